Background: an optimization exercise with open tools, aiming at small area, a short achievable clock period and few clock cycles per item. Do not read the settings as production practice. In this exercise RTL edits were held to simulation tests only and were not proved equivalent to the original. Order is by start time. A run may have started before the one above it ended, and the first run may already hold edits. Not every run is shown, and edits may drop behaviour that the tests do not exercise. No activity file was given, so power comes from the tool's default toggle rates.

==> design.v <==
module pcmq (
    input  wire        clk,
    input  wire        rst,
    input  wire        cmd_valid,
    output wire        cmd_ready,
    input  wire [71:0] cmd_word,
    output wire        rsp_valid,
    input  wire        rsp_ready,
    output wire [71:0] rsp_word
);
    localparam [1:0] PH_IDLE = 2'd0, PH_OPEN = 2'd1, PH_FAULTED = 2'd2;
    localparam       MODE_ENC = 1'b0, MODE_DEC = 1'b1;
    localparam [3:0] ST_OK = 4'h0, ST_INVCFG = 4'h1, ST_INVIN = 4'h2,
                     ST_ABORTED = 4'h3, ST_ILLEGAL = 4'h4;
    localparam [1:0] S_WAIT = 2'd0, S_EXEC = 2'd1, S_DIV = 2'd2;
    reg [1:0]  state;
    reg [71:0] cmd_q;
    reg        rsp_v;
    reg [71:0] rsp_q;
    reg [1:0]  phase;
    reg        mode;
    reg [5:0]  bd;
    reg [71:0] erep;
    reg [63:0] div_rem;
    reg [31:0] div_lo;      
    reg [63:0] div_den;
    reg [4:0]  div_cnt;
    assign cmd_ready = !rst && (state == S_WAIT) && !rsp_v;
    assign rsp_valid = !rst && rsp_v;
    assign rsp_word  = rsp_q;
    wire [3:0]  op    = cmd_q[71:68];
    wire [2:0]  rsv   = cmd_q[67:65];
    wire        flag  = cmd_q[64];
    wire [63:0] data  = cmd_q[63:0];
    wire [7:0]  top   = cmd_q[71:64];
    wire is_benc = (rsv == 3'b0) && (op == 4'h1) && !flag && (data[63:6] == 58'b0);
    wire is_bdec = (rsv == 3'b0) && (op == 4'h2) && !flag && (data[63:6] == 58'b0);
    wire is_qnt  = (rsv == 3'b0) && (op == 4'h3);
    wire is_dqn  = (rsv == 3'b0) && (op == 4'h4) && (data[63:38] == 26'b0);
    wire is_end  = (rsv == 3'b0) && (op == 4'h5) && !flag && (data == 64'b0);
    wire [5:0]  new_bd   = data[5:0];
    wire        bd_valid = (new_bd >= 6'd2) && (new_bd <= 6'd32);
    wire [31:0] half  = 32'd1 << (bd - 6'd1);         
    wire [31:0] maxa  = half - 32'd1;                  
    wire [63:0] mfix  = {maxa, 32'b0};                 
    wire signed [63:0] s_in   = data;
    wire signed [63:0] pmfix  = mfix;
    wire signed [63:0] nmfix  = -mfix;
    wire signed [63:0] s_cl   = (s_in > pmfix) ? pmfix : ((s_in < nmfix) ? nmfix : s_in);
    wire [63:0]        shifted = s_cl + mfix;                          
    wire [95:0]        dividend = ({32'b0, shifted} << (bd - 6'd1)) + {32'b0, mfix};
    wire [63:0]        divisor  = {mfix[62:0], 1'b0};                  
    wire        cinv  = flag;
    wire [5:0]  clen  = data[37:32];
    wire [31:0] cbits = data[31:0];
    wire        code_ok = !cinv && (clen == bd) && ((cbits >> bd) == 32'b0);
    wire signed [33:0] dq_diff = $signed({2'b0, cbits}) - $signed({2'b0, half});
    wire signed [33:0] dq_m    = $signed({2'b0, maxa});
    wire signed [63:0] dq_prod = dq_diff * dq_m;                       
    wire [63:0]        dq_out  = dq_prod << (6'd33 - bd);
    wire [64:0] div_trial = {div_rem, div_lo[31]};
    wire        div_ge    = div_trial >= {1'b0, div_den};
    wire [63:0] div_diff  = div_trial[63:0] - div_den;                 
    always @(posedge clk) begin
        if (rst) begin
            state <= S_WAIT;
            rsp_v <= 1'b0;
            phase <= PH_IDLE;
        end else begin
            if (rsp_v && rsp_ready)
                rsp_v <= 1'b0;
            case (state)
            S_WAIT: begin
                if (cmd_valid && cmd_ready) begin
                    cmd_q <= cmd_word;
                    state <= S_EXEC;
                end
            end
            S_EXEC: begin
                state <= S_WAIT;
                rsp_v <= 1'b1;
                case (phase)
                PH_IDLE: begin
                    if (is_benc || is_bdec) begin
                        mode <= is_bdec ? MODE_DEC : MODE_ENC;
                        bd   <= new_bd;
                        if (bd_valid) begin
                            phase <= PH_OPEN;
                            rsp_q <= {ST_OK, 3'b0, 1'b0, 58'b0, new_bd};
                        end else begin
                            phase <= PH_FAULTED;
                            rsp_q <= {ST_INVCFG, 3'b0, 1'b0, 58'b0, new_bd};
                            erep  <= {ST_INVCFG, 3'b0, 1'b0, 58'b0, new_bd};
                        end
                    end else begin
                        rsp_q <= {ST_ILLEGAL, 3'b0, 1'b0, 56'b0, top};
                    end
                end
                PH_OPEN: begin
                    if (is_qnt && mode == MODE_ENC) begin
                        if (flag) begin
                            phase <= PH_FAULTED;
                            rsp_q <= {ST_INVIN, 3'b0, 1'b1, data};
                            erep  <= {ST_INVIN, 3'b0, 1'b1, data};
                        end else begin
                            state   <= S_DIV;
                            rsp_v   <= 1'b0;
                            div_rem <= dividend[95:32];
                            div_lo  <= dividend[31:0];
                            div_den <= divisor;
                            div_cnt <= 5'd31;
                        end
                    end else if (is_dqn && mode == MODE_DEC) begin
                        if (code_ok) begin
                            rsp_q <= {ST_OK, 3'b0, 1'b0, dq_out};
                        end else begin
                            phase <= PH_FAULTED;
                            rsp_q <= {ST_INVIN, 3'b0, cinv, 18'b0, bd, 2'b0, clen, cbits};
                            erep  <= {ST_INVIN, 3'b0, cinv, 18'b0, bd, 2'b0, clen, cbits};
                        end
                    end else if (is_end) begin
                        phase <= PH_IDLE;
                        rsp_q <= 72'b0;
                    end else begin
                        phase <= PH_FAULTED;
                        rsp_q <= {ST_ILLEGAL, 3'b0, 1'b0, 56'b0, top};
                        erep  <= {ST_ILLEGAL, 3'b0, 1'b0, 56'b0, top};
                    end
                end
                default: begin  
                    if (is_end) begin
                        phase <= PH_IDLE;
                        rsp_q <= erep;
                    end else begin
                        rsp_q <= {ST_ABORTED, 3'b0, 1'b0, 64'b0};
                    end
                end
                endcase
            end
            S_DIV: begin
                if (div_ge) begin
                    div_rem <= div_diff;
                    div_lo  <= {div_lo[30:0], 1'b1};
                end else begin
                    div_rem <= div_trial[63:0];
                    div_lo  <= {div_lo[30:0], 1'b0};
                end
                div_cnt <= div_cnt - 5'd1;
                if (div_cnt == 5'd0) begin
                    state <= S_WAIT;
                    rsp_v <= 1'b1;
                    rsp_q <= {ST_OK, 3'b0, 1'b0, 26'b0, bd, div_ge ? {div_lo[30:0], 1'b1}
                                                               : {div_lo[30:0], 1'b0}};
                end
            end
            default: state <= S_WAIT;
            endcase
        end
    end
endmodule
==> run.sh <==
#!/bin/bash
# synth_recipe.tcl (not shown) runs the flow's synth.tcl, then flattens the netlist and writes it again
# the make line also repeats each setting of config.mk as NAME=value (left out here)
make -C /OpenROAD-flow-scripts/flow DESIGN_CONFIG=/design/flow/config.mk WORK_HOME=/design/flow/orfs CLKGATE_MAP_FILE= SYNTH_SCRIPT=/design/flow/synth_recipe.tcl finish
==> config.mk <==
export PLATFORM = sky130hd
export DESIGN_NAME = pcmq
export DESIGN_NICKNAME = pcmq
export VERILOG_FILES = /design/flow/design.v
export SDC_FILE = /design/flow/constraint.sdc
export NUM_CORES = 4
export LEC_CHECK = 0
export CAP_MARGIN = 20
export CORE_MARGIN = 2
export CORE_UTILIZATION = 40
export SLEW_MARGIN = 20
==> constraint.sdc <==
create_clock -name core_clock -period 16.0 [get_ports {clk}]
set_input_delay 3.2000 -clock core_clock [delete_from_list [all_inputs] [get_ports {clk}]]
set_output_delay 3.2000 -clock core_clock [all_outputs]
set_load 0.01 [all_outputs]
==> results of run 1 <==
-- worst max-delay path: cells and delay by family, from the launching register on --
| family | cells | cell delay (ns) |
|---|---|---|
| AND/OR/NAND/NOR | 7 | 2.00 |
| XOR/XNOR | 2 | 0.31 |
| adder cells (fa/ha/maj) | 11 | 5.16 |
| flip-flops | 1 | 0.39 |
| multiplexers | 3 | 1.26 |
| buffers and inverters | 9 | 0.99 |
| AO/OA/AOI/OAI | 18 | 4.88 |
-- registers in the layout (all words and copies together) (netlist names), 2 cells and up --
signal,cells
state,2
erep,68
div_den,31
div_cnt,5
div_rem,64
div_lo,32
rsp_q,68
cmd_q,72
bd,6
phase,2
-- kinds of logic (layout without fill, tap and decap cells) --
family                   count (synthesis)  after routing  share of synthesized area, %
other                                    1             17                       0.00530
XOR/XNOR                               268            268                          3.42
buffers and inverters                 1688           1700                          9.05
AND/OR/NAND/NOR                       2633           2633                          16.3
AO/OA/AOI/OAI                         1490           1490                          13.8
adder cells (fa/ha/maj)               1488           1488                          37.9
flip-flops                             352            352                          14.9
multiplexers                           303            303                          4.71
-- metal layers --
metal  up-vias  track usage [%]
li1      27052                -
met1     32208             42.7
met2      3499             52.4
met3       877             5.97
met4        14             21.9
met5         -                0
-- final cells by class --
class	instances	area, µm²
clock buffer	44	1040
timing repair buffer	414	3550
antenna	13	32.5
fill	17492	98700
sequential	352	10500
inverter	1210	4550
clock inverter	32	269
multi-input combinational	6186	54500
tap	2340	2930
-- cell usage after synthesis, drive strengths merged (16+ instances only) --
cell type / n
edfxtp: 347
mux2i: 206
nor2: 897
o21a: 60
xor2: 107
a2111oi: 18
mux4: 16
a21o: 102
a31oi: 54
nor3: 113
a21oi: 373
or3: 32
mux2: 81
nand2b: 75
ha: 390
o31ai: 35
nand4: 46
and3: 90
fa: 1097
inv: 1203
o211ai: 65
or2: 27
a211oi: 73
buf: 87
nor2b: 50
a22oi: 56
nand2: 1062
nand3: 98
and2: 45
o22ai: 51
a221oi: 35
clkbuf: 391
nor4: 42
xnor2: 159
o21ai: 351
o221ai: 17
-- final timing paths --
| check | from | endpoint | slack [ns] | cells after the start |
|---|---|---|---|---|
| setup reg to reg | bd[2]$_DFFE_PP_ | rsp_q[35]$_DFFE_PP_ | 0.69 | 50 |
| hold / removal | rsp_v$_SDFF_PP0_ | rsp_v$_SDFF_PP0_ | 0.49 | 2 |
| hold reg to reg | rsp_v$_SDFF_PP0_ | rsp_v$_SDFF_PP0_ | 0.49 | 2 |
| setup / recovery | bd[2]$_DFFE_PP_ | rsp_q[35]$_DFFE_PP_ | 0.69 | 50 |
-- what timing repair did --
item / 4_1_cts / 5_1_grt
endpoints found under the setup margin: 0 / 47
setup buffers: 0 / 4
gates resized for setup: 0 / 15
-- metrics by stage --
stage	std cells	area (µm²)	hold WS, ns	util [%]	setup slack (ns)
floorplan	8226	70900	0.455	-	0.0404
global placement	10496	75900	0.492	43.1	0.694
detailed placement	10497	76000	0.482	43.1	0.518
CTS	10573	77300	0.493	43.9	0.411
global route	10583	77400	0.510	44.0	0.000709
finish	10591	77400	0.494	44.0	0.694
==> results.json, run 1 <==
{
  "status": "timing/DRC/antenna clean",
  "ant_nets": 0,
  "die_h_um": 425,
  "ys_top_cells_by_area": "fa_1, edfxtp_1, ha_1",
  "yosys.area.top_type": "fa_1",
  "synth-edff-count": 347,
  "slew_headroom_pct": 17.8,
  "fmax_mhz": 65.3,
  "hp-class": "reg2reg",
  "layout_common_cells": "inv_1, fa_1, nand2_1",
  "clock-skew-final_ns": 0.0280,
  "drv_slew": 0,
  "grt_overflow": 0,
  "synth_area_mm2": 0.0708,
  "cp_slowest_stage_delay_ns": 0.71,
  "start_kind": "flip-flop",
  "end_kind": "flip-flop",
  "worst-slew-pin-transition_ns": 1.22,
  "synth_top_cell_area_share_pct": 31.0,
  "clock_latency_ns": 0.62,
  "cts_root_buffer": "clkbuf_16",
  "worst_ep_required_time_ns": 16.34,
  "antenna_found_initial": 24,
  "cts.sinks": 352,
  "route.met3.wl_um": 27700,
  "layout.cells.most_common": "inv_1",
  "num_rows": 154,
  "routabilityCongestion": 1.05,
  "grt_pass1_wl_um": 443000,
  "syn_inst": 8223,
  "coreArea_mm2": 0.176,
  "grt_pass1_vias": 63978,
  "wl_met2_um": 137000,
  "setup_viol": 0,
  "syn2layout_area_growth_pct": 9.34,
  "rsz0062_at_grt": "no",
  "cts_hold_buf": 0,
  "hold_viol": 0,
  "cts_tree": "built",
  "pin_count": 150,
  "clockBufferDepth": 3,
  "grt_max_degree": 93,
  "synth-async-reset-ratio_pct": 0,
  "ys_seq_elements": 352,
  "final_layout_size_suffix_gt1_share_pct": 7.31,
  "post-route-drc-count": 0,
  "fin_nets": 9768,
  "drt_iter0_drc": 7533,
  "htree_levels": 2,
  "maxCapViolations": 0,
  "clk_pin_slew_ns": 0.06,
  "track_usage_pct": 33.5,
  "cp_max_fo": 18,
  "die_area_mm2": 0.180,
  "finalCritPeriodShare_pct": 95.7,
  "numCtsBuffers": 41,
  "drt_pre_antenna_iters": 8,
  "routed_wl_um": 306000,
  "wl_per_cell_um": 28.9,
  "slowest_stage": "nor4_2",
  "post-route-min-period_ns": 15.31,
  "dp_hpwl_um": 240000,
  "top_layer": "met5",
  "yosys_warnings": 1,
  "yosysSeqAreaShare_pct": 14.9,
  "floorplan.initialDensity_pct": 40.2,
  "viasPerCell": 6.01,
  "avgSynthCellArea_um2": 8.61,
  "vias": 63650,
  "wl_met1_um": 117000,
  "synth_flop_cell": "edfxtp_1",
  "critPathKind": "reg2reg",
  "ys_types": 115,
  "finalSetupTns_ns": 0,
  "die_x_um": 425,
  "arrival_ns": 15.65,
  "io_buffer_count": 145
}
Testbench counts, summed over its fixed seeds: cycles 131,893, items 7,431.
Power of run 1 is left out: the tool's default activity adds up to more than one toggle a clock period on the data nets, which glitch-free logic cannot reach.
==> run 2: changes to the inputs <==
==> design.v (replaced) <==
module pcmq (
    input  wire        clk,
    input  wire        rst,
    input  wire        cmd_valid,
    output wire        cmd_ready,
    input  wire [71:0] cmd_word,
    output wire        rsp_valid,
    input  wire        rsp_ready,
    output wire [71:0] rsp_word
);
    localparam [1:0] PH_IDLE = 2'd0, PH_OPEN = 2'd1, PH_FAULTED = 2'd2;
    localparam       MODE_ENC = 1'b0, MODE_DEC = 1'b1;
    localparam [3:0] ST_OK = 4'h0, ST_INVCFG = 4'h1, ST_INVIN = 4'h2,
                     ST_ABORTED = 4'h3, ST_ILLEGAL = 4'h4;
    reg        rsp_v;
    reg        abort;       
    reg [3:0]  st_q;
    reg        fl_q;
    reg [63:0] d_q;
    reg [1:0]  phase;
    reg        mode;
    reg [5:0]  bd;
    wire acc = cmd_valid && cmd_ready;
    assign cmd_ready = !rst && (!rsp_v || rsp_ready);
    assign rsp_valid = !rst && rsp_v;
    assign rsp_word  = abort ? {ST_ABORTED, 68'b0} : {st_q, 3'b000, fl_q, d_q};
    wire [3:0]  op    = cmd_word[71:68];
    wire [2:0]  rsv   = cmd_word[67:65];
    wire        flag  = cmd_word[64];
    wire [63:0] data  = cmd_word[63:0];
    wire [7:0]  top   = cmd_word[71:64];
    wire is_benc = (rsv == 3'b0) && (op == 4'h1) && !flag && (data[63:6] == 58'b0);
    wire is_bdec = (rsv == 3'b0) && (op == 4'h2) && !flag && (data[63:6] == 58'b0);
    wire is_qnt  = (rsv == 3'b0) && (op == 4'h3);
    wire is_dqn  = (rsv == 3'b0) && (op == 4'h4) && (data[63:38] == 26'b0);
    wire is_end  = (rsv == 3'b0) && (op == 4'h5) && !flag && (data == 64'b0);
    wire [5:0]  new_bd   = data[5:0];
    wire        bd_valid = (new_bd >= 6'd2) && (new_bd <= 6'd32);
    wire [4:0]  k    = bd[4:0] - 5'd1;                  
    wire [31:0] maxa = (32'd1 << k) - 32'd1;            
    wire [63:0] mfix = {maxa, 32'b0};
    wire [63:0] kofs = {maxa + 32'd1, 32'b0} - (64'd1 << (6'd32 - {1'b0, k}));
    wire signed [63:0] s_in = data;
    wire sat_hi = s_in > $signed(mfix);
    wire sat_lo = s_in < -$signed(mfix);
    wire [63:0] w    = data + kofs;
    wire [31:0] ea   = {1'b0, w[63:33]};
    wire [31:0] eb   = ({w[32:1]} >> (6'd32 - {1'b0, k})) & maxa;
    wire [31:0] es   = ea + eb;
    wire        c1   = es >= maxa;
    wire        c2   = es >= {maxa[30:0], 1'b0};
    wire [31:0] eq   = ea + {30'b0, c1 & c2, c1 ^ c2};
    wire [31:0] q    = sat_hi ? (maxa + 32'd1) : (sat_lo ? 32'd0 : eq);
    wire        cinv  = flag;
    wire [5:0]  clen  = data[37:32];
    wire [31:0] cbits = data[31:0];
    wire        code_ok = !cinv && (clen == bd) && ((cbits >> bd) == 32'b0);
    wire signed [32:0] dd = $signed({1'b0, cbits}) - $signed({1'b0, maxa + 32'd1});
    wire signed [63:0] dt = $signed(dd) <<< (5'd31 - k + 5'd1);
    wire [63:0]  dq = {dd[31:0], 32'b0} - dt;
    always @(posedge clk) begin
        if (rst) begin
            rsp_v <= 1'b0;
            phase <= PH_IDLE;
        end else begin
            if (rsp_v && rsp_ready)
                rsp_v <= 1'b0;
            if (acc) begin
                rsp_v <= 1'b1;
                abort <= 1'b0;
                case (phase)
                PH_IDLE: begin
                    if (is_benc || is_bdec) begin
                        mode <= is_bdec ? MODE_DEC : MODE_ENC;
                        bd   <= new_bd;
                        if (bd_valid) begin
                            phase <= PH_OPEN;
                            {st_q, fl_q, d_q} <= {ST_OK, 1'b0, data};
                        end else begin
                            phase <= PH_FAULTED;
                            {st_q, fl_q, d_q} <= {ST_INVCFG, 1'b0, data};
                        end
                    end else begin
                        {st_q, fl_q, d_q} <= {ST_ILLEGAL, 1'b0, 56'b0, top};
                    end
                end
                PH_OPEN: begin
                    if (is_qnt && mode == MODE_ENC) begin
                        if (flag) begin
                            phase <= PH_FAULTED;
                            {st_q, fl_q, d_q} <= {ST_INVIN, 1'b1, data};
                        end else begin
                            {st_q, fl_q, d_q} <= {ST_OK, 1'b0, 26'b0, bd, q};
                        end
                    end else if (is_dqn && mode == MODE_DEC) begin
                        if (code_ok) begin
                            {st_q, fl_q, d_q} <= {ST_OK, 1'b0, dq};
                        end else begin
                            phase <= PH_FAULTED;
                            {st_q, fl_q, d_q} <= {ST_INVIN, cinv, 18'b0, bd, 2'b0, clen, cbits};
                        end
                    end else if (is_end) begin
                        phase <= PH_IDLE;
                        {st_q, fl_q, d_q} <= 69'b0;
                    end else begin
                        phase <= PH_FAULTED;
                        {st_q, fl_q, d_q} <= {ST_ILLEGAL, 1'b0, 56'b0, top};
                    end
                end
                default: begin  
                    if (is_end)
                        phase <= PH_IDLE;
                    else
                        abort <= 1'b1;
                end
                endcase
            end
        end
    end
endmodule
==> run 2 against run 1 <==
Global-route usage grew 4.2 points. Register-to-register slack gained 0.46 ns. Wire length shrank 54%. Critical path depth grew 8. Count of clock-buffer cells in the layout shrank 35. Flip-flop and latch count shrank 273. Core utilization grew 1.3 points. Die area shrank 60%.
==> results.json, run 2 <==
{
  "status": "timing/DRC/antenna clean",
  "post-route-drc-count": 0,
  "cts_tree": "built",
  "die_area_mm2": 0.0715,
  "total_power_w": 0.00150,
  "instances_no_fill": 4939,
  "pin_count": 150,
  "r2r_cells": 60,
  "timing.rr.end": "d_q[24]$_DFFE_PP_",
  "maxCapViolations": 0,
  "routabilityCongestion": 1.02,
  "syn_inst": 3912,
  "post-route-min-period_ns": 15.02,
  "grt_pass1_vias": 29983,
  "htree_levels": 3,
  "multi_input_area_mm2": 0.0240,
  "coreArea_mm2": 0.0687,
  "yosysSeqAreaShare_pct": 8.44,
  "cp_slowest_stage_delay_ns": 0.55,
  "yosys_warnings": 1,
  "crit_family": "compound AO/OA/AOI/OAI gates",
  "fmax_mhz": 66.6,
  "track_usage_pct": 37.7,
  "ant_nets": 0,
  "synth-edff-count": 76,
  "arrival_ns": 15.11,
  "critPathKind": "in2reg",
  "r2r_slack_ns": 1.15,
  "cp_max_fo": 5,
  "start_kind": "input port",
  "vias": 32547,
  "setup_viol": 0,
  "final_layout_size_suffix_gt1_share_pct": 6.87,
  "clock-skew-final_ns": 0.0188,
  "num_rows": 96,
  "final_area_mm2": 0.0311,
  "dpl.cell_count": 4916,
  "fin_nets": 4441,
  "cts_root_buffer": "clkbuf_16",
  "io_buffer_count": 145,
  "n_fill_cell": 7187,
  "min-delay-start": "phase[0]$_SDFFE_PP0P_",
  "placed_cell_area_mm2": 0.0307,
  "wl_per_cell_um": 28.2,
  "synth_flop_cell": "edfxtp_1",
  "antenna_found_initial": 6,
  "synth-async-reset-ratio_pct": 0,
  "hp-class": "reg2reg",
  "crit_top_cell": "a21oi_1",
  "drv_slew": 0,
  "r2r_start": "bd[1]$_DFFE_PP_",
  "viasPerCell": 6.59,
  "dp_hpwl_um": 113000,
  "syn2layout_area_growth_pct": 11.9,
  "die_x_um": 267,
  "finalCritPeriodShare_pct": 93.9,
  "routed_wl_um": 139000,
  "powerDensity_mw_per_mm2": 48.1,
  "avgSynthCellArea_um2": 7.10,
  "layout_common_cells": "nand2_1, ha_1, nor2_1",
  "cts.sinks": 79,
  "hold_viol": 0,
  "slowest_stage": "or4_1",
  "synth_area_mm2": 0.0278,
  "hold_depth": 2,
  "ys_seq_elements": 79,
  "floorplan.initialDensity_pct": 40.4,
  "synth_most_common_cell": "nand2_1",
  "die_h_um": 267,
  "ir_drop_uv": 49.0,
  "synth_top_cell_area_share_pct": 14.9,
  "largest_reg_flops": 64,
  "end_kind": "flip-flop",
  "clockBufferDepth": 2,
  "clock_latency_ns": 0.36,
  "regArea_mm2": 0.00234,
  "ys_types": 108,
  "worst_ep_required_time_ns": 16.09,
  "worst-slew-pin-transition_ns": 1.28,
  "grt_pass1_wl_um": 200000,
  "clk_pin_slew_ns": 0.07,
  "power.leakage_nw": 12.7,
  "numCtsBuffers": 9,
  "grt_max_degree": 70,
  "slew_headroom_pct": 14.4,
  "synthTopCellsByCount": "nand2_1, ha_1, nor2_1",
  "drt_pre_antenna_iters": 6,
  "yosys.area.top_type": "ha_1",
  "drt_iter0_drc": 4525,
  "holdPathEnd": "phase[0]$_SDFFE_PP0P_",
  "layout.cells.most_common": "nand2_1",
  "ys_top_cells_by_area": "ha_1, edfxtp_1, a21oi_1",
  "critPathBufInv": 6,
  "grt_overflow": 0
}
run 2: changes by cell type after synthesis, sizes merged, moves of 66 or more:
cell    delta
nand2    -688
o21ai    -115
inv     -1024
fa      -1062
nor2     -568
clkbuf   -215
mux2i    -145
edfxtp   -271
mux2      -66
run 2: power breakdown:
group          leakage [nW]  total (W)  internal, W  switching, W
clock network         0.150   0.000227     0.000124      0.000102
registers             0.692   0.000238     0.000234    0.00000349
logic                  11.8    0.00103     0.000381      0.000651
total                  12.7    0.00150     0.000739      0.000756
run 2: repair_timing:
action | CTS | global route
endpoints found under the hold margin | 0 | 0
hold buffers | 0 | 0
setup endpoints to repair | 0 | 23
resized for setup | 0 | 12
setup buffers | 0 | 3
run 2: cell type report:
type | instances | area share [%]
diodes | 3 | 0.0242
clock buffers | 9 | 0.725
clock inverters | 7 | 0.286
inverters | 179 | 2.16
multi-input cells | 3442 | 77.4
flip-flops and latches | 79 | 7.54
well taps | 931 | 3.75
repair buffers | 289 | 8.14
run 2: stage by stage:
step	utilization (%)	setup WS, ns	TNS [ns]	hold slack [ns]
2_1_floorplan	-	0.0242	0	0.494
3_3_place_gp	44.6	0.318	0	0.537
3_5_place_dp	44.6	0.289	0	0.547
4_1_cts	45.1	0.577	0	0.557
5_1_grt	45.2	-0.0643	-0.107	0.626
6_report	45.2	0.984	0	0.562
run 2: how the worst max path moves through the flow:
stage	startpoint	end	slack [ns]	cells past startpoint
2_1_floorplan	bd[0]$_DFFE_PP_	d_q[24]$_DFFE_PP_	0.02	79
3_3_place_gp	cmd_word[0]	d_q[24]$_DFFE_PP_	0.32	61
3_5_place_dp	cmd_word[0]	d_q[20]$_DFFE_PP_	0.29	61
4_1_cts	cmd_word[0]	d_q[20]$_DFFE_PP_	0.58	61
5_1_grt	cmd_word[0]	d_q[27]$_DFFE_PP_	-0.06	60
6_report	cmd_word[0]	d_q[24]$_DFFE_PP_	0.98	58
run 2: cells by family after synthesis:
group / Yosys count / synth area share [%]
XOR/XNOR: 242 / 7.66
AND/OR/NAND/NOR: 1450 / 26.1
flip-flops: 79 / 8.44
multiplexers: 81 / 3.21
adder cells (fa/ha/maj): 365 / 17.4
buffers and inverters: 408 / 5.74
AO/OA/AOI/OAI: 1285 / 31.4
other: 2 / 0.0270
run 2: worst register-to-register path: cells and delay by family (launching register included):
family          cells  cell delay, ns
compound gates     22            4.87
simple gates       21            3.99
fa+ha+maj           9            3.28
buf+inv             5            1.05
xor+xnor            3            0.99
flops               1            0.40
run 2: metal layers:
layer | part of all wire, % | GRT usage (%) | wire length [µm] | vias to the layer above
met5 | 0.0086 | 0 | 12 | -
met4 | 8.3 | 26.0 | 11500 | 2
met3 | 10 | 7.13 | 14400 | 410
met2 | 42 | 56.8 | 57900 | 1946
met1 | 40 | 48.6 | 55600 | 15358
li1 | - | - | - | 14831
Testbench counts for the RTL of run 2, summed over its fixed seeds: cycles 7,439, items 7,431.
==> run 3: changes to the inputs <==
--- a/design.v
+++ b/design.v
@@ -36,28 +36,62 @@
     wire is_end  = (rsv == 3'b0) && (op == 4'h5) && !flag && (data == 64'b0);
     wire [5:0]  new_bd   = data[5:0];
     wire        bd_valid = (new_bd >= 6'd2) && (new_bd <= 6'd32);
-    wire [4:0]  k    = bd[4:0] - 5'd1;                  
-    wire [31:0] maxa = (32'd1 << k) - 32'd1;            
-    wire [63:0] mfix = {maxa, 32'b0};
-    wire [63:0] kofs = {maxa + 32'd1, 32'b0} - (64'd1 << (6'd32 - {1'b0, k}));
-    wire signed [63:0] s_in = data;
-    wire sat_hi = s_in > $signed(mfix);
-    wire sat_lo = s_in < -$signed(mfix);
-    wire [63:0] w    = data + kofs;
-    wire [31:0] ea   = {1'b0, w[63:33]};
-    wire [31:0] eb   = ({w[32:1]} >> (6'd32 - {1'b0, k})) & maxa;
-    wire [31:0] es   = ea + eb;
-    wire        c1   = es >= maxa;
-    wire        c2   = es >= {maxa[30:0], 1'b0};
-    wire [31:0] eq   = ea + {30'b0, c1 & c2, c1 ^ c2};
-    wire [31:0] q    = sat_hi ? (maxa + 32'd1) : (sat_lo ? 32'd0 : eq);
-    wire        cinv  = flag;
-    wire [5:0]  clen  = data[37:32];
-    wire [31:0] cbits = data[31:0];
-    wire        code_ok = !cinv && (clen == bd) && ((cbits >> bd) == 32'b0);
-    wire signed [32:0] dd = $signed({1'b0, cbits}) - $signed({1'b0, maxa + 32'd1});
-    wire signed [63:0] dt = $signed(dd) <<< (5'd31 - k + 5'd1);
-    wire [63:0]  dq = {dd[31:0], 32'b0} - dt;
+    wire [4:0]  k   = bd[4:0] - 5'd1;                  
+    wire [4:0]  amt = 5'd0 - k;                        
+    wire [31:0] mk  = ~(32'hFFFF_FFFF << k);           
+    wire [31:0] okh = 32'd1 << k;                      
+    wire [31:0] mk1 = mk | okh;                        
+    wire [31:0] sh = data[63:32];
+    wire [31:0] sl = data[31:0];
+    wire        cinv    = flag;
+    wire [5:0]  clen    = data[37:32];
+    wire        code_ok = !cinv && (clen == bd) && ((sl & ~mk1) == 32'b0);
+    wire [31:0] nl = sl & mk;                          
+    wire        nz = |nl;
+    wire        nk = |(sl & okh);                      
+    wire [31:0] orp;
+    pcmq_pfx #(.OR(1)) u_orp (.x(nl), .y(orp));        
+    genvar i;
+    wire [31:0] nneg = nl ^ {orp[30:0], 1'b0};         
+    wire [31:0] rp   = ~nneg;                          
+    wire [31:0] dhi = nk ? (rp & {32{nz}}) : (~mk | nl | {31'b0, !nz});
+    wire [31:0] xr;
+    generate for (i = 0; i < 32; i = i + 1) begin : g_xr
+        assign xr[i] = data[32 - i];
+    end endgenerate
+    wire [31:0] x = (mode == MODE_DEC) ? nneg : xr;
+    wire [32:0] z = {1'b0, x} << amt;
+    wire hi_above = |(sh[30:0] & ~mk[30:0]);
+    wire hi_ones  = &(sh[30:0] | ~mk[30:0]);
+    wire lo_above = |(~sh[30:0] & ~mk[30:0]);
+    wire lo_ones  = &(~sh[30:0] | ~mk[30:0]);
+    wire sat_hi = !sh[31] && (hi_above || (hi_ones && (sl != 32'b0)));
+    wire sat_lo =  sh[31] && (lo_above || lo_ones);
+    wire [31:0] hh = (sh & mk) | (~sh & okh);
+    wire [31:0] av = {1'b0, hh[31:1]};                 
+    wire [31:0] bv;
+    generate for (i = 0; i < 32; i = i + 1) begin : g_bv
+        assign bv[i] = z[31 - i];                      
+    end endgenerate
+    wire [31:0] cg [0:5];
+    wire [31:0] cp [0:5];
+    assign cg[0] = av & bv;
+    assign cp[0] = av | bv | ~mk;
+    genvar l;
+    generate for (l = 0; l < 5; l = l + 1) begin : g_lvl
+        for (i = 0; i < (16 >> l); i = i + 1) begin : g_node
+            assign cg[l+1][i] = cg[l][2*i+1] | (cp[l][2*i+1] & cg[l][2*i]);
+            assign cp[l+1][i] = cp[l][2*i+1] & cp[l][2*i];
+        end
+        assign cg[l+1][31:(16 >> l)] = 0;
+        assign cp[l+1][31:(16 >> l)] = 0;
+    end endgenerate
+    wire        c1 = cg[5][0] | (cp[5][0] & z[32]);
+    wire [31:0] anp;
+    pcmq_pfx #(.OR(0)) u_anp (.x(av), .y(anp));        
+    wire [31:0] eq = av ^ ({32{c1}} & {anp[30:0], 1'b1});
+    wire [31:0] q  = sat_hi ? okh : (sat_lo ? 32'd0 : eq);
+    wire [63:0] dq = {dhi, z[31:0]};
     always @(posedge clk) begin
         if (rst) begin
             rsp_v <= 1'b0;
@@ -97,7 +131,7 @@
                             {st_q, fl_q, d_q} <= {ST_OK, 1'b0, dq};
                         end else begin
                             phase <= PH_FAULTED;
-                            {st_q, fl_q, d_q} <= {ST_INVIN, cinv, 18'b0, bd, 2'b0, clen, cbits};
+                            {st_q, fl_q, d_q} <= {ST_INVIN, cinv, 18'b0, bd, 2'b0, clen, sl};
                         end
                     end else if (is_end) begin
                         phase <= PH_IDLE;
@@ -118,3 +152,22 @@
         end
     end
 endmodule
+module pcmq_pfx #(parameter OR = 1) (
+    input  wire [31:0] x,
+    output wire [31:0] y
+);
+    wire [31:0] p [0:5];
+    assign p[0] = x;
+    genvar l, i;
+    generate for (l = 0; l < 5; l = l + 1) begin : g_l
+        for (i = 0; i < 32; i = i + 1) begin : g_i
+            if ((i >> l) & 1) begin : g_op
+                if (OR) assign p[l+1][i] = p[l][i] | p[l][((i >> l) << l) - 1];
+                else    assign p[l+1][i] = p[l][i] & p[l][((i >> l) << l) - 1];
+            end else begin : g_pass
+                assign p[l+1][i] = p[l][i];
+            end
+        end
+    end endgenerate
+    assign y = p[5];
+endmodule
--- a/config.mk
+++ b/config.mk
@@ -5,6 +5,7 @@
 export SDC_FILE = /design/flow/constraint.sdc
 export NUM_CORES = 4
 export LEC_CHECK = 0
+export ABC_AREA = 1
 export CAP_MARGIN = 20
 export CORE_MARGIN = 2
 export CORE_UTILIZATION = 40
==> run 3 against run 2 <==
Die area fell by 54%. Final area fell by 53%. Wire length fell by 43%. Register-to-register slack improved by 6.1 ns. Clock skew fell by 0.0063 ns. Fmax rose by 68%. Synthesized area fell by 55%. Sequential share of layout area rose by 8.6 points. Worst hold slack got worse by 0.063 ns. Highest routed layer unchanged. Global-route usage rose by 9.6 points. Total power fell by 60%. Sequential power fell by 2%.
==> results.json, run 3 <==
{
  "maxCapViolations": 0,
  "fmax_mhz": 112,
  "routed_wl_um": 79300,
  "synth-edff-count": 76,
  "end_kind": "flip-flop",
  "status": "timing/DRC/antenna clean",
  "synth-async-reset-ratio_pct": 0,
  "vias": 17824,
  "n_fill_cell": 3309,
  "dp_hpwl_um": 62100,
  "wl_per_cell_um": 28.9,
  "layout.cells.most_common": "nand2_1",
  "critPathBufInv": 3,
  "cts_tree": "built",
  "post_cts.repair.setup_buffers": 0,
  "grt_overflow": 0,
  "floorplan.initialDensity_pct": 40.7,
  "ant_nets": 0,
  "finalCritPeriodShare_pct": 55.8,
  "crit_family": "simple AND/OR/NAND/NOR gates",
  "ir_drop_uv": 36.8,
  "grt_pass1_wl_um": 113000,
  "slew_headroom_pct": 14.8,
  "ys_top_cells_by_area": "nand2_1, edfxtp_1, nand3_1",
  "cts.sinks": 79,
  "die_h_um": 181,
  "cts_root_buffer": "clkbuf_16",
  "htree_levels": 3,
  "final_layout_size_suffix_gt1_share_pct": 5.20,
  "synth_area_mm2": 0.0125,
  "crit_top_cell": "nand2_1",
  "pin_count": 150,
  "antenna_found_initial": 5,
  "yosysSeqAreaShare_pct": 18.8,
  "placed_cell_area_mm2": 0.0143,
  "cts_hold_buf": 0,
  "synth_top_cell_area_share_pct": 19.4,
  "setup_ws_ns": 7.08,
  "synth_flop_cell": "edfxtp_1",
  "avgSynthCellArea_um2": 5.56,
  "die_x_um": 181,
  "rsz0062_at_grt": "no",
  "fin_nets": 2435,
  "largest_reg_flops": 64,
  "track_usage_pct": 47.3,
  "yosys.area.top_type": "nand2_1",
  "final_area_mm2": 0.0145,
  "dpl.cell_count": 2727,
  "ys_seq_elements": 79,
  "drv_slew": 0,
  "worst_ep_required_time_ns": 16.09,
  "drt_iter0_drc": 3176,
  "hold_viol": 0,
  "clock-skew-final_ns": 0.0125,
  "start_kind": "input port",
  "die_area_mm2": 0.0326,
  "syn_inst": 2246,
  "critPathKind": "in2reg",
  "ys_types": 59,
  "grt_max_degree": 69,
  "slowest_stage": "clkdlybuf4s50_1",
  "num_rows": 64,
  "post_cts_resized": 0,
  "arrival_ns": 9.01,
  "setup_viol": 0,
  "io_buffer_count": 145,
  "power.leakage_nw": 6.79,
  "post-route-drc-count": 0,
  "grt_pass1_vias": 16715,
  "pre_cts_slack_ns": 6.98,
  "drt_pre_antenna_iters": 10,
  "clock_latency_ns": 0.38,
  "cp_max_fo": 39,
  "layout_common_cells": "nand2_1, nand3_1, inv_1",
  "synthTopCellsByCount": "nand2_1, nand3_1, inv_1",
  "coreArea_mm2": 0.0307,
  "clockBufferDepth": 2,
  "post-route-min-period_ns": 8.92,
  "numCtsBuffers": 9,
  "syn2layout_area_growth_pct": 16.3,
  "finalSetupTns_ns": 0,
  "worst-slew-pin-transition_ns": 1.26,
  "hold_slack_ns": 0.500,
  "powerDensity_mw_per_mm2": 41.2,
  "hp-class": "reg2reg",
  "routabilityCongestion": 1.13,
  "yosys_warnings": 3,
  "synth_most_common_cell": "nand2_1",
  "cp_slowest_stage_delay_ns": 0.86,
  "viasPerCell": 6.49,
  "clk_pin_slew_ns": 0.07,
  "instances_no_fill": 2745
}
==> run 3: cell types whose count changed in the layout (fill, tap and decap cells not counted), moves of 109 or more <==
| cell | previous run | this run |
|---|---|---|
| a21o_1 | 121 | 1 |
| a21oi_1 | 309 | 62 |
| ha_1 | 328 | 17 |
| inv_1 | 174 | 324 |
| nand2_1 | 373 | 644 |
| nand3_1 | 93 | 328 |
| nor2b_1 | 109 | 0 |
| o21ai_0 | 218 | 90 |
| xnor2_1 | 149 | 4 |
==> run 3: final cells by class <==
cell class,instances,area (µm²),share of cell area [%]
Clock buffer,10,229,1.58
Sequential cell,79,2340,16.1
Antenna cell,2,5.00,0.0345
Inverter,341,1280,8.81
Multi-Input combinational cell,1731,8420,58.0
Tap cell,396,495,3.41
Timing Repair Buffer,180,1710,11.8
Clock inverter,6,37.5,0.258
==> run 3: cells by family after synthesis <==
logic type,count (synthesis),synth area share [%]
compound gates,337,17.0
xor+xnor,7,0.491
fa+ha+maj,17,1.70
buf+inv,439,14.1
flops,79,18.8
other cells,1,0.0300
simple gates,1366,47.9
==> run 3: path summary, 6_finish.rpt <==
path,start,to,slack [ns],depth (start not counted)
setup reg to reg,bd[0]$_DFFE_PP_,d_q[1]$_DFFE_PP_,7.26,39
setup / recovery,cmd_word[9],d_q[1]$_DFFE_PP_,7.08,32
hold reg to reg,phase[0]$_SDFFE_PP0P_,phase[0]$_SDFFE_PP0P_,0.50,2
hold / removal,phase[0]$_SDFFE_PP0P_,phase[0]$_SDFFE_PP0P_,0.50,2
==> run 3: worst reg2reg max path, delay by kind of cell (launching register included) <==
kind,cells,cell delay (ns)
adders and majority gates,5,1.82
and+or+nand+nor,19,3.34
xor gates and xnor gates,1,0.13
AOI/OAI and AO/OA,6,1.24
DFF,1,0.37
buffers and inverters,8,1.57
==> run 3: metrics by stage <==
| step | power [W] | utilization (%) |
|---|---|---|
| after floorplan | 0.000304 | - |
| after global placement | 0.000389 | 46.5 |
| after detailed placement | 0.000388 | 46.5 |
| after CTS | 0.000589 | 47.3 |
| after global routing | 0.000610 | 47.3 |
| final | 0.000599 | 47.4 |
==> run 3: per-layer routing <==
layer  vias to the layer above  part of all wire [%]  track usage (%)
met3                       431                    14             17.0
met5                         -                 0.073                0
met1                      8158                    36             57.0
met4                         8                   8.7             32.6
met2                      1540                    41             70.1
li1                       7687                     -                -
==> run 3: power by group <==
part	total, W	leakage [nW]	internal [W]	switching [W]
Combinational	0.000160	5.92	0.0000505	0.000110
Clock	0.000205	0.124	0.000105	0.000100
Sequential	0.000234	0.747	0.000232	0.00000187
Testbench counts for the RTL of run 3, summed over its fixed seeds: cycles 7,439, items 7,431.
==> run 4: changes to the inputs <==
--- a/design.v
+++ b/design.v
@@ -29,11 +29,12 @@
     wire        flag  = cmd_word[64];
     wire [63:0] data  = cmd_word[63:0];
     wire [7:0]  top   = cmd_word[71:64];
-    wire is_benc = (rsv == 3'b0) && (op == 4'h1) && !flag && (data[63:6] == 58'b0);
-    wire is_bdec = (rsv == 3'b0) && (op == 4'h2) && !flag && (data[63:6] == 58'b0);
+    wire hi_zero = (data[63:38] == 26'b0);
+    wire md_zero = (data[37:6] == 32'b0);
+    wire is_beg  = (rsv == 3'b0) && (op == 4'h1 || op == 4'h2) && !flag && hi_zero && md_zero;
     wire is_qnt  = (rsv == 3'b0) && (op == 4'h3);
-    wire is_dqn  = (rsv == 3'b0) && (op == 4'h4) && (data[63:38] == 26'b0);
-    wire is_end  = (rsv == 3'b0) && (op == 4'h5) && !flag && (data == 64'b0);
+    wire is_dqn  = (rsv == 3'b0) && (op == 4'h4) && hi_zero;
+    wire is_end  = (rsv == 3'b0) && (op == 4'h5) && !flag && hi_zero && md_zero && (data[5:0] == 6'b0);
     wire [5:0]  new_bd   = data[5:0];
     wire        bd_valid = (new_bd >= 6'd2) && (new_bd <= 6'd32);
     wire [4:0]  k   = bd[4:0] - 5'd1;                  
@@ -52,14 +53,13 @@
     wire [31:0] orp;
     pcmq_pfx #(.OR(1)) u_orp (.x(nl), .y(orp));        
     genvar i;
-    wire [31:0] nneg = nl ^ {orp[30:0], 1'b0};         
-    wire [31:0] rp   = ~nneg;                          
+    wire [31:0] rp  = ~(nl ^ {orp[30:0], 1'b0});       
     wire [31:0] dhi = nk ? (rp & {32{nz}}) : (~mk | nl | {31'b0, !nz});
     wire [31:0] xr;
     generate for (i = 0; i < 32; i = i + 1) begin : g_xr
         assign xr[i] = data[32 - i];
     end endgenerate
-    wire [31:0] x = (mode == MODE_DEC) ? nneg : xr;
+    wire [31:0] x = (mode == MODE_DEC) ? nl : xr;
     wire [32:0] z = {1'b0, x} << amt;
     wire hi_above = |(sh[30:0] & ~mk[30:0]);
     wire hi_ones  = &(sh[30:0] | ~mk[30:0]);
@@ -89,9 +89,37 @@
     wire        c1 = cg[5][0] | (cp[5][0] & z[32]);
     wire [31:0] anp;
     pcmq_pfx #(.OR(0)) u_anp (.x(av), .y(anp));        
-    wire [31:0] eq = av ^ ({32{c1}} & {anp[30:0], 1'b1});
+    wire [31:0] av1 = av ^ {anp[30:0], 1'b1};           
+    wire [31:0] eq  = c1 ? av1 : av;
     wire [31:0] q  = sat_hi ? okh : (sat_lo ? 32'd0 : eq);
-    wire [63:0] dq = {dhi, z[31:0]};
+    wire [31:0] orz;
+    pcmq_pfx #(.OR(1)) u_orz (.x(z[31:0]), .y(orz));   
+    wire [31:0] dlo = z[31:0] ^ {orz[30:0], 1'b0};
+    wire [63:0] dq = {dhi, dlo};
+    wire ph_idle = (phase == PH_IDLE);
+    wire ph_open = (phase == PH_OPEN);
+    wire ph_flt  = !ph_idle && !ph_open;
+    wire enc_in  = ph_open && is_qnt && (mode == MODE_ENC);    
+    wire dec_in  = ph_open && is_dqn && (mode == MODE_DEC);    
+    wire enc_ok  = enc_in && !flag;
+    wire dec_ok  = dec_in && code_ok;
+    wire dec_bad = dec_in && !code_ok;
+    wire beg_in  = ph_idle && is_beg;
+    wire illegal = (ph_idle && !is_beg) || (ph_open && !enc_in && !dec_in && !is_end);
+    wire fault   = (beg_in && !bd_valid) || (enc_in && flag) || dec_bad || (ph_open && illegal);
+    wire sel_data = beg_in || (enc_in && flag) || dec_bad || (ph_open && is_end);
+    wire sel_qh   = enc_ok && sat_hi;
+    wire sel_qe   = enc_ok && !sat_hi && !sat_lo;
+    wire [63:0] nd =
+          ({64{sel_data}} & data)
+        | ({64{dec_bad}}  & {18'b0, bd, 40'b0})
+        | ({64{enc_ok}}   & {26'b0, bd, 32'b0})
+        | ({64{sel_qh}}   & {32'b0, okh})
+        | ({64{sel_qe}}   & {32'b0, eq})
+        | ({64{dec_ok}}   & dq)
+        | ({64{illegal}}  & {56'b0, top});
+    wire [3:0] nst = {1'b0, illegal, (enc_in && flag) || dec_bad, beg_in && !bd_valid};
+    wire       nfl = (enc_in || dec_in) && flag;
     always @(posedge clk) begin
         if (rst) begin
             rsp_v <= 1'b0;
@@ -101,53 +129,19 @@
                 rsp_v <= 1'b0;
             if (acc) begin
                 rsp_v <= 1'b1;
-                abort <= 1'b0;
-                case (phase)
-                PH_IDLE: begin
-                    if (is_benc || is_bdec) begin
-                        mode <= is_bdec ? MODE_DEC : MODE_ENC;
-                        bd   <= new_bd;
-                        if (bd_valid) begin
-                            phase <= PH_OPEN;
-                            {st_q, fl_q, d_q} <= {ST_OK, 1'b0, data};
-                        end else begin
-                            phase <= PH_FAULTED;
-                            {st_q, fl_q, d_q} <= {ST_INVCFG, 1'b0, data};
-                        end
-                    end else begin
-                        {st_q, fl_q, d_q} <= {ST_ILLEGAL, 1'b0, 56'b0, top};
-                    end
+                abort <= ph_flt && !is_end;
+                if (beg_in) begin
+                    mode <= (op == 4'h2) ? MODE_DEC : MODE_ENC;
+                    bd   <= new_bd;
                 end
-                PH_OPEN: begin
-                    if (is_qnt && mode == MODE_ENC) begin
-                        if (flag) begin
-                            phase <= PH_FAULTED;
-                            {st_q, fl_q, d_q} <= {ST_INVIN, 1'b1, data};
-                        end else begin
-                            {st_q, fl_q, d_q} <= {ST_OK, 1'b0, 26'b0, bd, q};
-                        end
-                    end else if (is_dqn && mode == MODE_DEC) begin
-                        if (code_ok) begin
-                            {st_q, fl_q, d_q} <= {ST_OK, 1'b0, dq};
-                        end else begin
-                            phase <= PH_FAULTED;
-                            {st_q, fl_q, d_q} <= {ST_INVIN, cinv, 18'b0, bd, 2'b0, clen, sl};
-                        end
-                    end else if (is_end) begin
-                        phase <= PH_IDLE;
-                        {st_q, fl_q, d_q} <= 69'b0;
-                    end else begin
-                        phase <= PH_FAULTED;
-                        {st_q, fl_q, d_q} <= {ST_ILLEGAL, 1'b0, 56'b0, top};
-                    end
-                end
-                default: begin  
-                    if (is_end)
-                        phase <= PH_IDLE;
-                    else
-                        abort <= 1'b1;
-                end
-                endcase
+                if (!ph_flt)
+                    {st_q, fl_q, d_q} <= {nst, nfl, nd};
+                if (fault)
+                    phase <= PH_FAULTED;
+                else if (beg_in)
+                    phase <= PH_OPEN;
+                else if (is_end)
+                    phase <= PH_IDLE;
             end
         end
     end
==> flow/run.sh (new file) <==
#!/bin/bash
# The standard layout with two changes: a small fast buffer (buf_2) on each
# input and output port in place of ORFS's default choice, and repair_timing
# aiming for more setup slack than zero. Each ORFS step logs to orfs/logs/;
# the make output goes to standard_flow.log.
set -euo pipefail
cat >> config.mk <<'EOC'
export BUFFER_PORTS_ARGS = -buffer_cell sky130_fd_sc_hd__buf_2
export SETUP_SLACK_MARGIN = 8.7
EOC
bash standard.sh > standard_flow.log 2>&1
==> standard.sh (new file) <==
#!/bin/bash
# synth_recipe.tcl (not shown) runs the flow's synth.tcl, then flattens the netlist and writes it again
# the make line also repeats each setting of config.mk as NAME=value (left out here)
make -C /OpenROAD-flow-scripts/flow DESIGN_CONFIG=/design/flow/config.mk WORK_HOME=/design/flow/orfs CLKGATE_MAP_FILE= SYNTH_SCRIPT=/design/flow/synth_recipe.tcl "${@:-finish}"
--- a/config.mk
+++ b/config.mk
@@ -8,5 +8,7 @@
 export ABC_AREA = 1
 export CAP_MARGIN = 20
 export CORE_MARGIN = 2
-export CORE_UTILIZATION = 40
+export CORE_UTILIZATION = 45
 export SLEW_MARGIN = 20
+export BUFFER_PORTS_ARGS = -buffer_cell sky130_fd_sc_hd__buf_2
+export SETUP_SLACK_MARGIN = 8.7
removed: run.sh
==> run 4 against run 3 <==
Core utilization is 2.4 points higher. Sequential power is essentially flat. Register-to-register slack better by 1.9 ns. Synthesized area decreased by 2.2%. Synthesized cell count down 7.4%. Still clean on timing, DRC and antenna. Critical path type unchanged. Flip-flop and latch count unchanged. Sequential share of layout area grew 1.4 points. Critical endpoint is now d_q[11]$_DFFE_PP_.
==> results.json, run 4 <==
{
  "crit_family": "simple AND/OR/NAND/NOR gates",
  "slowest_stage": "nor4_1",
  "post-route-drc-count": 0,
  "finalCritPeriodShare_pct": 45.5,
  "cp.depth": 15,
  "largest_reg_flops": 64,
  "fmax_mhz": 137,
  "r2r_cells": 23,
  "die_x_um": 169,
  "grt_overflow": 0,
  "yosysSeqAreaShare_pct": 19.2,
  "dp_hpwl_um": 54100,
  "synth_flop_cell": "edfxtp_1",
  "worst_ep_required_time_ns": 16.08,
  "grt_pass1_wl_um": 99200,
  "clock-skew-final_ns": 0.0210,
  "cts_tree": "built",
  "synth_area_mm2": 0.0122,
  "cts.sinks": 79,
  "viasPerCell": 6.75,
  "fin_nets": 2260,
  "clk_pin_slew_ns": 0.08,
  "wl_met1_um": 25300,
  "setup_viol": 0,
  "routabilityCongestion": 1.22,
  "hold_depth": 2,
  "hp-class": "reg2reg",
  "track_usage_pct": 47.1,
  "min-delay-start": "phase[0]$_SDFFE_PP0P_",
  "ys_types": 67,
  "critPathKind": "in2reg",
  "syn2layout_area_growth_pct": 9.20,
  "die_h_um": 169,
  "top_layer": "met4",
  "path_cells": "buf_2, inv_1, o21ai_0, nor4_1, o2111ai_1, nor4_1, and2_1, nand2_1, nand2_2, nand4_1, buf_4, clkinv_2, o22ai_1, a31oi_1, nand2_1",
  "grt_max_degree": 69,
  "cts_hold_buf": 0,
  "vias": 16913,
  "ys_seq_elements": 79,
  "power.leakage_nw": 6.46,
  "critPathBufInv": 4,
  "io_buffer_count": 145,
  "ir_drop_uv": 63.8,
  "cp_slowest_stage_delay_ns": 0.62,
  "maxCapViolations": 0,
  "arrival_ns": 7.37,
  "routed_wl_um": 68900,
  "cts_root_buffer": "clkbuf_16",
  "yosys.area.top_type": "edfxtp_1",
  "syn_inst": 2080,
  "ant_nets": 0,
  "htree_levels": 3,
  "layout.cells.most_common": "nand2_1",
  "worst-slew-pin-transition_ns": 1.14,
  "utilization_pct": 49.8,
  "drv_slew": 0,
  "synth_top_cell_area_share_pct": 18.7,
  "start_kind": "input port",
  "final_layout_size_suffix_gt1_share_pct": 12.2,
  "die_area_mm2": 0.0285,
  "drt_pre_antenna_iters": 6,
  "wl_met2_um": 27800,
  "powerDensity_mw_per_mm2": 46.6,
  "floorplan.initialDensity_pct": 45.6,
  "coreArea_mm2": 0.0268,
  "n_fill_cell": 2897,
  "synth_most_common_cell": "nand2_1",
  "yosys_warnings": 3,
  "wl_per_cell_um": 27.5,
  "grt_pass1_vias": 15461,
  "clock_latency_ns": 0.37,
  "post-route-min-period_ns": 7.28,
  "end_kind": "flip-flop",
  "numCtsBuffers": 9,
  "slew_headroom_pct": 23.5,
  "synth-async-reset-ratio_pct": 0,
  "crit_path_start": "cmd_word[64]",
  "drt_iter0_drc": 3261,
  "num_rows": 60,
  "pin_count": 150,
  "cp_max_fo": 41,
  "r2r_start": "bd[0]$_DFFE_PP_",
  "ys_top_cells_by_area": "edfxtp_1, nand3_1, nand2_1",
  "antenna_found_initial": 1,
  "status": "timing/DRC/antenna clean",
  "synth-edff-count": 76,
  "hold_viol": 0,
  "route.met3.wl_um": 10200,
  "rsz0062_at_grt": "no",
  "clockBufferDepth": 2,
  "synthTopCellsByCount": "nand2_1, nand3_1, inv_1",
  "finalSetupTns_ns": 0,
  "avgSynthCellArea_um2": 5.87,
  "layout_common_cells": "nand2_1, nand3_1, inv_1"
}
==> run 4: cell count changes after synthesis, sizes merged, moves of 9 or more <==
cell and delta:
nand3 +49, a21oi -15, nor3 +11, nand2 -194
nand4 +13, a22oi +12, o32ai -15, buf +9
o221ai +11, inv -45
==> run 4: what timing repair did <==
item,4_1_cts,5_1_grt
endpoints found under the hold margin,0,0
setup endpoints to repair,0,7
setup buffers,0,0
gates resized for setup,0,1
==> run 4: worst paths after layout <==
kind,endpoint,slack [ns]
worst max-delay path,d_q[11]$_DFFE_PP_,8.72
worst min-delay path,phase[0]$_SDFFE_PP0P_,0.52
worst max register to register,d_q[30]$_DFFE_PP_,9.14
worst min register to register,phase[0]$_SDFFE_PP0P_,0.52
==> run 4: logic make-up after synthesis <==
family / after synthesis / share of synthesized area (%)
AO/OA/AOI/OAI: 327 / 17.2
AND/OR/NAND/NOR: 1249 / 47.1
buffers and inverters: 392 / 13.4
adder cells (fa/ha/maj): 25 / 2.56
XOR/XNOR: 7 / 0.564
other: 1 / 0.0307
flip-flops: 79 / 19.2
==> run 4: area by class of cell <==
class / instances / area, µm² / share of cell area (%)
clock inverter: 7 / 103 / 0.769
timing repair buffer: 164 / 868 / 6.51
antenna: 2 / 5.00 / 0.0375
clock buffer: 9 / 225 / 1.69
sequential: 79 / 2340 / 17.6
multi-input combinational: 1612 / 8250 / 61.9
inverter: 293 / 1110 / 8.34
tap: 341 / 427 / 3.20
==> run 4: worst min-delay path: stages, from the launching register on <==
cell and delay [ns]:
dfxtp_1 0.35, nand2_1 0.08, a21oi_1 0.05
==> run 4: power by group <==
group	switching (W)	internal (W)	total (W)	leakage (nW)
logic	0.0000985	0.0000346	0.000133	5.63
clock network	0.000111	0.000140	0.000251	0.163
registers	0.00000255	0.000235	0.000237	0.667
==> run 4: metrics by stage <==
step	instance area, µm²	cells	power [W]	hold WS, ns	worst slack, ns
after floorplan	12200	2083	0.000308	0.459	9.09
after global routing	13300	2505	0.000632	0.559	8.82
final	13300	2507	0.000622	0.523	8.72
after CTS	13300	2505	0.000613	0.518	8.93
after detailed placement	13000	2489	0.000367	0.506	8.55
after global placement	13000	2489	0.000366	0.482	8.55
==> run 4: per-layer routing <==
layer	vias up	track usage [%]
met5	-	0
met4	0	30.7
met3	357	12.6
met2	1550	69.1
met1	7713	61.0
li1	7293	-
Testbench counts for the RTL of run 4, summed over its fixed seeds: cycles 7,439, items 7,431.
==> run 5: changes to the inputs <==
--- a/design.v
+++ b/design.v
@@ -107,17 +107,23 @@
     wire beg_in  = ph_idle && is_beg;
     wire illegal = (ph_idle && !is_beg) || (ph_open && !enc_in && !dec_in && !is_end);
     wire fault   = (beg_in && !bd_valid) || (enc_in && flag) || dec_bad || (ph_open && illegal);
-    wire sel_data = beg_in || (enc_in && flag) || dec_bad || (ph_open && is_end);
+    wire qnt_bad  = enc_in && flag;                           
     wire sel_qh   = enc_ok && sat_hi;
     wire sel_qe   = enc_ok && !sat_hi && !sat_lo;
-    wire [63:0] nd =
-          ({64{sel_data}} & data)
-        | ({64{dec_bad}}  & {18'b0, bd, 40'b0})
-        | ({64{enc_ok}}   & {26'b0, bd, 32'b0})
-        | ({64{sel_qh}}   & {32'b0, okh})
-        | ({64{sel_qe}}   & {32'b0, eq})
-        | ({64{dec_ok}}   & dq)
-        | ({64{illegal}}  & {56'b0, top});
+    wire [31:0] qv = ({32{sel_qh}} & okh) | ({32{sel_qe}} & eq);
+    wire [63:0] nd;
+    assign nd[63:46] = ({18{qnt_bad}} & data[63:46]) | ({18{dec_ok}} & dhi[31:14]);
+    assign nd[45:40] = ({6{qnt_bad}}  & data[45:40]) | ({6{dec_ok}}  & dhi[13:8])
+                     | ({6{dec_bad}}  & bd);
+    assign nd[39:38] = ({2{qnt_bad}}  & data[39:38]) | ({2{dec_ok}}  & dhi[7:6]);
+    assign nd[37:32] = ({6{qnt_bad || dec_bad}} & data[37:32]) | ({6{dec_ok}} & dhi[5:0])
+                     | ({6{enc_ok}}   & bd);
+    assign nd[31:8]  = ({24{qnt_bad || dec_bad}} & data[31:8]) | ({24{dec_ok}} & dlo[31:8])
+                     | qv[31:8];
+    assign nd[7:6]   = ({2{qnt_bad || dec_bad}} & data[7:6]) | ({2{dec_ok}} & dlo[7:6])
+                     | qv[7:6] | ({2{illegal}} & top[7:6]);
+    assign nd[5:0]   = ({6{qnt_bad || dec_bad || beg_in}} & data[5:0]) | ({6{dec_ok}} & dlo[5:0])
+                     | qv[5:0] | ({6{illegal}} & top[5:0]);
     wire [3:0] nst = {1'b0, illegal, (enc_in && flag) || dec_bad, beg_in && !bd_valid};
     wire       nfl = (enc_in || dec_in) && flag;
     always @(posedge clk) begin
--- a/flow/run.sh
+++ b/flow/run.sh
@@ -6,6 +6,6 @@
 set -euo pipefail
 cat >> config.mk <<'EOC'
 export BUFFER_PORTS_ARGS = -buffer_cell sky130_fd_sc_hd__buf_2
-export SETUP_SLACK_MARGIN = 8.7
+export SETUP_SLACK_MARGIN = 9.0
 EOC
 bash standard.sh > standard_flow.log 2>&1
--- a/config.mk
+++ b/config.mk
@@ -11,4 +11,4 @@
 export CORE_UTILIZATION = 45
 export SLEW_MARGIN = 20
 export BUFFER_PORTS_ARGS = -buffer_cell sky130_fd_sc_hd__buf_2
-export SETUP_SLACK_MARGIN = 8.7
+export SETUP_SLACK_MARGIN = 9.0
==> run 5 against run 4 <==
Still clean. Wire length is 2.3% higher. Final area increased by 0.90%. Core utilization up 0.31 points. Count of clock-buffer cells in the layout is 1 higher. Fmax rose by 4.9%. Register-to-register slack better by 0.19 ns. Largest cell class unchanged. Largest power group unchanged.
==> results.json, run 5 <==
{
  "dp_hpwl_um": 56100,
  "final_area_mm2": 0.0135,
  "clock-skew-final_ns": 0.0136,
  "n_fill_cell": 2928,
  "fin_nets": 2280,
  "routed_wl_um": 70400,
  "antennaDiodeCount": 0,
  "cts_tree": "built",
  "regArea_mm2": 0.00234,
  "post-route-min-period_ns": 6.94,
  "ys_types": 69,
  "path_cells": "buf_2, inv_1, nand4_1, nor3_1, nand4_1, inv_1, nand2_1, nor2_4, inv_2, nor2_4, inv_1, a21oi_1, a211o_1",
  "clk_pin_slew_ns": 0.08,
  "cp_slowest_stage_delay_ns": 0.70,
  "coreArea_mm2": 0.0269,
  "floorplan.initialDensity_pct": 45.7,
  "finalCritPeriodShare_pct": 43.4,
  "total_power_w": 0.000617,
  "synth-edff-count": 76,
  "multi_input_area_mm2": 0.00832,
  "ys_top_cells_by_area": "edfxtp_1, nand3_1, nand2_1",
  "ant_nets": 0,
  "numCtsBuffers": 9,
  "grt_max_degree": 69,
  "hold_slack_ns": 0.499,
  "ir_drop_uv": 53.3,
  "yosys.area.top_type": "edfxtp_1",
  "rsz0062_at_grt": "no",
  "io_buffer_count": 145,
  "grt_pass1_vias": 15231,
  "layout.cells.most_common": "nand2_1",
  "vias": 16859,
  "ys_seq_elements": 79,
  "synthTopCellsByCount": "nand2_1, nand3_1, inv_1",
  "pre_cts_slack_ns": 9.01,
  "synth_most_common_cell": "nand2_1",
  "start_kind": "input port",
  "layout_common_cells": "nand2_1, nand3_1, inv_1",
  "grt_overflow": 0,
  "clock_latency_ns": 0.36,
  "post-route-drc-count": 0,
  "synth_flop_cell": "edfxtp_1",
  "die_x_um": 169,
  "htree_levels": 3,
  "worst_ep_required_time_ns": 16.22,
  "slowest_stage": "nor2_4",
  "setup_viol": 0,
  "crit_family": "simple AND/OR/NAND/NOR gates",
  "yosys_warnings": 3,
  "drv_slew": 0,
  "final_layout_size_suffix_gt1_share_pct": 13.9,
  "synth-async-reset-ratio_pct": 0,
  "yosysSeqAreaShare_pct": 19.1,
  "pin_count": 150,
  "syn2layout_area_growth_pct": 9.52,
  "track_usage_pct": 48.0,
  "critPathKind": "in2reg",
  "avgSynthCellArea_um2": 5.86,
  "viasPerCell": 6.67,
  "antenna_found_initial": 0,
  "powerDensity_mw_per_mm2": 45.9,
  "die_h_um": 169,
  "crit_top_cell": "inv_1",
  "end_kind": "flip-flop",
  "drt_iter0_drc": 2891,
  "drt_pre_antenna_iters": 14,
  "hold_viol": 0,
  "arrival_ns": 7.17,
  "maxCapViolations": 0,
  "finalSetupTns_ns": 0,
  "wl_per_cell_um": 27.9,
  "die_area_mm2": 0.0286,
  "cts.sinks": 79,
  "placed_cell_area_mm2": 0.0131,
  "clockBufferDepth": 2,
  "synth_area_mm2": 0.0123,
  "routabilityCongestion": 1.17,
  "hp-class": "reg2reg",
  "cp_max_fo": 27,
  "synth_top_cell_area_share_pct": 18.6,
  "setup_ws_ns": 9.06,
  "post_cts.repair.setup_buffers": 0,
  "largest_reg_flops": 64,
  "worst-slew-pin-transition_ns": 1.16,
  "cts_root_buffer": "clkbuf_16",
  "slew_headroom_pct": 21.7,
  "fmax_mhz": 144,
  "power.leakage_nw": 6.58,
  "status": "timing/DRC/antenna clean",
  "syn_inst": 2095,
  "num_rows": 60,
  "critPathBufInv": 5,
  "grt_pass1_wl_um": 99800
}
run 5: per-layer routing:
layer | GRT usage, % | wire (µm)
met2 | 69.7 | 28000
met5 | 0 | 0
met4 | 31.3 | 5930
met3 | 15.6 | 10200
met1 | 60.9 | 26300
run 5: worst register-to-register path, cell delays in order, from the launching register on:
cell      delay [ns]
edfxtp_1        0.37
buf_4           0.29
inv_4           0.42
ha_1            0.36
inv_1           0.10
ha_1            0.56
inv_2           0.16
nand2_1         0.17
inv_1           0.10
nand3_1         0.15
nand2_1         0.39
inv_1           0.25
o22ai_1         0.21
a221oi_1        0.28
nand2_1         0.25
nor4_1          0.42
o211ai_1        0.23
nand2_1         0.10
nand3_1         0.43
clkinv_1        0.71
o21ai_0         0.21
o21ai_1         0.30
run 5: timing repair:
action                     in CTS  in global routing
hold buffers                    0                  0
resized for setup               0                  3
setup endpoints to repair       0                  4
run 5: cells by family (layout without fill, tap and decap cells):
family	Yosys count	in the layout	synth area share, %
other	1	4	0.0305
AO/OA/AOI/OAI	333	333	16.8
AND/OR/NAND/NOR	1243	1243	47.7
adder cells (fa/ha/maj)	23	23	2.34
XOR/XNOR	8	8	0.632
buffers and inverters	408	496	13.5
flip-flops	79	79	19.1
run 5: layout make-up:
cell class	count	share of cell area (%)
Inverter	320	8.99
Multi-Input combinational cell	1611	61.8
Timing Repair Buffer	160	6.23
Clock inverter	6	0.688
Sequential cell	79	17.4
Tap cell	341	3.17
Clock buffer	10	1.70
run 5: power by group:
part | leakage [nW] | switching [W] | internal [W]
Combinational | 5.76 | 0.0000987 | 0.0000337
Sequential | 0.667 | 0.00000247 | 0.000235
Clock | 0.150 | 0.000109 | 0.000139
run 5: worst paths after layout:
kind | cells after the start | slack (ns) | to | startpoint
min reg2reg | 2 | 0.50 | phase[0]$_SDFFE_PP0P_ | phase[0]$_SDFFE_PP0P_
max reg2reg | 21 | 9.33 | d_q[8]$_DFFE_PP_ | bd[0]$_DFFE_PP_
max | 13 | 9.06 | d_q[55]$_DFFE_PP_ | cmd_word[51]
min | 2 | 0.50 | phase[0]$_SDFFE_PP0P_ | phase[0]$_SDFFE_PP0P_
run 5: stage by stage:
| stage | cells | utilization [%] |
|---|---|---|
| floorplan | 2098 | - |
| global placement | 2511 | 48.8 |
| detailed placement | 2511 | 48.8 |
| CTS | 2527 | 50.0 |
| global route | 2527 | 50.1 |
| finish | 2527 | 50.1 |
Testbench counts for the RTL of run 5, summed over its fixed seeds: cycles 7,439, items 7,431.
==> run 6: changes to the inputs <==
--- a/design.v
+++ b/design.v
@@ -62,11 +62,9 @@
     wire [31:0] x = (mode == MODE_DEC) ? nl : xr;
     wire [32:0] z = {1'b0, x} << amt;
     wire hi_above = |(sh[30:0] & ~mk[30:0]);
-    wire hi_ones  = &(sh[30:0] | ~mk[30:0]);
     wire lo_above = |(~sh[30:0] & ~mk[30:0]);
-    wire lo_ones  = &(~sh[30:0] | ~mk[30:0]);
-    wire sat_hi = !sh[31] && (hi_above || (hi_ones && (sl != 32'b0)));
-    wire sat_lo =  sh[31] && (lo_above || lo_ones);
+    wire sat_hi = !sh[31] && hi_above;
+    wire sat_lo =  sh[31] && lo_above;
     wire [31:0] hh = (sh & mk) | (~sh & okh);
     wire [31:0] av = {1'b0, hh[31:1]};                 
     wire [31:0] bv;
==> flow/run.sh (replaced) <==
#!/bin/bash
# The standard layout with two changes: the smallest buffer (buf_1, which repair_timing sizes up where timing needs it) on each
# input and output port in place of ORFS's default choice, and repair_timing
# aiming for more setup slack than zero. Each ORFS step logs to orfs/logs/;
# the make output goes to standard_flow.log.
set -euo pipefail
cat >> config.mk <<'EOC'
export BUFFER_PORTS_ARGS = -buffer_cell sky130_fd_sc_hd__buf_1
export SETUP_SLACK_MARGIN = 9.0
EOC
bash standard.sh > standard_flow.log 2>&1
--- a/config.mk
+++ b/config.mk
@@ -9,6 +9,7 @@
 export CAP_MARGIN = 20
 export CORE_MARGIN = 2
 export CORE_UTILIZATION = 45
+export CTS_BUF_LIST = sky130_fd_sc_hd__clkbuf_4 sky130_fd_sc_hd__clkbuf_8
 export SLEW_MARGIN = 20
-export BUFFER_PORTS_ARGS = -buffer_cell sky130_fd_sc_hd__buf_2
+export BUFFER_PORTS_ARGS = -buffer_cell sky130_fd_sc_hd__buf_1
 export SETUP_SLACK_MARGIN = 9.0
==> run 6 against run 5 <==
Total power is 13% lower. Die area is 0.15% higher. Flip-flop and latch count stayed put. Core utilization is 1.0 points lower. Clock skew is 0.011 ns higher. Global-route usage is 0.97 points lower.
==> results.json, run 6 <==
{
  "status": "timing/DRC/antenna clean",
  "grt_overflow": 0,
  "synth_area_mm2": 0.0123,
  "cts_hold_buf": 0,
  "r2r_start": "bd[0]$_DFFE_PP_",
  "slew_headroom_pct": 23.0,
  "grt_max_degree": 69,
  "layout_common_cells": "nand2_1, nand3_1, inv_1",
  "drt_iter0_drc": 2818,
  "final_layout_size_suffix_gt1_share_pct": 8.92,
  "r2r_slack_ns": 9.13,
  "worst-slew-pin-transition_ns": 1.15,
  "antenna_found_initial": 3,
  "crit_top_cell": "nand2_1",
  "cts_tree": "built",
  "fin_nets": 2257,
  "die_h_um": 169,
  "syn2layout_area_growth_pct": 7.16,
  "clkPwrFrac_pct": 32.1,
  "grt_pass1_wl_um": 97600,
  "rsz0062_at_grt": "no",
  "placed_cell_area_mm2": 0.0130,
  "floorplan.initialDensity_pct": 45.8,
  "yosysSeqAreaShare_pct": 19.0,
  "cp_max_fo": 26,
  "yosys_warnings": 3,
  "pin_count": 150,
  "n_fill_cell": 2944,
  "die_area_mm2": 0.0287,
  "die_x_um": 169,
  "clock_latency_ns": 0.41,
  "power.leakage_nw": 6.06,
  "layout.cells.most_common": "nand2_1",
  "hold_depth": 2,
  "worst_ep_required_time_ns": 16.13,
  "sequentialPowerShare_pct": 44.2,
  "multi_input_area_mm2": 0.00829,
  "synth_top_cell_area_share_pct": 18.5,
  "min-delay-start": "phase[0]$_SDFFE_PP0P_",
  "post-route-min-period_ns": 6.90,
  "cp_slowest_stage_delay_ns": 0.66,
  "viasPerCell": 6.53,
  "synth-edff-count": 76,
  "syn_inst": 2061,
  "finalCritPeriodShare_pct": 43.1,
  "grt_pass1_vias": 14608,
  "slowest_stage": "buf_1",
  "synth_flop_cell": "edfxtp_1",
  "clock-skew-final_ns": 0.0247,
  "path_cells": "buf_1, nand3_1, nand3_1, nand3_1, nand2_1, nand2_1, nand3_1, nand3_1, nand2_1, nand2_1, nor2_1, nand3_1, nor2_1, nand2_1, clkinv_1, nand2_1, nand3_4, nand2_1, o21ai_0, nand2_1",
  "largest_reg_flops": 64,
  "drt_pre_antenna_iters": 7,
  "drv_slew": 0,
  "setup_viol": 0,
  "routabilityCongestion": 1.14,
  "regArea_mm2": 0.00234,
  "cts_root_buffer": "clkbuf_8",
  "synth-async-reset-ratio_pct": 0,
  "vias": 16365,
  "powerDensity_mw_per_mm2": 40.9,
  "clk_pin_slew_ns": 0.10,
  "yosys.area.top_type": "edfxtp_1",
  "arrival_ns": 7.03,
  "ys_seq_elements": 79,
  "dp_hpwl_um": 55100,
  "hold_viol": 0,
  "finalSetupTns_ns": 0,
  "synth_most_common_cell": "nand2_1",
  "clockBufferDepth": 2,
  "p_int_w": 0.000339,
  "numCtsBuffers": 9,
  "end_kind": "flip-flop",
  "crit_family": "simple AND/OR/NAND/NOR gates",
  "comb_power_share_pct": 23.7,
  "track_usage_pct": 47.0,
  "io_buffer_count": 145,
  "maxCapViolations": 0,
  "power.switching_w": 0.000200,
  "holdPathEnd": "phase[0]$_SDFFE_PP0P_",
  "post_cts.repair.setup_buffers": 0,
  "p_sw_share_pct": 37.2,
  "post-route-drc-count": 0,
  "start_kind": "input port",
  "ys_top_cells_by_area": "edfxtp_1, nand3_1, nand2_1",
  "final_area_mm2": 0.0132,
  "timing.rr.end": "d_q[6]$_DFFE_PP_",
  "num_rows": 60,
  "avgSynthCellArea_um2": 5.97,
  "wl_per_cell_um": 27.4,
  "critPathKind": "in2reg",
  "synthTopCellsByCount": "nand2_1, nand3_1, inv_1",
  "hp-class": "reg2reg",
  "ys_types": 69,
  "ir_drop_uv": 43.9,
  "ant_nets": 0,
  "htree_levels": 3,
  "critPathBufInv": 2,
  "cts.sinks": 79,
  "routed_wl_um": 68700,
  "fmax_mhz": 145,
  "r2r_cells": 29,
  "coreArea_mm2": 0.0269
}
[run 6: logic make-up after synthesis]
group	share of synthesized area, %
adder cells (fa/ha/maj)	2.34
XOR/XNOR	0.915
buffers and inverters	13.9
AO/OA/AOI/OAI	15.1
AND/OR/NAND/NOR	48.7
flip-flops	19.0
other	0.0305
[run 6: repair_timing]
item                       CTS  global route
setup endpoints to repair    5            28
resized for setup            1             5
pin swaps                    0             1
[run 6: through the flow]
stage	cells	hold slack (ns)	setup WS (ns)	total power (W)	util, %
after floorplan	2064	0.433	9.09	0.000308	-
after global placement	2488	0.451	8.88	0.000362	48.2
after detailed placement	2488	0.470	8.82	0.000363	48.2
after CTS	2504	0.484	9.08	0.000530	49.0
after global routing	2504	0.493	9.04	0.000549	49.0
final	2505	0.495	9.10	0.000539	49.1
[run 6: power by group through the flow]
stage	sequential (W)	clock [W]	combinational (W)
final	0.000238	0.000173	0.000128
after floorplan	0.000242	0	0.0000663
after detailed placement	0.000243	0	0.000120
after global placement	0.000243	0	0.000119
after CTS	0.000238	0.000171	0.000120
after global routing	0.000239	0.000176	0.000133
[run 6: layout make-up]
cell class | count | area share (%)
Antenna cell | 1 | 0.0190
Clock buffer | 9 | 0.940
Clock inverter | 7 | 0.550
Inverter | 313 | 9.00
Multi-Input combinational cell | 1584 | 62.9
Sequential cell | 79 | 17.8
Tap cell | 341 | 3.24
Timing Repair Buffer | 171 | 5.64
[run 6: worst register-to-register path: cells and delay by family, from the launching register on]
kind                       cells  cell delay [ns]
DFF                            1             0.38
AOI/OAI and AO/OA              1             0.35
buffers and inverters         10             2.11
adders and majority gates      2             0.87
and+or+nand+nor               16             2.90
[run 6: how the worst max path moves through the flow]
| stage | from | endpoint | slack (ns) | cells past startpoint |
|---|---|---|---|---|
| after floorplan | rsp_ready | d_q[0]$_DFFE_PP_ | 9.09 | 4 |
| after global placement | bd[0]$_DFFE_PP_ | d_q[6]$_DFFE_PP_ | 8.88 | 29 |
| after detailed placement | bd[0]$_DFFE_PP_ | d_q[6]$_DFFE_PP_ | 8.82 | 29 |
| after CTS | bd[0]$_DFFE_PP_ | d_q[6]$_DFFE_PP_ | 9.08 | 29 |
| after global routing | cmd_word[4] | d_q[6]$_DFFE_PP_ | 9.04 | 20 |
| final | cmd_word[4] | d_q[6]$_DFFE_PP_ | 9.10 | 20 |
[run 6: metal layers]
metal,share of wire (%),global-route usage (%),vias up
met4,7.8,28.8,4
met3,14,12.7,313
met5,0.10,1.74,-
li1,-,-,7137
met1,38,62.4,7547
met2,40,67.6,1364
Testbench counts for the RTL of run 6, summed over its fixed seeds: cycles 7,439, items 7,431.

-- port drivers added, routing unchanged --
The results above use ideal ports. As a check the final layouts listed here were re-extracted and re-timed, cells and wires unchanged.
Step 1 assumes that a clkbuf_16 drives the clock port and a buf_2 every other input.
Step 2 moves the port delays by t, midway between the first and last clock arrival at a register: inputs arrive t later, outputs are due t later. That takes back most of the time a late clock gives input paths.
a / b / c = ideal ports / drivers / drivers and shift; a / b = the first two.
| run | t (ns) | setup slack, ns | hold WS [ns] | worst setup path after step 2 |
|---|---|---|---|---|
| run 1 | 0.691 | 0.694 / 0.694 / 0.694 | 0.494 / 0.494 / 0.494 | register to register |
| run 2 | 0.393 | 0.984 / 1.000 / 0.607 | 0.562 / 0.562 / 0.562 | input to register |
| run 3 | 0.420 | 7.077 / 7.104 / 6.684 | 0.500 / 0.500 / 0.500 | input to register |
| run 4 | 0.407 | 8.715 / 8.748 / 8.341 | 0.523 / 0.523 / 0.523 | input to register |
| run 5 | 0.409 | 9.056 / 9.084 / 8.675 | 0.499 / 0.499 / 0.499 | input to register |
| run 6 | 0.440 | 9.098 / 9.117 / 8.677 | 0.495 / 0.495 / 0.495 | input to register |
After both steps setup and hold are still met in every run listed. For run 6, which loses most, drivers alone change the setup slack by +0.019 ns; drivers and shift together by -0.421 ns.
